Context: an optimization exercise on an open-source flow, tuned for a short achievable clock period and few clock cycles. The choices shown serve that exercise and are no tape-out recipe.
Where RTL was checked, it was by simulation tests only, not by an equivalence proof against the original.
Order is by start time. A run may have started before the one above it ended, and the first run may already hold edits.
The series may have gaps, and a smaller design here may also do less where the tests do not look.
The RTL of runs 2, 3 and 5 to 7 was laid out without a check of its function.

===== flow/config.mk =====
export PLATFORM = sky130hd
export DESIGN_NAME = gencp_ack_checker
export DESIGN_NICKNAME = gencp_ack_checker
export VERILOG_FILES = /design/flow/design.v
export SDC_FILE = /design/flow/constraint.sdc
export NUM_CORES = 4
export LEC_CHECK = 0
export CAP_MARGIN = 20
export CORE_AREA = 10 10 510 510
export DIE_AREA = 0 0 520 520
export SLEW_MARGIN = 20

===== flow/run.sh =====
#!/bin/bash
# synth_recipe.tcl (not shown) runs the flow's synth.tcl, then flattens the netlist and writes it again
# the make line also repeats each setting of config.mk as NAME=value (left out here)
make -C /OpenROAD-flow-scripts/flow DESIGN_CONFIG=/design/flow/config.mk WORK_HOME=/design/flow/orfs CLKGATE_MAP_FILE= SYNTH_SCRIPT=/design/flow/synth_recipe.tcl finish

===== flow/constraint.sdc =====
create_clock -name core_clock -period 20.0 [get_ports {clk}]
set_input_delay 4.0000 -clock core_clock [delete_from_list [all_inputs] [get_ports {clk}]]
set_output_delay 4.0000 -clock core_clock [all_outputs]
set_load 0.01 [all_outputs]

===== flow/design.v =====
module gencp_ack_checker (
    input  wire         clk,
    input  wire         rst,
    input  wire         start,
    input  wire [7:0]   op,
    input  wire [15:0]  rid,
    input  wire [15:0]  cap,
    input  wire [15:0]  rxlen,
    input  wire [703:0] pkt,
    output wire         done,
    output reg  [1:0]   rc,
    output reg  [11:0]  kind,
    output reg  [15:0]  erid,
    output reg  [3:0]   step,
    output reg  [2:0]   reason,
    output reg          warn,
    output reg  [63:0]  val,
    output reg  [511:0] dout,
    output reg  [15:0]  olen,
    output reg  [15:0]  adv
);
    localparam [15:0] RX_MAX      = 16'd88;
    localparam [15:0] MAX_PAYLOAD = 16'd64;
    localparam [15:0] PREAMBLE    = 16'h0100;
    localparam [15:0] CMD_RD_ACK  = 16'h0801;
    localparam [15:0] CMD_WR_ACK  = 16'h0803;
    localparam [11:0] CODE_INVALID_PARAMETER = 12'd2;
    localparam [11:0] KIND_CMD_MISMATCH      = 12'd2;
    localparam [1:0] RC_OK = 2'd0, RC_ERR = 2'd1, RC_TRUNC = 2'd2, RC_REFUSED = 2'd3;
    localparam [2:0] RSN_ILLEGAL_OP = 3'd1, RSN_RX_RANGE = 3'd5;
    localparam [1:0] S_IDLE = 2'd0, S_SUM = 2'd1, S_FIN = 2'd2;
    function [7:0] pbyte(input [703:0] p, input integer i);
        pbyte = p[8*i +: 8];
    endfunction
    wire [15:0] f_preamble = {pkt[7:0],     pkt[15:8]};
    wire [15:0] f_ccd_cs   = {pkt[23:16],   pkt[31:24]};
    wire [15:0] f_scd_cs   = {pkt[39:32],   pkt[47:40]};
    wire [15:0] f_status   = {pkt[71:64],   pkt[79:72]};
    wire [15:0] f_cmd      = {pkt[87:80],   pkt[95:88]};
    wire [15:0] f_scdlen   = {pkt[103:96],  pkt[111:104]};
    wire [15:0] f_reqid    = {pkt[119:112], pkt[127:120]};
    wire op_val_rd = (op == 8'h30);
    wire op_val_wr = (op == 8'h31);
    wire op_ext_b  = (op == 8'h40);
    wire op_ext_sc = (op >= 8'h41) && (op <= 8'h45);
    wire op_legal  = op_val_rd | op_val_wr | op_ext_b | op_ext_sc;
    wire is_read   = ~op_val_wr;
    wire        too_long  = (rxlen > RX_MAX);
    wire        too_short = (rxlen < 16'd16);
    wire [16:0] adv_end   = {1'b0, f_scdlen} + 17'd16;
    wire        len_ok    = (adv_end <= {1'b0, rxlen});
    wire [16:0] scd_words = ({1'b0, f_scdlen} + 17'd11) >> 1;
    wire [5:0]  nwords    = len_ok ? scd_words[5:0] : 6'd5;
    reg [1:0]  state;
    reg [5:0]  idx;
    reg [5:0]  last_idx;
    reg [23:0] acc;
    reg [23:0] ccd_acc;
    wire [7:0]  w_hi_idx = 8'd6 + {idx, 1'b0};
    wire [7:0]  w_lo_idx = 8'd7 + {idx, 1'b0};
    wire [7:0]  w_hi = pkt[{w_hi_idx, 3'b000} +: 8];
    wire [7:0]  w_lo = ({9'd0, w_lo_idx} < adv_end) ? pkt[{w_lo_idx, 3'b000} +: 8] : 8'h00;
    wire [23:0] acc_next = acc + {8'd0, w_hi, w_lo};
    always @(posedge clk) begin
        if (rst) begin
            state    <= S_IDLE;
            idx      <= 6'd0;
            last_idx <= 6'd0;
            acc      <= 24'd0;
            ccd_acc  <= 24'd0;
        end else begin
            case (state)
                S_IDLE: begin
                    if (start) begin
                        idx      <= 6'd0;
                        last_idx <= nwords - 6'd1;
                        acc      <= 24'd0;
                        ccd_acc  <= 24'd0;
                        if (!op_legal || too_long || too_short)
                            state <= S_FIN;
                        else
                            state <= S_SUM;
                    end
                end
                S_SUM: begin
                    acc <= acc_next;
                    if (idx == 6'd4)
                        ccd_acc <= acc_next;
                    if (idx == last_idx)
                        state <= S_FIN;
                    else
                        idx <= idx + 6'd1;
                end
                default: begin
                    state <= S_IDLE;
                end
            endcase
        end
    end
    assign done = (state == S_FIN);
    function [15:0] fold_not(input [23:0] a);
        reg [16:0] s1;
        reg [15:0] s2;
        begin
            s1 = {1'b0, a[15:0]} + {9'd0, a[23:16]};
            s2 = s1[15:0] + {15'd0, s1[16]};
            fold_not = ~s2;
        end
    endfunction
    wire ccd_ok = (fold_not(ccd_acc) == f_ccd_cs);
    wire scd_ok = (fold_not(acc) == f_scd_cs);
    reg [3:0] sc_width;
    always @(*) begin
        case (op)
            8'h41:   sc_width = 4'd2;
            8'h42:   sc_width = 4'd4;
            8'h44:   sc_width = 4'd4;
            default: sc_width = 4'd8;
        endcase
    end
    reg        v_fail;
    reg [11:0] v_kind;
    reg [3:0]  v_step;
    reg        v_warn;
    always @(*) begin
        v_fail = 1'b0;
        v_kind = 12'd0;
        v_step = 4'd0;
        v_warn = 1'b0;
        if (too_short) begin
            v_fail = 1'b1; v_kind = CODE_INVALID_PARAMETER; v_step = 4'd0;
        end else if (f_preamble != PREAMBLE) begin
            v_fail = 1'b1; v_kind = CODE_INVALID_PARAMETER; v_step = 4'd1;
        end else begin
            if (f_reqid != rid && !is_read)
                v_warn = 1'b1;
            if (f_reqid != rid && is_read) begin
                v_fail = 1'b1; v_kind = CODE_INVALID_PARAMETER; v_step = 4'd2;
            end else if (!ccd_ok) begin
                v_fail = 1'b1; v_kind = CODE_INVALID_PARAMETER; v_step = 4'd3;
            end else if (!len_ok || !scd_ok) begin
                v_fail = 1'b1; v_kind = CODE_INVALID_PARAMETER; v_step = 4'd4;
            end else if (f_cmd != (is_read ? CMD_RD_ACK : CMD_WR_ACK)) begin
                v_fail = 1'b1; v_kind = KIND_CMD_MISMATCH; v_step = 4'd5;
            end else if (f_scdlen > MAX_PAYLOAD) begin
                v_fail = 1'b1; v_kind = CODE_INVALID_PARAMETER; v_step = 4'd6;
            end else if (f_status[15]) begin
                v_fail = 1'b1; v_kind = f_status[11:0]; v_step = 4'd7;
            end
        end
    end
    wire [63:0] be_u64 = {pbyte(pkt,16), pbyte(pkt,17), pbyte(pkt,18), pbyte(pkt,19),
                          pbyte(pkt,20), pbyte(pkt,21), pbyte(pkt,22), pbyte(pkt,23)};
    wire [63:0] be_u32 = {32'd0, be_u64[63:32]};
    wire [63:0] be_u16 = {48'd0, be_u64[63:48]};
    wire [15:0] copy_len = (f_scdlen > cap) ? cap : f_scdlen;
    reg [511:0] payload_masked;
    integer j;
    always @(*) begin
        for (j = 0; j < 64; j = j + 1)
            payload_masked[8*j +: 8] = (j < copy_len) ? pbyte(pkt, 16 + j) : 8'h00;
    end
    always @(*) begin
        rc     = RC_OK;
        kind   = 12'd0;
        erid   = 16'd0;
        step   = 4'd0;
        reason = 3'd0;
        warn   = 1'b0;
        val    = 64'd0;
        dout   = 512'd0;
        olen   = 16'd0;
        adv    = 16'd0;
        if (!op_legal) begin
            rc = RC_REFUSED; reason = RSN_ILLEGAL_OP;
        end else if (too_long) begin
            rc = RC_REFUSED; reason = RSN_RX_RANGE;
        end else if (v_fail) begin
            rc   = RC_ERR;
            kind = v_kind;
            erid = rid;
            step = v_step;
            warn = op_val_wr & v_warn;
        end else if (op_val_wr) begin
            warn = v_warn;
        end else if (op_ext_sc) begin
            if (f_scdlen < {12'd0, sc_width}) begin
                rc   = RC_ERR;
                kind = CODE_INVALID_PARAMETER;
                erid = rid;
                step = 4'd8;
            end else begin
                case (sc_width)
                    4'd2:    val = be_u16;
                    4'd4:    val = be_u32;
                    default: val = be_u64;
                endcase
            end
        end else if (op_ext_b) begin
            rc   = (f_scdlen > cap) ? RC_TRUNC : RC_OK;
            dout = payload_masked;
            olen = copy_len;
            adv  = f_scdlen;
        end
    end
endmodule

==> results.json, run 1 <==
{
  "drt_iter0_markers": 3642,
  "grt_pass1_wl_um": 421000,
  "cts_buffers": 9,
  "yosysSeqAreaShare": 0.0637,
  "path_cells": "clkdlybuf4s50_1 > clkinv_1 > nor2_1 > nand2_1 > xnor2_1 > ha_1 > nand4_1 > nor3_1 > a211o_1 > a21oi_1 > o21a_1 > nor4bb_1 > nand4_1 > nor4_1 > and4_1 > and3_4 > buf_4 > and3_1 > clkdlybuf4s50_1",
  "dieArea_mm2": 0.270,
  "cts_setup_buffers": 0,
  "ys.flop_type": "dfxtp_1",
  "worst_path_max_delay_cell": "buf_4",
  "outcome": "no timing/DRC/antenna violations",
  "max_slew.worst_pin.slew_ps": 1160,
  "place_inst": 7242,
  "firstDrtPassIters": 6,
  "core_area_mm2": 0.249,
  "detail-route-antenna-nets": 0,
  "rrSetupSlack_ps": 12040,
  "hold_violations": 0,
  "r2r_end": "ccd_acc[21]$_SDFFE_PP0P_",
  "cts.htree.levels": 3,
  "hold_buffers": 0,
  "cp-start-kind": "input port",
  "netlist_top_cells_area": "mux4_2 (16%), nor3b_1 (13%), dfxtp_1 (6.4%), ha_1 (5.5%), and3_1 (5.4%)",
  "max-cap-violations": 0,
  "ys_warn_count": 1,
  "skew_ps": 13.7,
  "min_path_type": "reg -> reg",
  "crit_fanout": 95,
  "synth.cell_area_mm2": 0.0195,
  "yosysMostFrequentCell": "nor3b_1",
  "post_cts_resized": 0,
  "grt_max_degree": 96,
  "yosys.area.top_type": "mux4_2",
  "clk_pin_slew_worst_paths_ps": 50,
  "synth-seq-cells": 62,
  "vias": 31580,
  "start_util": 0.0784,
  "critical_path_class": "in -> out",
  "grt_antenna_before_repair": 365,
  "rows": 183,
  "slowest_delay_ps": 860,
  "cts_root_buf": "clkbuf_16",
  "cp-end-kind": "output port",
  "track_usage": 0.245,
  "syn2layout_area_growth_pct": 97.2,
  "viasPerCell": 4.29,
  "synth_cell_type_count": 89,
  "synth_commonest_cells": "nor3b_1 (326), nor2_1 (185), nand2_1 (179), a21oi_1 (169), and3_1 (168)",
  "fin_tns_setup_ps": 0,
  "drc": 0,
  "fmax_ghz": 0.0637,
  "routed_wl_um": 352000,
  "synth.avg_cell_area_um2": 7.46,
  "crit_arrival_ps": 11710,
  "rsz0062_at_grt": "false",
  "hold_end": "ccd_acc[0]$_SDFFE_PP0P_",
  "synth_edf_count": 0,
  "fillers": 28466,
  "min_from": "ccd_acc[0]$_SDFFE_PP0P_",
  "final_util": 0.155,
  "min_period_ps": 15710,
  "clockBufferDepth": 2,
  "setup_viol": 0,
  "r2r_start": "idx[0]$_SDFFE_PP0P_",
  "drive_gt1_frac": 0.0858,
  "period_share": 0.785,
  "routabilityCongestion": 0.991,
  "async_flop_share": 0,
  "clk_latency_ps": 350,
  "cp.required_ps": 16000,
  "clkSinkCount": 62,
  "port_buffers": 1399,
  "dpl.hpwl_um": 320000,
  "grt_pass1_vias": 29728,
  "io_pins": 1410,
  "synthCells": 2612,
  "instances_no_fill": 7359,
  "cts_tree": "done",
  "hold_path_depth": 2,
  "drv_slew": 0,
  "die_y_um": 520,
  "wl_per_cell_um": 47.8,
  "die_w_um": 520,
  "nNetsFinal": 4775,
  "slew_headroom": 0.227,
  "r2r_cells": 20,
  "grt_overflow": 0,
  "yosys.area.top_type_share": 0.157
}
area by class of cell:
cell class,count,area (um^2),area share
timing repair buffer,1503,14800,0.385
clock buffer,11,233,0.00606
tap,3330,4170,0.108
multi-input combinational,2224,17200,0.448
sequential,62,1260,0.0327
clock inverter,5,36.3,0.000944
antenna,101,253,0.00658
inverter,123,462,0.0120
cell usage in the layout, fill, tap and decap left out, types with 12 or more instances in the layout:
cell type and count:
a31oi_1 19, nor3_1 109, nand3_1 66, or3_1 13
dfxtp_1 57, clkdlybuf4s50_1 1398, nor2b_1 18, a21oi_1 164
a22oi_1 13, diode_2 101, ha_1 85, xor2_1 31
nor4_1 21, nor3b_1 325, and3_1 167, nand4_1 33
a211oi_1 24, and2_1 46, mux4_2 136, nand2b_1 12
buf_4 102, nand2_1 179, o21ai_0 110, inv_1 120
mux2i_1 87, nor2_1 181, xnor2_1 89, a21o_1 27
a221o_1 17, o21a_1 13
worst max-delay path by stage:
stage,start,end,cells past startpoint
3_3_place_gp,pkt[108],dout[144],19
2_1_floorplan,pkt[110],dout[276],20
6_report,pkt[108],dout[506],19
3_5_place_dp,pkt[108],dout[506],19
4_1_cts,pkt[108],dout[506],19
5_1_grt,pkt[108],dout[506],19
flip-flops by register name (all words and copies together) (netlist names):
signal and count:
last_idx 6, idx 6, state 2, ccd_acc 24, acc 24
per-stage QoR:
step	setup WS [ps]	hold slack, ps	cell area, um^2
floorplan	8330	429	19500
CTS	4470	467	38200
finish	4290	465	38400
global placement	4310	453	37800
global route	3870	496	38300
detailed placement	4480	459	37900
critical path, delay by kind of cell:
kind | cells | cell delay (ps)
and+or+nand+nor | 10 | 3680
buffers and inverters | 4 | 2670
AOI/OAI and AO/OA | 3 | 720
adders and majority gates | 1 | 280
xor gates and xnor gates | 1 | 220
layer usage:
metal / GRT usage / vias up / part of all wire
li1: - / 12614 / -
met1: 0.301 / 15915 / 0.41
met2: 0.416 / 2366 / 0.47
met3: 0.0762 / 569 / 0.086
met4: 0.0536 / 116 / 0.028
met5: 0 / - / 0.0021
cells by family (layout without fill, tap and decap cells):
logic type,after synthesis,after routing,synth area share
AO/OA/AOI/OAI,525,525,0.173
XOR/XNOR,124,124,0.0586
adder cells (fa/ha/maj),91,91,0.0593
buffers and inverters,335,1642,0.0681
flip-flops,62,62,0.0637
multiplexers,237,237,0.210
other,1,111,0.000192
AND/OR/NAND/NOR,1237,1237,0.368
Testbench counts, summed over its fixed seeds: cycles 27,665.
Power of run 1 is not shown: the default activity estimate is doubtful for this run.
==> run 2: changes to the inputs <==
==> flow/design.v (replaced) <==
module gencp_ack_checker (
    input  wire         clk,
    input  wire         rst,
    input  wire         start,
    input  wire [7:0]   op,
    input  wire [15:0]  rid,
    input  wire [15:0]  cap,
    input  wire [15:0]  rxlen,
    input  wire [703:0] pkt,
    output wire         done,
    output reg  [1:0]   rc,
    output reg  [11:0]  kind,
    output reg  [15:0]  erid,
    output reg  [3:0]   step,
    output reg  [2:0]   reason,
    output reg          warn,
    output reg  [63:0]  val,
    output reg  [511:0] dout,
    output reg  [15:0]  olen,
    output reg  [15:0]  adv
);
    localparam [15:0] PREAMBLE    = 16'h0100;
    localparam [15:0] CMD_RD_ACK  = 16'h0801;
    localparam [15:0] CMD_WR_ACK  = 16'h0803;
    localparam [11:0] CODE_INVALID_PARAMETER = 12'd2;
    localparam [11:0] KIND_CMD_MISMATCH      = 12'd2;
    localparam [1:0] RC_OK = 2'd0, RC_ERR = 2'd1, RC_TRUNC = 2'd2, RC_REFUSED = 2'd3;
    localparam [2:0] RSN_ILLEGAL_OP = 3'd1, RSN_RX_RANGE = 3'd5;
    function [7:0] pbyte(input [703:0] p, input integer i);
        pbyte = p[8*i +: 8];
    endfunction
    function zmod(input [15:0] x, input [15:0] y);
        zmod = (&(x ^ y)) | (~|(x | y)) | (&(x & y));
    endfunction
    wire [15:0] f_preamble = {pkt[7:0],     pkt[15:8]};
    wire [15:0] f_ccd_cs   = {pkt[23:16],   pkt[31:24]};
    wire [15:0] f_scd_cs   = {pkt[39:32],   pkt[47:40]};
    wire [15:0] f_status   = {pkt[71:64],   pkt[79:72]};
    wire [15:0] f_cmd      = {pkt[87:80],   pkt[95:88]};
    wire [15:0] f_scdlen   = {pkt[103:96],  pkt[111:104]};
    wire [15:0] f_reqid    = {pkt[119:112], pkt[127:120]};
    wire op_val_rd = (op == 8'h30);
    wire op_val_wr = (op == 8'h31);
    wire op_ext_b  = (op == 8'h40);
    wire op_ext_sc = (op >= 8'h41) && (op <= 8'h45);
    wire op_legal  = op_val_rd | op_val_wr | op_ext_b | op_ext_sc;
    wire is_read   = ~op_val_wr;
    wire        too_long  = (rxlen > 16'd88);
    wire        too_short = (rxlen < 16'd16);
    wire [16:0] adv_end   = {1'b0, f_scdlen} + 17'd16;
    wire        len_ok    = (adv_end <= {1'b0, rxlen});
    wire        pre_bad   = (f_preamble != PREAMBLE);
    wire        rid_mm    = (f_reqid != rid);
    wire [6:0] l7 = f_scdlen[6:0];
    wire [87:16] inc;
    genvar gb;
    generate
        for (gb = 16; gb < 88; gb = gb + 1) begin : g_inc
            assign inc[gb] = (l7 > (gb - 16));
        end
    endgenerate
    wire [15:0] hw0 = {pkt[8*6 +: 8],  pkt[8*7 +: 8]};
    wire [15:0] hw1 = {pkt[8*8 +: 8],  pkt[8*9 +: 8]};
    wire [15:0] hw2 = {pkt[8*10 +: 8], pkt[8*11 +: 8]};
    wire [15:0] hw3 = {pkt[8*12 +: 8], pkt[8*13 +: 8]};
    wire [15:0] hw4 = {pkt[8*14 +: 8], pkt[8*15 +: 8]};
    wire [15:0] pw [0:35];
    wire [35:0] pw_nz;
    genvar gw;
    generate
        for (gw = 0; gw < 36; gw = gw + 1) begin : g_pw
            assign pw[gw] = {pkt[8*(16+2*gw) +: 8] & {8{inc[16+2*gw]}},
                             pkt[8*(17+2*gw) +: 8] & {8{inc[17+2*gw]}}};
            assign pw_nz[gw] = |pw[gw];
        end
    endgenerate
    wire hdr_nz  = |pkt[8*6 +: 80];
    wire scd_nz  = hdr_nz | (|pw_nz);
    wire [15:0] cs0_0 = f_ccd_cs ^ hw0 ^ hw1;
    wire [15:0] cc0_0_m = (f_ccd_cs & hw0) | (f_ccd_cs & hw1) | (hw0 & hw1);
    wire [15:0] cc0_0 = {cc0_0_m[14:0], cc0_0_m[15]};
    wire [15:0] cs0_1 = hw2 ^ hw3 ^ hw4;
    wire [15:0] cc0_1_m = (hw2 & hw3) | (hw2 & hw4) | (hw3 & hw4);
    wire [15:0] cc0_1 = {cc0_1_m[14:0], cc0_1_m[15]};
    wire [15:0] cs1_0 = cs0_0 ^ cc0_0 ^ cs0_1;
    wire [15:0] cc1_0_m = (cs0_0 & cc0_0) | (cs0_0 & cs0_1) | (cc0_0 & cs0_1);
    wire [15:0] cc1_0 = {cc1_0_m[14:0], cc1_0_m[15]};
    wire [15:0] cs2_0 = cs1_0 ^ cc1_0 ^ cc0_1;
    wire [15:0] cc2_0_m = (cs1_0 & cc1_0) | (cs1_0 & cc0_1) | (cc1_0 & cc0_1);
    wire [15:0] cc2_0 = {cc2_0_m[14:0], cc2_0_m[15]};
    wire ccd_ok = zmod(cs2_0, cc2_0)
                & ~((f_ccd_cs == 16'hFFFF) & hdr_nz)
                & ~((f_ccd_cs == 16'h0000) & ~hdr_nz);
    wire scd_bad = ((f_scd_cs == 16'hFFFF) & scd_nz)
                 | ((f_scd_cs == 16'h0000) & ~scd_nz);
    wire [15:0] ts0_0 = f_scd_cs ^ hw0 ^ hw1;
    wire [15:0] tc0_0_m = (f_scd_cs & hw0) | (f_scd_cs & hw1) | (hw0 & hw1);
    wire [15:0] tc0_0 = {tc0_0_m[14:0], tc0_0_m[15]};
    wire [15:0] ts0_1 = hw2 ^ hw3 ^ hw4;
    wire [15:0] tc0_1_m = (hw2 & hw3) | (hw2 & hw4) | (hw3 & hw4);
    wire [15:0] tc0_1 = {tc0_1_m[14:0], tc0_1_m[15]};
    wire [15:0] ts0_2 = pw[0] ^ pw[1] ^ pw[2];
    wire [15:0] tc0_2_m = (pw[0] & pw[1]) | (pw[0] & pw[2]) | (pw[1] & pw[2]);
    wire [15:0] tc0_2 = {tc0_2_m[14:0], tc0_2_m[15]};
    wire [15:0] ts0_3 = pw[3] ^ pw[4] ^ pw[5];
    wire [15:0] tc0_3_m = (pw[3] & pw[4]) | (pw[3] & pw[5]) | (pw[4] & pw[5]);
    wire [15:0] tc0_3 = {tc0_3_m[14:0], tc0_3_m[15]};
    wire [15:0] ts0_4 = pw[6] ^ pw[7] ^ pw[8];
    wire [15:0] tc0_4_m = (pw[6] & pw[7]) | (pw[6] & pw[8]) | (pw[7] & pw[8]);
    wire [15:0] tc0_4 = {tc0_4_m[14:0], tc0_4_m[15]};
    wire [15:0] ts0_5 = pw[9] ^ pw[10] ^ pw[11];
    wire [15:0] tc0_5_m = (pw[9] & pw[10]) | (pw[9] & pw[11]) | (pw[10] & pw[11]);
    wire [15:0] tc0_5 = {tc0_5_m[14:0], tc0_5_m[15]};
    wire [15:0] ts0_6 = pw[12] ^ pw[13] ^ pw[14];
    wire [15:0] tc0_6_m = (pw[12] & pw[13]) | (pw[12] & pw[14]) | (pw[13] & pw[14]);
    wire [15:0] tc0_6 = {tc0_6_m[14:0], tc0_6_m[15]};
    wire [15:0] ts0_7 = pw[15] ^ pw[16] ^ pw[17];
    wire [15:0] tc0_7_m = (pw[15] & pw[16]) | (pw[15] & pw[17]) | (pw[16] & pw[17]);
    wire [15:0] tc0_7 = {tc0_7_m[14:0], tc0_7_m[15]};
    wire [15:0] ts0_8 = pw[18] ^ pw[19] ^ pw[20];
    wire [15:0] tc0_8_m = (pw[18] & pw[19]) | (pw[18] & pw[20]) | (pw[19] & pw[20]);
    wire [15:0] tc0_8 = {tc0_8_m[14:0], tc0_8_m[15]};
    wire [15:0] ts0_9 = pw[21] ^ pw[22] ^ pw[23];
    wire [15:0] tc0_9_m = (pw[21] & pw[22]) | (pw[21] & pw[23]) | (pw[22] & pw[23]);
    wire [15:0] tc0_9 = {tc0_9_m[14:0], tc0_9_m[15]};
    wire [15:0] ts0_10 = pw[24] ^ pw[25] ^ pw[26];
    wire [15:0] tc0_10_m = (pw[24] & pw[25]) | (pw[24] & pw[26]) | (pw[25] & pw[26]);
    wire [15:0] tc0_10 = {tc0_10_m[14:0], tc0_10_m[15]};
    wire [15:0] ts0_11 = pw[27] ^ pw[28] ^ pw[29];
    wire [15:0] tc0_11_m = (pw[27] & pw[28]) | (pw[27] & pw[29]) | (pw[28] & pw[29]);
    wire [15:0] tc0_11 = {tc0_11_m[14:0], tc0_11_m[15]};
    wire [15:0] ts0_12 = pw[30] ^ pw[31] ^ pw[32];
    wire [15:0] tc0_12_m = (pw[30] & pw[31]) | (pw[30] & pw[32]) | (pw[31] & pw[32]);
    wire [15:0] tc0_12 = {tc0_12_m[14:0], tc0_12_m[15]};
    wire [15:0] ts0_13 = pw[33] ^ pw[34] ^ pw[35];
    wire [15:0] tc0_13_m = (pw[33] & pw[34]) | (pw[33] & pw[35]) | (pw[34] & pw[35]);
    wire [15:0] tc0_13 = {tc0_13_m[14:0], tc0_13_m[15]};
    wire [15:0] ts1_0 = ts0_0 ^ tc0_0 ^ ts0_1;
    wire [15:0] tc1_0_m = (ts0_0 & tc0_0) | (ts0_0 & ts0_1) | (tc0_0 & ts0_1);
    wire [15:0] tc1_0 = {tc1_0_m[14:0], tc1_0_m[15]};
    wire [15:0] ts1_1 = tc0_1 ^ ts0_2 ^ tc0_2;
    wire [15:0] tc1_1_m = (tc0_1 & ts0_2) | (tc0_1 & tc0_2) | (ts0_2 & tc0_2);
    wire [15:0] tc1_1 = {tc1_1_m[14:0], tc1_1_m[15]};
    wire [15:0] ts1_2 = ts0_3 ^ tc0_3 ^ ts0_4;
    wire [15:0] tc1_2_m = (ts0_3 & tc0_3) | (ts0_3 & ts0_4) | (tc0_3 & ts0_4);
    wire [15:0] tc1_2 = {tc1_2_m[14:0], tc1_2_m[15]};
    wire [15:0] ts1_3 = tc0_4 ^ ts0_5 ^ tc0_5;
    wire [15:0] tc1_3_m = (tc0_4 & ts0_5) | (tc0_4 & tc0_5) | (ts0_5 & tc0_5);
    wire [15:0] tc1_3 = {tc1_3_m[14:0], tc1_3_m[15]};
    wire [15:0] ts1_4 = ts0_6 ^ tc0_6 ^ ts0_7;
    wire [15:0] tc1_4_m = (ts0_6 & tc0_6) | (ts0_6 & ts0_7) | (tc0_6 & ts0_7);
    wire [15:0] tc1_4 = {tc1_4_m[14:0], tc1_4_m[15]};
    wire [15:0] ts1_5 = tc0_7 ^ ts0_8 ^ tc0_8;
    wire [15:0] tc1_5_m = (tc0_7 & ts0_8) | (tc0_7 & tc0_8) | (ts0_8 & tc0_8);
    wire [15:0] tc1_5 = {tc1_5_m[14:0], tc1_5_m[15]};
    wire [15:0] ts1_6 = ts0_9 ^ tc0_9 ^ ts0_10;
    wire [15:0] tc1_6_m = (ts0_9 & tc0_9) | (ts0_9 & ts0_10) | (tc0_9 & ts0_10);
    wire [15:0] tc1_6 = {tc1_6_m[14:0], tc1_6_m[15]};
    wire [15:0] ts1_7 = tc0_10 ^ ts0_11 ^ tc0_11;
    wire [15:0] tc1_7_m = (tc0_10 & ts0_11) | (tc0_10 & tc0_11) | (ts0_11 & tc0_11);
    wire [15:0] tc1_7 = {tc1_7_m[14:0], tc1_7_m[15]};
    wire [15:0] ts1_8 = ts0_12 ^ tc0_12 ^ ts0_13;
    wire [15:0] tc1_8_m = (ts0_12 & tc0_12) | (ts0_12 & ts0_13) | (tc0_12 & ts0_13);
    wire [15:0] tc1_8 = {tc1_8_m[14:0], tc1_8_m[15]};
    wire [15:0] ts2_0 = ts1_0 ^ tc1_0 ^ ts1_1;
    wire [15:0] tc2_0_m = (ts1_0 & tc1_0) | (ts1_0 & ts1_1) | (tc1_0 & ts1_1);
    wire [15:0] tc2_0 = {tc2_0_m[14:0], tc2_0_m[15]};
    wire [15:0] ts2_1 = tc1_1 ^ ts1_2 ^ tc1_2;
    wire [15:0] tc2_1_m = (tc1_1 & ts1_2) | (tc1_1 & tc1_2) | (ts1_2 & tc1_2);
    wire [15:0] tc2_1 = {tc2_1_m[14:0], tc2_1_m[15]};
    wire [15:0] ts2_2 = ts1_3 ^ tc1_3 ^ ts1_4;
    wire [15:0] tc2_2_m = (ts1_3 & tc1_3) | (ts1_3 & ts1_4) | (tc1_3 & ts1_4);
    wire [15:0] tc2_2 = {tc2_2_m[14:0], tc2_2_m[15]};
    wire [15:0] ts2_3 = tc1_4 ^ ts1_5 ^ tc1_5;
    wire [15:0] tc2_3_m = (tc1_4 & ts1_5) | (tc1_4 & tc1_5) | (ts1_5 & tc1_5);
    wire [15:0] tc2_3 = {tc2_3_m[14:0], tc2_3_m[15]};
    wire [15:0] ts2_4 = ts1_6 ^ tc1_6 ^ ts1_7;
    wire [15:0] tc2_4_m = (ts1_6 & tc1_6) | (ts1_6 & ts1_7) | (tc1_6 & ts1_7);
    wire [15:0] tc2_4 = {tc2_4_m[14:0], tc2_4_m[15]};
    wire [15:0] ts2_5 = tc1_7 ^ ts1_8 ^ tc1_8;
    wire [15:0] tc2_5_m = (tc1_7 & ts1_8) | (tc1_7 & tc1_8) | (ts1_8 & tc1_8);
    wire [15:0] tc2_5 = {tc2_5_m[14:0], tc2_5_m[15]};
    wire [15:0] ts3_0 = ts2_0 ^ tc2_0 ^ ts2_1;
    wire [15:0] tc3_0_m = (ts2_0 & tc2_0) | (ts2_0 & ts2_1) | (tc2_0 & ts2_1);
    wire [15:0] tc3_0 = {tc3_0_m[14:0], tc3_0_m[15]};
    wire [15:0] ts3_1 = tc2_1 ^ ts2_2 ^ tc2_2;
    wire [15:0] tc3_1_m = (tc2_1 & ts2_2) | (tc2_1 & tc2_2) | (ts2_2 & tc2_2);
    wire [15:0] tc3_1 = {tc3_1_m[14:0], tc3_1_m[15]};
    wire [15:0] ts3_2 = ts2_3 ^ tc2_3 ^ ts2_4;
    wire [15:0] tc3_2_m = (ts2_3 & tc2_3) | (ts2_3 & ts2_4) | (tc2_3 & ts2_4);
    wire [15:0] tc3_2 = {tc3_2_m[14:0], tc3_2_m[15]};
    wire [15:0] ts3_3 = tc2_4 ^ ts2_5 ^ tc2_5;
    wire [15:0] tc3_3_m = (tc2_4 & ts2_5) | (tc2_4 & tc2_5) | (ts2_5 & tc2_5);
    wire [15:0] tc3_3 = {tc3_3_m[14:0], tc3_3_m[15]};
    wire [15:0] ts4_0 = ts3_0 ^ tc3_0 ^ ts3_1;
    wire [15:0] tc4_0_m = (ts3_0 & tc3_0) | (ts3_0 & ts3_1) | (tc3_0 & ts3_1);
    wire [15:0] tc4_0 = {tc4_0_m[14:0], tc4_0_m[15]};
    wire [15:0] ts4_1 = tc3_1 ^ ts3_2 ^ tc3_2;
    wire [15:0] tc4_1_m = (tc3_1 & ts3_2) | (tc3_1 & tc3_2) | (ts3_2 & tc3_2);
    wire [15:0] tc4_1 = {tc4_1_m[14:0], tc4_1_m[15]};
    wire [15:0] ts4_2 = ts3_3 ^ tc3_3 ^ tc0_13;
    wire [15:0] tc4_2_m = (ts3_3 & tc3_3) | (ts3_3 & tc0_13) | (tc3_3 & tc0_13);
    wire [15:0] tc4_2 = {tc4_2_m[14:0], tc4_2_m[15]};
    wire [15:0] ts5_0 = ts4_0 ^ tc4_0 ^ ts4_1;
    wire [15:0] tc5_0_m = (ts4_0 & tc4_0) | (ts4_0 & ts4_1) | (tc4_0 & ts4_1);
    wire [15:0] tc5_0 = {tc5_0_m[14:0], tc5_0_m[15]};
    wire [15:0] ts5_1 = tc4_1 ^ ts4_2 ^ tc4_2;
    wire [15:0] tc5_1_m = (tc4_1 & ts4_2) | (tc4_1 & tc4_2) | (ts4_2 & tc4_2);
    wire [15:0] tc5_1 = {tc5_1_m[14:0], tc5_1_m[15]};
    wire [15:0] ts6_0 = ts5_0 ^ tc5_0 ^ ts5_1;
    wire [15:0] tc6_0_m = (ts5_0 & tc5_0) | (ts5_0 & ts5_1) | (tc5_0 & ts5_1);
    wire [15:0] tc6_0 = {tc6_0_m[14:0], tc6_0_m[15]};
    wire warn_v = op_val_wr & ~too_long & ~too_short & ~pre_bad & rid_mm;
    reg        det;
    reg [1:0]  e_rc;
    reg [3:0]  e_step;
    reg [2:0]  e_reason;
    always @(*) begin
        det = 1'b1; e_rc = RC_ERR; e_step = 4'd0; e_reason = 3'd0;
        if (!op_legal) begin
            e_rc = RC_REFUSED; e_reason = RSN_ILLEGAL_OP;
        end else if (too_long) begin
            e_rc = RC_REFUSED; e_reason = RSN_RX_RANGE;
        end else if (too_short) begin
            e_step = 4'd0;
        end else if (pre_bad) begin
            e_step = 4'd1;
        end else if (rid_mm & is_read) begin
            e_step = 4'd2;
        end else if (!ccd_ok) begin
            e_step = 4'd3;
        end else if (!len_ok) begin
            e_step = 4'd4;
        end else begin
            det = 1'b0;
        end
    end
    wire [3:0] sc_width = (op == 8'h41) ? 4'd2 :
                          ((op == 8'h42) || (op == 8'h44)) ? 4'd4 : 4'd8;
    wire       cmd_bad  = (f_cmd != (is_read ? CMD_RD_ACK : CMD_WR_ACK));
    wire       l_big    = (f_scdlen > 16'd64);
    wire       short_sc = (f_scdlen < {12'd0, sc_width});
    reg        a_err;
    reg [11:0] a_kind;
    reg [3:0]  a_step;
    reg        a_sc, a_b;
    always @(*) begin
        a_err = 1'b1; a_kind = CODE_INVALID_PARAMETER; a_step = 4'd0;
        a_sc = 1'b0; a_b = 1'b0;
        if (cmd_bad) begin
            a_kind = KIND_CMD_MISMATCH; a_step = 4'd5;
        end else if (l_big) begin
            a_step = 4'd6;
        end else if (f_status[15]) begin
            a_kind = f_status[11:0]; a_step = 4'd7;
        end else if (op_ext_sc & short_sc) begin
            a_step = 4'd8;
        end else begin
            a_err = 1'b0; a_kind = 12'd0;
            a_sc = op_ext_sc;
            a_b  = op_ext_b;
        end
    end
    wire [63:0] be_u64 = {pbyte(pkt,16), pbyte(pkt,17), pbyte(pkt,18), pbyte(pkt,19),
                          pbyte(pkt,20), pbyte(pkt,21), pbyte(pkt,22), pbyte(pkt,23)};
    wire [63:0] sc_val = (sc_width == 4'd2) ? {48'd0, be_u64[63:48]} :
                         (sc_width == 4'd4) ? {32'd0, be_u64[63:32]} : be_u64;
    wire        cap_big = |cap[15:7];
    wire        trunc   = ~cap_big & (l7 > cap[6:0]);
    wire [6:0]  m7      = trunc ? cap[6:0] : l7;
    wire [63:0] bmask;
    genvar gj;
    generate
        for (gj = 0; gj < 64; gj = gj + 1) begin : g_bm
            assign bmask[gj] = (l7 > gj) & ((|cap[15:6]) | (cap[5:0] > gj));
        end
    endgenerate
    wire pass_a = ~det & ~scd_bad;    
    wire a_b_ok = pass_a & a_b;
    wire a_sc_ok = pass_a & a_sc;
    reg         q_done;
    reg  [1:0]  qa_rc,   qb_rc;
    reg  [11:0] qa_kind, qb_kind;
    reg  [3:0]  qa_step, qb_step;
    reg  [15:0] qa_erid, qb_erid;
    reg  [2:0]  q_reason;
    reg         q_warn;
    reg  [63:0] qa_val;
    reg  [511:0] qa_dout;
    reg  [15:0] qa_olen, qa_adv;
    reg  [15:0] q_row0;
    reg  [15:0] q_row1;
    reg  [15:0] q_row2;
    integer j;
    always @(posedge clk) begin
        if (rst)
            q_done <= 1'b0;
        else
            q_done <= start;
        q_reason <= e_reason;
        q_warn   <= warn_v;
        if (det) begin
            qa_rc <= e_rc; qa_kind <= (e_rc == RC_ERR) ? CODE_INVALID_PARAMETER : 12'd0;
            qa_step <= e_step; qa_erid <= (e_rc == RC_ERR) ? rid : 16'd0;
            qb_rc <= e_rc; qb_kind <= (e_rc == RC_ERR) ? CODE_INVALID_PARAMETER : 12'd0;
            qb_step <= e_step; qb_erid <= (e_rc == RC_ERR) ? rid : 16'd0;
        end else begin
            qb_rc <= RC_ERR; qb_kind <= CODE_INVALID_PARAMETER;
            qb_step <= 4'd4; qb_erid <= rid;
            if (scd_bad) begin
                qa_rc <= RC_ERR; qa_kind <= CODE_INVALID_PARAMETER;
                qa_step <= 4'd4; qa_erid <= rid;
            end else begin
                qa_rc   <= a_err ? RC_ERR : ((a_b & trunc) ? RC_TRUNC : RC_OK);
                qa_kind <= a_kind;
                qa_step <= a_step;
                qa_erid <= a_err ? rid : 16'd0;
            end
        end
        qa_val  <= a_sc_ok ? sc_val : 64'd0;
        for (j = 0; j < 64; j = j + 1)
            qa_dout[8*j +: 8] <= (a_b_ok & bmask[j]) ? pkt[8*(16+j) +: 8] : 8'h00;
        qa_olen <= a_b_ok ? {9'd0, m7} : 16'd0;
        qa_adv  <= a_b_ok ? f_scdlen : 16'd0;
        q_row0 <= ts6_0;
        q_row1 <= tc6_0;
        q_row2 <= tc5_1;
    end
    assign done = q_done;
    wire [15:0] us0_0 = q_row0 ^ q_row1 ^ q_row2;
    wire [15:0] uc0_0_m = (q_row0 & q_row1) | (q_row0 & q_row2) | (q_row1 & q_row2);
    wire [15:0] uc0_0 = {uc0_0_m[14:0], uc0_0_m[15]};
    wire zm = zmod(us0_0, uc0_0);
    always @(*) begin
        rc     = zm ? qa_rc   : qb_rc;
        kind   = zm ? qa_kind : qb_kind;
        step   = zm ? qa_step : qb_step;
        erid   = zm ? qa_erid : qb_erid;
        reason = q_reason;
        warn   = q_warn;
        val    = zm ? qa_val  : 64'd0;
        dout   = zm ? qa_dout : 512'd0;
        olen   = zm ? qa_olen : 16'd0;
        adv    = zm ? qa_adv  : 16'd0;
    end
endmodule
==> run 2 against run 1 <==
  * Die area unchanged
  * Synthesized cell count increased by 110%
  * Routed wire length increased by 26%
  * Count of clock-buffer cells in the layout increased by 112
  * Core utilization increased by 14 points
==> results.json, run 2 <==
{
  "hold_violations": 0,
  "max-cap-violations": 0,
  "place_area_mm2": 0.0697,
  "firstDrtPassIters": 8,
  "crit_arrival_ps": 12610,
  "dpl.hpwl_um": 383000,
  "ys_warn_count": 1,
  "largestRegisters": "qa_dout x512, qa_val x64",
  "grt_antenna_before_repair": 228,
  "io_pins": 1410,
  "post_cts_resized": 0,
  "fmax_ghz": 0.0833,
  "grt_pass1_vias": 52108,
  "detail-route-antenna-nets": 0,
  "max_slew.worst_pin.slew_ps": 1190,
  "mostFrequentLayoutCells": "clkdlybuf4s50_1 (1392), inv_1 (885), dfxtp_1 (706), fa_1 (673), nor2b_1 (663)",
  "clockBufferDepth": 3,
  "vias": 51211,
  "cp_common_cell": "buf_4",
  "drv_slew": 0,
  "period_share": 0.600,
  "drt_iter0_markers": 5530,
  "dieArea_mm2": 0.270,
  "synth.cell_area_mm2": 0.0514,
  "clk_pin_slew_worst_paths_ps": 60,
  "synth-seq-cells": 706,
  "routed_wl_um": 443000,
  "hold_buffers": 0,
  "netlist_top_cells_area": "dfxtp_1 (28%), fa_1 (26%), nor2b_1 (8.1%), inv_1 (6.5%), and3_1 (5.1%)",
  "min_period_ps": 12000,
  "cp.required_ps": 20610,
  "die_w_um": 520,
  "cts_setup_buffers": 0,
  "slew_headroom": 0.206,
  "yosysMostFrequentCell": "inv_1",
  "yosys.area.top_type": "dfxtp_1",
  "synth_edf_count": 0,
  "cts_buffers": 93,
  "final_common_cell": "clkdlybuf4s50_1",
  "synth_cell_type_count": 92,
  "nNetsFinal": 8454,
  "setup_viol": 0,
  "clkSinkCount": 706,
  "grt_pass1_wl_um": 558000,
  "min_path_type": "in -> reg",
  "wl_per_cell_um": 42.5,
  "grt_max_degree": 242,
  "cp.depth": 16,
  "critical_path_class": "in -> reg",
  "track_usage": 0.313,
  "cts.htree.levels": 3,
  "routabilityCongestion": 1.05,
  "core_area_mm2": 0.249,
  "path_buf_inv": 6,
  "cp-start-kind": "input port",
  "worst_path_max_delay_cell": "buf_4",
  "fillers": 26557,
  "drc": 0,
  "synth.avg_cell_area_um2": 9.28,
  "rows": 183,
  "yosysSeqAreaShare": 0.275,
  "top_register": "qa_dout",
  "syn2layout_area_growth_pct": 42.9,
  "cp_top_family": "simple AND/OR/NAND/NOR gates",
  "largest_register_ffs": 512,
  "hold_path_depth": 4,
  "drive_gt1_frac": 0.0578,
  "synth_commonest_cells": "inv_1 (885), dfxtp_1 (706), fa_1 (673), nor2b_1 (664), and3_1 (419)",
  "fin_tns_setup_ps": 0,
  "viasPerCell": 4.91,
  "slowest_delay_ps": 780,
  "path_cells": "buf_2 > buf_4 > inv_1 > ha_1 > nand2b_1 > nor4_2 > and3_1 > nand4_1 > or4_1 > nor4_1 > nand4_2 > a2111oi_4 > buf_4 > buf_12 > buf_16 > nor3b_1",
  "async_flop_share": 0,
  "synthCells": 5539,
  "die_y_um": 520,
  "cp-end-kind": "flip-flop",
  "final_area_mm2": 0.0734,
  "ys.flop_type": "dfxtp_1",
  "grt_overflow": 0,
  "port_buffers": 1399,
  "start_util": 0.207,
  "crit_fanout": 190,
  "final_util": 0.295,
  "cts_root_buf": "clkbuf_16",
  "rsz0062_at_grt": "false",
  "yosys.area.top_type_share": 0.275,
  "outcome": "no timing/DRC/antenna violations",
  "cts_tree": "done"
}
## run 2: changes by cell type after synthesis, moves of 244 or more
cell     change
and2_1     +259
and3_1     +251
nor2b_1    +645
fa_1       +670
inv_1      +765
nor3b_1    -244
dfxtp_1    +644
## run 2: path summary, 6_finish.rpt
kind / start / end
worst max-delay path: pkt[108] / qa_dout[314]$_SDFF_PN0_
worst min-delay path: pkt[105] / qa_olen[1]$_SDFF_PN0_
## run 2: stage by stage
stage | setup WS, ps | instances | hold WS, ps
4_1_cts | 8400 | 10321 | 3740
3_3_place_gp | 7260 | 10155 | 4590
5_1_grt | 8010 | 10362 | 3780
3_5_place_dp | 7640 | 10155 | 4590
2_1_floorplan | 10450 | 5557 | 4070
6_report | 8000 | 10431 | 3810
## run 2: layout make-up
class / instances / area, um^2 / share of cell area
antenna: 107 / 268 / 0.00365
clock inverter: 43 / 734 / 0.0100
clock buffer: 123 / 2630 / 0.0358
sequential: 706 / 14100 / 0.192
tap: 3330 / 4170 / 0.0567
multi-input combinational: 3693 / 33000 / 0.450
inverter: 886 / 3330 / 0.0453
timing repair buffer: 1543 / 15100 / 0.206
## run 2: worst min-delay path: cells and delay by family
family,cells,cell delay (ps)
compound gates,1,160
buf+inv,2,300
simple gates,1,50
## run 2: layer usage
metal	part of all wire	wire length [um]	up-vias	track usage
met5	0.00075	332	-	0
met4	0.063	28000	48	0.163
met3	0.091	40200	913	0.0930
met2	0.47	208000	3501	0.519
met1	0.38	167000	26204	0.365
li1	-	-	20545	-
## run 2: cell families (layout without fill, tap and decap cells)
logic type | count (synthesis) | in the layout | share of synthesized area
buf+inv | 1158 | 2595 | 0.0873
other cells | 1 | 126 | 0.0000730
compound gates | 449 | 449 | 0.0593
flops | 706 | 706 | 0.275
simple gates | 2363 | 2363 | 0.275
xor+xnor | 57 | 57 | 0.00972
mux | 22 | 22 | 0.00480
fa+ha+maj | 783 | 783 | 0.288
Power of run 2 is not shown: the default activity estimate is doubtful for this run.
==> run 3: changes to the inputs <==
--- a/flow/design.v
+++ b/flow/design.v
@@ -52,11 +52,25 @@
     wire        pre_bad   = (f_preamble != PREAMBLE);
     wire        rid_mm    = (f_reqid != rid);
     wire [6:0] l7 = f_scdlen[6:0];
+    wire [3:0] l_hi = l7[6:3];
+    wire [2:0] l_lo = l7[2:0];
+    wire [8:0] hi_gt, hi_eq;
+    wire [7:0] lo_gt;
+    genvar gk;
+    generate
+        for (gk = 0; gk < 9; gk = gk + 1) begin : g_hi
+            assign hi_gt[gk] = (l_hi > gk);
+            assign hi_eq[gk] = (l_hi == gk);
+        end
+        for (gk = 0; gk < 8; gk = gk + 1) begin : g_lo
+            assign lo_gt[gk] = (l_lo > gk);
+        end
+    endgenerate
     wire [87:16] inc;
     genvar gb;
     generate
         for (gb = 16; gb < 88; gb = gb + 1) begin : g_inc
-            assign inc[gb] = (l7 > (gb - 16));
+            assign inc[gb] = hi_gt[(gb - 16) >> 3] | (hi_eq[(gb - 16) >> 3] & lo_gt[(gb - 16) & 7]);
         end
     endgenerate
     wire [15:0] hw0 = {pkt[8*6 +: 8],  pkt[8*7 +: 8]};
@@ -210,6 +224,9 @@
     wire [15:0] ts6_0 = ts5_0 ^ tc5_0 ^ ts5_1;
     wire [15:0] tc6_0_m = (ts5_0 & tc5_0) | (ts5_0 & ts5_1) | (tc5_0 & ts5_1);
     wire [15:0] tc6_0 = {tc6_0_m[14:0], tc6_0_m[15]};
+    wire [15:0] ts7_0 = ts6_0 ^ tc6_0 ^ tc5_1;
+    wire [15:0] tc7_0_m = (ts6_0 & tc6_0) | (ts6_0 & tc5_1) | (tc6_0 & tc5_1);
+    wire [15:0] tc7_0 = {tc7_0_m[14:0], tc7_0_m[15]};
     wire warn_v = op_val_wr & ~too_long & ~too_short & ~pre_bad & rid_mm;
     reg        det;
     reg [1:0]  e_rc;
@@ -272,7 +289,7 @@
     genvar gj;
     generate
         for (gj = 0; gj < 64; gj = gj + 1) begin : g_bm
-            assign bmask[gj] = (l7 > gj) & ((|cap[15:6]) | (cap[5:0] > gj));
+            assign bmask[gj] = inc[16+gj] & ((|cap[15:6]) | (cap[5:0] > gj));
         end
     endgenerate
     wire pass_a = ~det & ~scd_bad;    
@@ -288,9 +305,9 @@
     reg  [63:0] qa_val;
     reg  [511:0] qa_dout;
     reg  [15:0] qa_olen, qa_adv;
+    reg         q_sc_ok, q_b_ok;
     reg  [15:0] q_row0;
     reg  [15:0] q_row1;
-    reg  [15:0] q_row2;
     integer j;
     always @(posedge clk) begin
         if (rst)
@@ -317,20 +334,18 @@
                 qa_erid <= a_err ? rid : 16'd0;
             end
         end
-        qa_val  <= a_sc_ok ? sc_val : 64'd0;
+        q_sc_ok <= a_sc_ok;
+        q_b_ok  <= a_b_ok;
+        qa_val  <= sc_val;
         for (j = 0; j < 64; j = j + 1)
-            qa_dout[8*j +: 8] <= (a_b_ok & bmask[j]) ? pkt[8*(16+j) +: 8] : 8'h00;
-        qa_olen <= a_b_ok ? {9'd0, m7} : 16'd0;
-        qa_adv  <= a_b_ok ? f_scdlen : 16'd0;
-        q_row0 <= ts6_0;
-        q_row1 <= tc6_0;
-        q_row2 <= tc5_1;
+            qa_dout[8*j +: 8] <= bmask[j] ? pkt[8*(16+j) +: 8] : 8'h00;
+        qa_olen <= {9'd0, m7};
+        qa_adv  <= f_scdlen;
+        q_row0 <= ts7_0;
+        q_row1 <= tc7_0;
     end
     assign done = q_done;
-    wire [15:0] us0_0 = q_row0 ^ q_row1 ^ q_row2;
-    wire [15:0] uc0_0_m = (q_row0 & q_row1) | (q_row0 & q_row2) | (q_row1 & q_row2);
-    wire [15:0] uc0_0 = {uc0_0_m[14:0], uc0_0_m[15]};
-    wire zm = zmod(us0_0, uc0_0);
+    wire zm = zmod(q_row0, q_row1);
     always @(*) begin
         rc     = zm ? qa_rc   : qb_rc;
         kind   = zm ? qa_kind : qb_kind;
@@ -338,9 +353,9 @@
         erid   = zm ? qa_erid : qb_erid;
         reason = q_reason;
         warn   = q_warn;
-        val    = zm ? qa_val  : 64'd0;
-        dout   = zm ? qa_dout : 512'd0;
-        olen   = zm ? qa_olen : 16'd0;
-        adv    = zm ? qa_adv  : 16'd0;
+        val    = (zm & q_sc_ok) ? qa_val  : 64'd0;
+        dout   = (zm & q_b_ok)  ? qa_dout : 512'd0;
+        olen   = (zm & q_b_ok)  ? qa_olen : 16'd0;
+        adv    = (zm & q_b_ok)  ? qa_adv  : 16'd0;
     end
 endmodule
==> flow/flow/run.sh (new file) <==
#!/bin/bash
set -euo pipefail
MARGIN=14
bash standard.sh SETUP_SLACK_MARGIN=$MARGIN ADDER_MAP_FILE= MATCH_CELL_FOOTPRINT=0 TNS_END_PERCENT=10 BUFFER_PORTS_ARGS="-buffer_cell sky130_fd_sc_hd__buf_8" PLACE_PINS_ARGS="-min_distance 1 -min_distance_in_tracks" finish > standard.log 2>&1
==> flow/standard.sh (new file) <==
#!/bin/bash
# synth_recipe.tcl (not shown) runs the flow's synth.tcl, then flattens the netlist and writes it again
# the make line also repeats each setting of config.mk as NAME=value (left out here)
make -C /OpenROAD-flow-scripts/flow DESIGN_CONFIG=/design/flow/config.mk WORK_HOME=/design/flow/orfs CLKGATE_MAP_FILE= SYNTH_SCRIPT=/design/flow/synth_recipe.tcl "${@:-finish}"
--- a/flow/config.mk
+++ b/flow/config.mk
@@ -6,6 +6,6 @@
 export NUM_CORES = 4
 export LEC_CHECK = 0
 export CAP_MARGIN = 20
-export CORE_AREA = 10 10 510 510
-export DIE_AREA = 0 0 520 520
+export CORE_AREA = 5 5 395 395
+export DIE_AREA = 0 0 400 400
 export SLEW_MARGIN = 20
removed: flow/run.sh
==> run 3 against run 2 <==
  * Fmax is 51% higher
  * Global-route usage is 9.8 points higher
  * Cell count is 3.1% lower
  * Core utilization is 30 points higher
  * Worst hold slack worse by 410 ps
  * Count of clock-buffer cells in the layout stayed put
  * First-iteration DRC count is 18% higher
  * Synthesized cell count is 14% higher
  * Area after synthesis is 5.6% higher
  * Design area is 24% higher
  * Sequential share of layout area is 4.0 points lower
  * Non-clock buffer count is 389 higher
  * Highest routed layer unchanged
==> results.json, run 3 <==
{
  "yosys.area.top_type": "dfxtp_1",
  "clkSinkCount": 692,
  "drt_iter0_markers": 6520,
  "dpl.hpwl_um": 253000,
  "final_common_cell": "buf_8",
  "period_share": 0.397,
  "grt_max_degree": 125,
  "drv_slew": 0,
  "fillers": 12928,
  "die_w_um": 400,
  "grt_pass1_vias": 56822,
  "ys_warn_count": 1,
  "routed_wl_um": 353000,
  "dieArea_mm2": 0.160,
  "setup_viol": 0,
  "detail-route-antenna-nets": 0,
  "grt_overflow": 0,
  "cts_buffers": 87,
  "min_period_ps": 7940,
  "cts_tree": "done",
  "nNetsFinal": 8762,
  "crit_arrival_ps": 8510,
  "io_pins": 1410,
  "synth.cell_area_mm2": 0.0542,
  "slew_headroom": 0.132,
  "grt_pass1_wl_um": 463000,
  "largestRegisters": "qa_dout x512, qa_val x64",
  "hold_buffers": 0,
  "critical_path_class": "in -> reg",
  "cp-start-kind": "input port",
  "netlist_top_cells_area": "dfxtp_1 (26%), xnor2_1 (13%), maj3_1 (8.1%), and3_1 (7.6%), and2_1 (4.0%)",
  "cp_common_cell": "xnor2_2",
  "ys.flop_type": "dfxtp_1",
  "firstDrtPassIters": 8,
  "grt_antenna_before_repair": 18,
  "cts_root_buf": "clkbuf_16",
  "rsz0062_at_grt": "true",
  "path_cells": "buf_16 > buf_16 > buf_12 > nor2_4 > buf_4 > buf_12 > a21oi_4 > nand2_1 > xor3_2 > xor3_2 > xnor2_2 > xnor2_2 > maj3_2 > xnor2_2 > xnor2_2 > buf_4 > inv_1 > maj3_2 > xnor3_1 > inv_2 > maj3_2",
  "cp.required_ps": 20570,
  "drc": 0,
  "min_path_type": "in -> reg",
  "worst_path_max_delay_cell": "xor3_2",
  "vias": 60091,
  "yosys.area.top_type_share": 0.255,
  "clockBufferDepth": 3,
  "async_flop_share": 0,
  "critPathLaunch": "pkt[110]",
  "top_register": "qa_dout",
  "track_usage": 0.412,
  "viasPerCell": 5.95,
  "core_area_mm2": 0.152,
  "holdWs_ps": 3400,
  "outcome": "no timing/DRC/antenna violations",
  "mostFrequentLayoutCells": "buf_8 (1403), dfxtp_1 (676), and3_1 (588), xnor2_1 (498), nand2_1 (435)",
  "cp-end-kind": "flip-flop",
  "wl_per_cell_um": 35.0,
  "min_from": "rst",
  "rows": 143,
  "max-cap-violations": 0,
  "routabilityCongestion": 0.985,
  "syn2layout_area_growth_pct": 67.4,
  "synth-seq-cells": 692,
  "yosysMostFrequentCell": "xnor2_1",
  "synth_commonest_cells": "xnor2_1 (775), dfxtp_1 (692), and3_1 (659), nand2_1 (474), maj3_1 (440)",
  "slowest_delay_ps": 510,
  "fmax_ghz": 0.126,
  "cts.htree.levels": 3,
  "crit_fanout": 11,
  "synth.avg_cell_area_um2": 8.58,
  "synth_edf_count": 0,
  "port_buffers": 1399,
  "die_y_um": 400,
  "start_util": 0.358,
  "max_slew.worst_pin.slew_ps": 1300,
  "fin_tns_setup_ps": 0,
  "drive_gt1_frac": 0.412,
  "largest_register_ffs": 512,
  "synth_cell_type_count": 127,
  "hold_violations": 0,
  "synthCells": 6323,
  "yosysSeqAreaShare": 0.255,
  "clk_pin_slew_worst_paths_ps": 60
}
==> run 3: final timing paths <==
check | to | slack, ps | cells after the start
max | q_row1[15]$_DFF_P_ | 12060 | 21
min | q_done$_SDFF_PP0_ | 3400 | 2
==> run 3: stage by stage <==
step	cells	instance area (um^2)	util	worst slack, ps
2_1_floorplan	6332	54500	-	12020
3_3_place_gp	9434	76400	0.504	9760
3_5_place_dp	9436	76400	0.504	9740
4_1_cts	9976	87600	0.578	12150
5_1_grt	10099	90800	0.599	12040
6_report	10103	90800	0.599	12060
==> run 3: worst max-delay path: cells and delay by family <==
| kind | cells | cell delay [ps] |
|---|---|---|
| xor gates and xnor gates | 7 | 2070 |
| buffers and inverters | 8 | 1020 |
| adders and majority gates | 3 | 960 |
| AOI/OAI and AO/OA | 1 | 210 |
| and+or+nand+nor | 2 | 190 |
==> run 3: final cells by class <==
class / instances / area, um^2 / share of cell area
inverters: 170 / 652 / 0.00718
flip-flops and latches: 692 / 13900 / 0.153
multi-input cells: 5116 / 43400 / 0.477
well taps: 2030 / 2540 / 0.0280
repair buffers: 1932 / 27300 / 0.300
clock buffers: 123 / 2530 / 0.0279
clock inverters: 36 / 554 / 0.00610
diodes: 4 / 10.0 / 0.000110
==> run 3: cells by family after synthesis <==
logic type      after synthesis  share of synthesized area
buf+inv                     546                     0.0485
mux                          53                     0.0104
simple gates               2304                      0.227
flops                       692                      0.255
other cells                   1                  0.0000691
fa+ha+maj                   529                     0.0997
xor+xnor                   1186                      0.232
compound gates             1012                      0.127
==> run 3: timing repair <==
item                       in CTS  in global routing
setup endpoints to repair     921                911
gates resized for setup       867                414
pin swaps                     351                300
cloned                         82                 12
setup buffers                 299                111
==> run 3: per-layer routing <==
| layer | GRT usage | share of wire | up-vias |
|---|---|---|---|
| met2 | 0.664 | 0.44 | 4035 |
| met4 | 0.262 | 0.086 | 6 |
| li1 | - | - | 25510 |
| met3 | 0.134 | 0.12 | 1226 |
| met5 | 0 | 0.00018 | - |
| met1 | 0.470 | 0.35 | 29314 |
Power of run 3 is not shown: the default activity estimate is doubtful for this run.
==> run 4: changes to the inputs <==
--- a/flow/design.v
+++ b/flow/design.v
@@ -224,9 +224,6 @@
     wire [15:0] ts6_0 = ts5_0 ^ tc5_0 ^ ts5_1;
     wire [15:0] tc6_0_m = (ts5_0 & tc5_0) | (ts5_0 & ts5_1) | (tc5_0 & ts5_1);
     wire [15:0] tc6_0 = {tc6_0_m[14:0], tc6_0_m[15]};
-    wire [15:0] ts7_0 = ts6_0 ^ tc6_0 ^ tc5_1;
-    wire [15:0] tc7_0_m = (ts6_0 & tc6_0) | (ts6_0 & tc5_1) | (tc6_0 & tc5_1);
-    wire [15:0] tc7_0 = {tc7_0_m[14:0], tc7_0_m[15]};
     wire warn_v = op_val_wr & ~too_long & ~too_short & ~pre_bad & rid_mm;
     reg        det;
     reg [1:0]  e_rc;
@@ -308,6 +305,7 @@
     reg         q_sc_ok, q_b_ok;
     reg  [15:0] q_row0;
     reg  [15:0] q_row1;
+    reg  [15:0] q_row2;
     integer j;
     always @(posedge clk) begin
         if (rst)
@@ -341,11 +339,15 @@
             qa_dout[8*j +: 8] <= bmask[j] ? pkt[8*(16+j) +: 8] : 8'h00;
         qa_olen <= {9'd0, m7};
         qa_adv  <= f_scdlen;
-        q_row0 <= ts7_0;
-        q_row1 <= tc7_0;
+        q_row0 <= ts6_0;
+        q_row1 <= tc6_0;
+        q_row2 <= tc5_1;
     end
     assign done = q_done;
-    wire zm = zmod(q_row0, q_row1);
+    wire [15:0] us0_0 = q_row0 ^ q_row1 ^ q_row2;
+    wire [15:0] uc0_0_m = (q_row0 & q_row1) | (q_row0 & q_row2) | (q_row1 & q_row2);
+    wire [15:0] uc0_0 = {uc0_0_m[14:0], uc0_0_m[15]};
+    wire zm = zmod(us0_0, uc0_0);
     always @(*) begin
         rc     = zm ? qa_rc   : qb_rc;
         kind   = zm ? qa_kind : qb_kind;
==> run 4 against run 3 <==
  * Still clean on timing, DRC and antenna
  * Fmax rose by 4.2%
  * Routed wire length is 1.1% higher
  * Count of clock-buffer cells in the layout decreased by 5
  * Area after synthesis fell by 2.1%
  * Non-clock buffer count is 110 lower
  * Flip-flop and latch count is 16 higher
  * Via count fell by 2.8%
  * Die area is the same
  * Worst setup slack better by 320 ps
  * Global-route usage up 0.37 points
  * Sequential share of layout area rose by 0.77 points
  * Synthesized cell count is 3.4% lower
==> results.json, run 4 <==
{
  "grt_pass1_vias": 55004,
  "netlist_top_cells_area": "dfxtp_1 (27%), xnor2_1 (13%), maj3_1 (9.9%), and3_1 (8.0%), xnor3_1 (3.4%)",
  "max-cap-violations": 0,
  "synth.cell_area_mm2": 0.0531,
  "yosys.area.top_type": "dfxtp_1",
  "hold_path_depth": 2,
  "drt_iter0_markers": 6455,
  "hold_buffers": 0,
  "yosys.area.top_type_share": 0.267,
  "critical_path_class": "reg -> out",
  "die_y_um": 400,
  "viasPerCell": 5.96,
  "wl_met1_um": 131000,
  "detail-route-antenna-nets": 0,
  "port_buffers": 1399,
  "grt_overflow": 0,
  "die_w_um": 400,
  "synth.avg_cell_area_um2": 8.69,
  "cts_root_buf": "clkbuf_16",
  "dpl.hpwl_um": 260000,
  "core_area_mm2": 0.152,
  "crit_arrival_ps": 3620,
  "min_path_type": "in -> reg",
  "place_area_mm2": 0.0762,
  "wl_met3_um": 39900,
  "start_util": 0.350,
  "final_area_mm2": 0.0883,
  "routed.top_layer": "met5",
  "mostFrequentLayoutCells": "buf_8 (1402), dfxtp_1 (703), and3_1 (623), xnor2_1 (538), nor2_1 (441)",
  "yosysSeqAreaShare": 0.267,
  "outcome": "no timing/DRC/antenna violations",
  "cts_tree": "done",
  "min_period_ps": 7620,
  "cp-start-kind": "flip-flop",
  "setup_slack_ps": 12380,
  "clk_pin_slew_worst_paths_ps": 60,
  "async_flop_share": 0,
  "cp.required_ps": 16000,
  "syn2layout_area_growth_pct": 66.4,
  "vias": 58420,
  "fmax_ghz": 0.131,
  "yosysMostFrequentCell": "xnor2_1",
  "drc": 0,
  "clockBufferDepth": 3,
  "wl_per_cell_um": 36.4,
  "grt_max_degree": 131,
  "top_register": "qa_dout",
  "wl_met2_um": 154000,
  "largest_register_ffs": 512,
  "cts_buffers": 89,
  "firstDrtPassIters": 9,
  "min_from": "rst",
  "critPathLaunch": "q_b_ok$_DFF_P_",
  "track_usage": 0.415,
  "rows": 143,
  "grt_antenna_before_repair": 20,
  "crit_end": "dout[325]",
  "slew_headroom": 0.198,
  "synth_edf_count": 0,
  "place_ws_ps": 10050,
  "synthCells": 6108,
  "rsz0062_at_grt": "true",
  "final_common_cell": "buf_8",
  "period_share": 0.381,
  "routabilityCongestion": 1.05,
  "largestRegisters": "qa_dout x512, qa_val x64",
  "cp-end-kind": "output port",
  "drv_slew": 0,
  "io_pins": 1410,
  "cts.htree.levels": 3,
  "synth_cell_type_count": 111,
  "synth-seq-cells": 708,
  "crit_fanout": 130,
  "dieArea_mm2": 0.160,
  "synth_commonest_cells": "xnor2_1 (785), dfxtp_1 (708), and3_1 (683), maj3_1 (525), nor2_1 (461)",
  "nNetsFinal": 8459,
  "setup_viol": 0,
  "max_slew.worst_pin.slew_ps": 1200,
  "routed_wl_um": 357000,
  "hold_violations": 0,
  "drive_gt1_frac": 0.392,
  "fin_tns_setup_ps": 0,
  "clkSinkCount": 708,
  "ys_warn_count": 1,
  "grt_pass1_wl_um": 464000,
  "ys.flop_type": "dfxtp_1",
  "fillers": 13194
}
-- run 4: cell count changes after synthesis, moves of 27 or more --
cell	before	now
maj3_2	88	40
o21ai_1	110	83
nor2_1	411	461
xor2_1	246	207
nand2_1	474	389
and2_1	346	228
maj3_1	440	525
-- run 4: timing repair --
action                     in CTS  in global routing
pin swaps                     117                294
gates resized for setup       455                557
setup endpoints to repair     924                910
cloned                         62                 29
setup buffers                 103                198
-- run 4: logic make-up after synthesis --
kind of cell,share of synthesized area
compound gates,0.112
fa+ha+maj,0.107
other cells,0.0000706
mux,0.0138
xor+xnor,0.235
simple gates,0.219
buf+inv,0.0450
flops,0.267
-- run 4: worst min-delay path by stage --
stage                                   end  slack, ps
after CTS                 q_done$_SDFF_PP0_       3370
after global placement    q_done$_SDFF_PP0_       4150
after detailed placement  q_done$_SDFF_PP0_       4150
after global routing      q_done$_SDFF_PP0_       3400
final                     q_done$_SDFF_PP0_       3410
after floorplan           qa_adv[0]$_DFF_P_       4030
-- run 4: cell type report --
class	count	area (um^2)	area share
repair buffers	1822	26200	0.296
clock buffers	118	2510	0.0284
clock inverters	47	593	0.00671
diodes	7	17.5	0.000198
well taps	2030	2540	0.0288
flip-flops and latches	708	14200	0.161
multi-input cells	4905	41700	0.472
inverters	170	657	0.00744
-- run 4: worst max-delay path, stage by stage, from the launching register on --
cell and delay (ps):
dfxtp_4 750, buf_12 410, buf_12 390, buf_8 470
and3_1 430, buf_8 150
-- run 4: per-stage QoR --
step	instances	utilization	hold WS, ps
2_1_floorplan	6117	-	4030
5_1_grt	9801	0.583	3400
6_report	9807	0.583	3410
3_5_place_dp	9243	0.503	4150
4_1_cts	9573	0.551	3370
3_3_place_gp	9243	0.503	4150
-- run 4: layer usage --
| layer | track usage | up-vias |
|---|---|---|
| li1 | - | 24594 |
| met1 | 0.491 | 28542 |
| met2 | 0.644 | 4030 |
| met3 | 0.126 | 1244 |
| met4 | 0.292 | 10 |
| met5 | 0 | - |
Testbench counts for the RTL of run 4, summed over its fixed seeds: cycles 3,992.
Power of run 4 is not shown: the default activity estimate is doubtful for this run.
==> run 5: changes to the inputs <==
==> flow/design.v (replaced) <==
module gencp_ack_checker (
    input  wire         clk,
    input  wire         rst,
    input  wire         start,
    input  wire [7:0]   op,
    input  wire [15:0]  rid,
    input  wire [15:0]  cap,
    input  wire [15:0]  rxlen,
    input  wire [703:0] pkt,
    output wire         done,
    output reg  [1:0]   rc,
    output reg  [11:0]  kind,
    output reg  [15:0]  erid,
    output reg  [3:0]   step,
    output reg  [2:0]   reason,
    output reg          warn,
    output reg  [63:0]  val,
    output reg  [511:0] dout,
    output reg  [15:0]  olen,
    output reg  [15:0]  adv
);
    localparam [15:0] PREAMBLE    = 16'h0100;
    localparam [15:0] CMD_RD_ACK  = 16'h0801;
    localparam [15:0] CMD_WR_ACK  = 16'h0803;
    localparam [11:0] CODE_INVALID_PARAMETER = 12'd2;
    localparam [11:0] KIND_CMD_MISMATCH      = 12'd2;
    localparam [1:0] RC_OK = 2'd0, RC_ERR = 2'd1, RC_TRUNC = 2'd2, RC_REFUSED = 2'd3;
    localparam [2:0] RSN_ILLEGAL_OP = 3'd1, RSN_RX_RANGE = 3'd5;
    function [7:0] pbyte(input [703:0] p, input integer i);
        pbyte = p[8*i +: 8];
    endfunction
    function zmod(input [15:0] x, input [15:0] y);
        zmod = (&(x ^ y)) | (~|(x | y)) | (&(x & y));
    endfunction
    wire [15:0] f_preamble = {pkt[7:0],     pkt[15:8]};
    wire [15:0] f_ccd_cs   = {pkt[23:16],   pkt[31:24]};
    wire [15:0] f_scd_cs   = {pkt[39:32],   pkt[47:40]};
    wire [15:0] f_status   = {pkt[71:64],   pkt[79:72]};
    wire [15:0] f_cmd      = {pkt[87:80],   pkt[95:88]};
    wire [15:0] f_scdlen   = {pkt[103:96],  pkt[111:104]};
    wire [15:0] f_reqid    = {pkt[119:112], pkt[127:120]};
    wire op_val_rd = (op == 8'h30);
    wire op_val_wr = (op == 8'h31);
    wire op_ext_b  = (op == 8'h40);
    wire op_ext_sc = (op >= 8'h41) && (op <= 8'h45);
    wire op_legal  = op_val_rd | op_val_wr | op_ext_b | op_ext_sc;
    wire is_read   = ~op_val_wr;
    wire        too_long  = (rxlen > 16'd88);
    wire        too_short = (rxlen < 16'd16);
    wire [16:0] adv_end   = {1'b0, f_scdlen} + 17'd16;
    wire        len_ok    = (adv_end <= {1'b0, rxlen});
    wire        pre_bad   = (f_preamble != PREAMBLE);
    wire        rid_mm    = (f_reqid != rid);
    wire [6:0] l7 = f_scdlen[6:0];
    wire [3:0] l_hi = l7[6:3];
    wire [2:0] l_lo = l7[2:0];
    wire [8:0] hi_gt, hi_eq;
    wire [7:0] lo_gt;
    genvar gk;
    generate
        for (gk = 0; gk < 9; gk = gk + 1) begin : g_hi
            assign hi_gt[gk] = (l_hi > gk);
            assign hi_eq[gk] = (l_hi == gk);
        end
        for (gk = 0; gk < 8; gk = gk + 1) begin : g_lo
            assign lo_gt[gk] = (l_lo > gk);
        end
    endgenerate
    wire [87:16] inc;
    genvar gb;
    generate
        for (gb = 16; gb < 88; gb = gb + 1) begin : g_inc
            assign inc[gb] = hi_gt[(gb - 16) >> 3] | (hi_eq[(gb - 16) >> 3] & lo_gt[(gb - 16) & 7]);
        end
    endgenerate
    wire [15:0] hw0 = {pkt[8*6 +: 8],  pkt[8*7 +: 8]};
    wire [15:0] hw1 = {pkt[8*8 +: 8],  pkt[8*9 +: 8]};
    wire [15:0] hw2 = {pkt[8*10 +: 8], pkt[8*11 +: 8]};
    wire [15:0] hw3 = {pkt[8*12 +: 8], pkt[8*13 +: 8]};
    wire [15:0] hw4 = {pkt[8*14 +: 8], pkt[8*15 +: 8]};
    wire [15:0] pw [0:35];
    wire [35:0] pw_nz;
    genvar gw;
    generate
        for (gw = 0; gw < 36; gw = gw + 1) begin : g_pw
            assign pw[gw] = {pkt[8*(16+2*gw) +: 8] & {8{inc[16+2*gw]}},
                             pkt[8*(17+2*gw) +: 8] & {8{inc[17+2*gw]}}};
            assign pw_nz[gw] = |pw[gw];
        end
    endgenerate
    reg [63:0] pblk;
    integer pk;
    always @(*) begin
        pblk = 64'd0;
        for (pk = 0; pk < 9; pk = pk + 1)
            pblk = pblk | (pkt[8*(16+8*pk) +: 64] & {64{hi_eq[pk]}});
    end
    wire [7:0] pb [0:7];
    generate
        for (gw = 0; gw < 8; gw = gw + 1) begin : g_pb
            assign pb[gw] = pblk[8*gw +: 8] & {8{lo_gt[gw]}};
        end
    endgenerate
    wire [15:0] pp0 = {pb[0], pb[1]};
    wire [15:0] pp1 = {pb[2], pb[3]};
    wire [15:0] pp2 = {pb[4], pb[5]};
    wire [15:0] pp3 = {pb[6], pb[7]};
    wire hdr_nz  = |pkt[8*6 +: 80];
    wire scd_nz  = hdr_nz | (|pw_nz);
    wire [15:0] cs0 = f_ccd_cs ^ hw0 ^ hw1;
    wire [15:0] cc0_m = (f_ccd_cs & hw0) | (f_ccd_cs & hw1) | (hw0 & hw1);
    wire [15:0] cc0 = {cc0_m[14:0], cc0_m[15]};
    wire [15:0] cs1 = hw2 ^ hw3 ^ hw4;
    wire [15:0] cc1_m = (hw2 & hw3) | (hw2 & hw4) | (hw3 & hw4);
    wire [15:0] cc1 = {cc1_m[14:0], cc1_m[15]};
    wire [15:0] cs2 = cc0 ^ cc1 ^ cs0;
    wire [15:0] cc2_m = (cc0 & cc1) | (cc0 & cs0) | (cc1 & cs0);
    wire [15:0] cc2 = {cc2_m[14:0], cc2_m[15]};
    wire [15:0] cs3 = cs1 ^ cc2 ^ cs2;
    wire [15:0] cc3_m = (cs1 & cc2) | (cs1 & cs2) | (cc2 & cs2);
    wire [15:0] cc3 = {cc3_m[14:0], cc3_m[15]};
    wire ccd_ok = zmod(cc3, cs3)
                & ~((f_ccd_cs == 16'hFFFF) & hdr_nz)
                & ~((f_ccd_cs == 16'h0000) & ~hdr_nz);
    wire scd_bad = ((f_scd_cs == 16'hFFFF) & scd_nz)
                 | ((f_scd_cs == 16'h0000) & ~scd_nz);
    wire [15:0] ts0 = {pkt[8*16 +: 8], pkt[8*17 +: 8]} ^ {pkt[8*18 +: 8], pkt[8*19 +: 8]} ^ {pkt[8*20 +: 8], pkt[8*21 +: 8]};
    wire [15:0] tc0_m = ({pkt[8*16 +: 8], pkt[8*17 +: 8]} & {pkt[8*18 +: 8], pkt[8*19 +: 8]}) | ({pkt[8*16 +: 8], pkt[8*17 +: 8]} & {pkt[8*20 +: 8], pkt[8*21 +: 8]}) | ({pkt[8*18 +: 8], pkt[8*19 +: 8]} & {pkt[8*20 +: 8], pkt[8*21 +: 8]});
    wire [15:0] tc0 = {tc0_m[14:0], tc0_m[15]};
    wire [15:0] ts1 = ts0 ^ tc0 ^ {pkt[8*22 +: 8], pkt[8*23 +: 8]};
    wire [15:0] tc1_m = (ts0 & tc0) | (ts0 & {pkt[8*22 +: 8], pkt[8*23 +: 8]}) | (tc0 & {pkt[8*22 +: 8], pkt[8*23 +: 8]});
    wire [15:0] tc1 = {tc1_m[14:0], tc1_m[15]};
    wire [15:0] bm0_s = ts1 & {16{hi_gt[0]}};
    wire [15:0] bm0_c = tc1 & {16{hi_gt[0]}};
    wire [15:0] ts2 = {pkt[8*24 +: 8], pkt[8*25 +: 8]} ^ {pkt[8*26 +: 8], pkt[8*27 +: 8]} ^ {pkt[8*28 +: 8], pkt[8*29 +: 8]};
    wire [15:0] tc2_m = ({pkt[8*24 +: 8], pkt[8*25 +: 8]} & {pkt[8*26 +: 8], pkt[8*27 +: 8]}) | ({pkt[8*24 +: 8], pkt[8*25 +: 8]} & {pkt[8*28 +: 8], pkt[8*29 +: 8]}) | ({pkt[8*26 +: 8], pkt[8*27 +: 8]} & {pkt[8*28 +: 8], pkt[8*29 +: 8]});
    wire [15:0] tc2 = {tc2_m[14:0], tc2_m[15]};
    wire [15:0] ts3 = ts2 ^ tc2 ^ {pkt[8*30 +: 8], pkt[8*31 +: 8]};
    wire [15:0] tc3_m = (ts2 & tc2) | (ts2 & {pkt[8*30 +: 8], pkt[8*31 +: 8]}) | (tc2 & {pkt[8*30 +: 8], pkt[8*31 +: 8]});
    wire [15:0] tc3 = {tc3_m[14:0], tc3_m[15]};
    wire [15:0] bm1_s = ts3 & {16{hi_gt[1]}};
    wire [15:0] bm1_c = tc3 & {16{hi_gt[1]}};
    wire [15:0] ts4 = {pkt[8*32 +: 8], pkt[8*33 +: 8]} ^ {pkt[8*34 +: 8], pkt[8*35 +: 8]} ^ {pkt[8*36 +: 8], pkt[8*37 +: 8]};
    wire [15:0] tc4_m = ({pkt[8*32 +: 8], pkt[8*33 +: 8]} & {pkt[8*34 +: 8], pkt[8*35 +: 8]}) | ({pkt[8*32 +: 8], pkt[8*33 +: 8]} & {pkt[8*36 +: 8], pkt[8*37 +: 8]}) | ({pkt[8*34 +: 8], pkt[8*35 +: 8]} & {pkt[8*36 +: 8], pkt[8*37 +: 8]});
    wire [15:0] tc4 = {tc4_m[14:0], tc4_m[15]};
    wire [15:0] ts5 = ts4 ^ tc4 ^ {pkt[8*38 +: 8], pkt[8*39 +: 8]};
    wire [15:0] tc5_m = (ts4 & tc4) | (ts4 & {pkt[8*38 +: 8], pkt[8*39 +: 8]}) | (tc4 & {pkt[8*38 +: 8], pkt[8*39 +: 8]});
    wire [15:0] tc5 = {tc5_m[14:0], tc5_m[15]};
    wire [15:0] bm2_s = ts5 & {16{hi_gt[2]}};
    wire [15:0] bm2_c = tc5 & {16{hi_gt[2]}};
    wire [15:0] ts6 = {pkt[8*40 +: 8], pkt[8*41 +: 8]} ^ {pkt[8*42 +: 8], pkt[8*43 +: 8]} ^ {pkt[8*44 +: 8], pkt[8*45 +: 8]};
    wire [15:0] tc6_m = ({pkt[8*40 +: 8], pkt[8*41 +: 8]} & {pkt[8*42 +: 8], pkt[8*43 +: 8]}) | ({pkt[8*40 +: 8], pkt[8*41 +: 8]} & {pkt[8*44 +: 8], pkt[8*45 +: 8]}) | ({pkt[8*42 +: 8], pkt[8*43 +: 8]} & {pkt[8*44 +: 8], pkt[8*45 +: 8]});
    wire [15:0] tc6 = {tc6_m[14:0], tc6_m[15]};
    wire [15:0] ts7 = ts6 ^ tc6 ^ {pkt[8*46 +: 8], pkt[8*47 +: 8]};
    wire [15:0] tc7_m = (ts6 & tc6) | (ts6 & {pkt[8*46 +: 8], pkt[8*47 +: 8]}) | (tc6 & {pkt[8*46 +: 8], pkt[8*47 +: 8]});
    wire [15:0] tc7 = {tc7_m[14:0], tc7_m[15]};
    wire [15:0] bm3_s = ts7 & {16{hi_gt[3]}};
    wire [15:0] bm3_c = tc7 & {16{hi_gt[3]}};
    wire [15:0] ts8 = {pkt[8*48 +: 8], pkt[8*49 +: 8]} ^ {pkt[8*50 +: 8], pkt[8*51 +: 8]} ^ {pkt[8*52 +: 8], pkt[8*53 +: 8]};
    wire [15:0] tc8_m = ({pkt[8*48 +: 8], pkt[8*49 +: 8]} & {pkt[8*50 +: 8], pkt[8*51 +: 8]}) | ({pkt[8*48 +: 8], pkt[8*49 +: 8]} & {pkt[8*52 +: 8], pkt[8*53 +: 8]}) | ({pkt[8*50 +: 8], pkt[8*51 +: 8]} & {pkt[8*52 +: 8], pkt[8*53 +: 8]});
    wire [15:0] tc8 = {tc8_m[14:0], tc8_m[15]};
    wire [15:0] ts9 = ts8 ^ tc8 ^ {pkt[8*54 +: 8], pkt[8*55 +: 8]};
    wire [15:0] tc9_m = (ts8 & tc8) | (ts8 & {pkt[8*54 +: 8], pkt[8*55 +: 8]}) | (tc8 & {pkt[8*54 +: 8], pkt[8*55 +: 8]});
    wire [15:0] tc9 = {tc9_m[14:0], tc9_m[15]};
    wire [15:0] bm4_s = ts9 & {16{hi_gt[4]}};
    wire [15:0] bm4_c = tc9 & {16{hi_gt[4]}};
    wire [15:0] ts10 = {pkt[8*56 +: 8], pkt[8*57 +: 8]} ^ {pkt[8*58 +: 8], pkt[8*59 +: 8]} ^ {pkt[8*60 +: 8], pkt[8*61 +: 8]};
    wire [15:0] tc10_m = ({pkt[8*56 +: 8], pkt[8*57 +: 8]} & {pkt[8*58 +: 8], pkt[8*59 +: 8]}) | ({pkt[8*56 +: 8], pkt[8*57 +: 8]} & {pkt[8*60 +: 8], pkt[8*61 +: 8]}) | ({pkt[8*58 +: 8], pkt[8*59 +: 8]} & {pkt[8*60 +: 8], pkt[8*61 +: 8]});
    wire [15:0] tc10 = {tc10_m[14:0], tc10_m[15]};
    wire [15:0] ts11 = ts10 ^ tc10 ^ {pkt[8*62 +: 8], pkt[8*63 +: 8]};
    wire [15:0] tc11_m = (ts10 & tc10) | (ts10 & {pkt[8*62 +: 8], pkt[8*63 +: 8]}) | (tc10 & {pkt[8*62 +: 8], pkt[8*63 +: 8]});
    wire [15:0] tc11 = {tc11_m[14:0], tc11_m[15]};
    wire [15:0] bm5_s = ts11 & {16{hi_gt[5]}};
    wire [15:0] bm5_c = tc11 & {16{hi_gt[5]}};
    wire [15:0] ts12 = {pkt[8*64 +: 8], pkt[8*65 +: 8]} ^ {pkt[8*66 +: 8], pkt[8*67 +: 8]} ^ {pkt[8*68 +: 8], pkt[8*69 +: 8]};
    wire [15:0] tc12_m = ({pkt[8*64 +: 8], pkt[8*65 +: 8]} & {pkt[8*66 +: 8], pkt[8*67 +: 8]}) | ({pkt[8*64 +: 8], pkt[8*65 +: 8]} & {pkt[8*68 +: 8], pkt[8*69 +: 8]}) | ({pkt[8*66 +: 8], pkt[8*67 +: 8]} & {pkt[8*68 +: 8], pkt[8*69 +: 8]});
    wire [15:0] tc12 = {tc12_m[14:0], tc12_m[15]};
    wire [15:0] ts13 = ts12 ^ tc12 ^ {pkt[8*70 +: 8], pkt[8*71 +: 8]};
    wire [15:0] tc13_m = (ts12 & tc12) | (ts12 & {pkt[8*70 +: 8], pkt[8*71 +: 8]}) | (tc12 & {pkt[8*70 +: 8], pkt[8*71 +: 8]});
    wire [15:0] tc13 = {tc13_m[14:0], tc13_m[15]};
    wire [15:0] bm6_s = ts13 & {16{hi_gt[6]}};
    wire [15:0] bm6_c = tc13 & {16{hi_gt[6]}};
    wire [15:0] ts14 = {pkt[8*72 +: 8], pkt[8*73 +: 8]} ^ {pkt[8*74 +: 8], pkt[8*75 +: 8]} ^ {pkt[8*76 +: 8], pkt[8*77 +: 8]};
    wire [15:0] tc14_m = ({pkt[8*72 +: 8], pkt[8*73 +: 8]} & {pkt[8*74 +: 8], pkt[8*75 +: 8]}) | ({pkt[8*72 +: 8], pkt[8*73 +: 8]} & {pkt[8*76 +: 8], pkt[8*77 +: 8]}) | ({pkt[8*74 +: 8], pkt[8*75 +: 8]} & {pkt[8*76 +: 8], pkt[8*77 +: 8]});
    wire [15:0] tc14 = {tc14_m[14:0], tc14_m[15]};
    wire [15:0] ts15 = ts14 ^ tc14 ^ {pkt[8*78 +: 8], pkt[8*79 +: 8]};
    wire [15:0] tc15_m = (ts14 & tc14) | (ts14 & {pkt[8*78 +: 8], pkt[8*79 +: 8]}) | (tc14 & {pkt[8*78 +: 8], pkt[8*79 +: 8]});
    wire [15:0] tc15 = {tc15_m[14:0], tc15_m[15]};
    wire [15:0] bm7_s = ts15 & {16{hi_gt[7]}};
    wire [15:0] bm7_c = tc15 & {16{hi_gt[7]}};
    wire [15:0] ts16 = {pkt[8*80 +: 8], pkt[8*81 +: 8]} ^ {pkt[8*82 +: 8], pkt[8*83 +: 8]} ^ {pkt[8*84 +: 8], pkt[8*85 +: 8]};
    wire [15:0] tc16_m = ({pkt[8*80 +: 8], pkt[8*81 +: 8]} & {pkt[8*82 +: 8], pkt[8*83 +: 8]}) | ({pkt[8*80 +: 8], pkt[8*81 +: 8]} & {pkt[8*84 +: 8], pkt[8*85 +: 8]}) | ({pkt[8*82 +: 8], pkt[8*83 +: 8]} & {pkt[8*84 +: 8], pkt[8*85 +: 8]});
    wire [15:0] tc16 = {tc16_m[14:0], tc16_m[15]};
    wire [15:0] ts17 = ts16 ^ tc16 ^ {pkt[8*86 +: 8], pkt[8*87 +: 8]};
    wire [15:0] tc17_m = (ts16 & tc16) | (ts16 & {pkt[8*86 +: 8], pkt[8*87 +: 8]}) | (tc16 & {pkt[8*86 +: 8], pkt[8*87 +: 8]});
    wire [15:0] tc17 = {tc17_m[14:0], tc17_m[15]};
    wire [15:0] bm8_s = ts17 & {16{hi_gt[8]}};
    wire [15:0] bm8_c = tc17 & {16{hi_gt[8]}};
    wire [15:0] ts18 = f_scd_cs ^ hw0 ^ hw1;
    wire [15:0] tc18_m = (f_scd_cs & hw0) | (f_scd_cs & hw1) | (hw0 & hw1);
    wire [15:0] tc18 = {tc18_m[14:0], tc18_m[15]};
    wire [15:0] ts19 = hw2 ^ hw3 ^ hw4;
    wire [15:0] tc19_m = (hw2 & hw3) | (hw2 & hw4) | (hw3 & hw4);
    wire [15:0] tc19 = {tc19_m[14:0], tc19_m[15]};
    wire [15:0] ts20 = tc18 ^ tc19 ^ ts18;
    wire [15:0] tc20_m = (tc18 & tc19) | (tc18 & ts18) | (tc19 & ts18);
    wire [15:0] tc20 = {tc20_m[14:0], tc20_m[15]};
    wire [15:0] ts21 = ts19 ^ tc20 ^ ts20;
    wire [15:0] tc21_m = (ts19 & tc20) | (ts19 & ts20) | (tc20 & ts20);
    wire [15:0] tc21 = {tc21_m[14:0], tc21_m[15]};
    wire [15:0] ts22 = bm0_c ^ bm0_s ^ bm1_c;
    wire [15:0] tc22_m = (bm0_c & bm0_s) | (bm0_c & bm1_c) | (bm0_s & bm1_c);
    wire [15:0] tc22 = {tc22_m[14:0], tc22_m[15]};
    wire [15:0] ts23 = bm1_s ^ bm2_c ^ bm2_s;
    wire [15:0] tc23_m = (bm1_s & bm2_c) | (bm1_s & bm2_s) | (bm2_c & bm2_s);
    wire [15:0] tc23 = {tc23_m[14:0], tc23_m[15]};
    wire [15:0] ts24 = bm3_c ^ bm3_s ^ bm4_c;
    wire [15:0] tc24_m = (bm3_c & bm3_s) | (bm3_c & bm4_c) | (bm3_s & bm4_c);
    wire [15:0] tc24 = {tc24_m[14:0], tc24_m[15]};
    wire [15:0] ts25 = bm4_s ^ bm5_c ^ bm5_s;
    wire [15:0] tc25_m = (bm4_s & bm5_c) | (bm4_s & bm5_s) | (bm5_c & bm5_s);
    wire [15:0] tc25 = {tc25_m[14:0], tc25_m[15]};
    wire [15:0] ts26 = bm6_c ^ bm6_s ^ bm7_c;
    wire [15:0] tc26_m = (bm6_c & bm6_s) | (bm6_c & bm7_c) | (bm6_s & bm7_c);
    wire [15:0] tc26 = {tc26_m[14:0], tc26_m[15]};
    wire [15:0] ts27 = bm7_s ^ bm8_c ^ bm8_s;
    wire [15:0] tc27_m = (bm7_s & bm8_c) | (bm7_s & bm8_s) | (bm8_c & bm8_s);
    wire [15:0] tc27 = {tc27_m[14:0], tc27_m[15]};
    wire [15:0] ts28 = tc21 ^ ts21 ^ pp0;
    wire [15:0] tc28_m = (tc21 & ts21) | (tc21 & pp0) | (ts21 & pp0);
    wire [15:0] tc28 = {tc28_m[14:0], tc28_m[15]};
    wire [15:0] ts29 = pp1 ^ pp2 ^ pp3;
    wire [15:0] tc29_m = (pp1 & pp2) | (pp1 & pp3) | (pp2 & pp3);
    wire [15:0] tc29 = {tc29_m[14:0], tc29_m[15]};
    wire [15:0] ts30 = tc22 ^ tc23 ^ tc24;
    wire [15:0] tc30_m = (tc22 & tc23) | (tc22 & tc24) | (tc23 & tc24);
    wire [15:0] tc30 = {tc30_m[14:0], tc30_m[15]};
    wire [15:0] ts31 = tc25 ^ tc26 ^ tc27;
    wire [15:0] tc31_m = (tc25 & tc26) | (tc25 & tc27) | (tc26 & tc27);
    wire [15:0] tc31 = {tc31_m[14:0], tc31_m[15]};
    wire [15:0] ts32 = ts22 ^ ts23 ^ ts24;
    wire [15:0] tc32_m = (ts22 & ts23) | (ts22 & ts24) | (ts23 & ts24);
    wire [15:0] tc32 = {tc32_m[14:0], tc32_m[15]};
    wire [15:0] ts33 = ts25 ^ ts26 ^ ts27;
    wire [15:0] tc33_m = (ts25 & ts26) | (ts25 & ts27) | (ts26 & ts27);
    wire [15:0] tc33 = {tc33_m[14:0], tc33_m[15]};
    wire [15:0] ts34 = tc28 ^ tc29 ^ tc30;
    wire [15:0] tc34_m = (tc28 & tc29) | (tc28 & tc30) | (tc29 & tc30);
    wire [15:0] tc34 = {tc34_m[14:0], tc34_m[15]};
    wire [15:0] ts35 = tc31 ^ tc32 ^ tc33;
    wire [15:0] tc35_m = (tc31 & tc32) | (tc31 & tc33) | (tc32 & tc33);
    wire [15:0] tc35 = {tc35_m[14:0], tc35_m[15]};
    wire [15:0] ts36 = ts28 ^ ts29 ^ ts30;
    wire [15:0] tc36_m = (ts28 & ts29) | (ts28 & ts30) | (ts29 & ts30);
    wire [15:0] tc36 = {tc36_m[14:0], tc36_m[15]};
    wire [15:0] ts37 = ts31 ^ ts32 ^ ts33;
    wire [15:0] tc37_m = (ts31 & ts32) | (ts31 & ts33) | (ts32 & ts33);
    wire [15:0] tc37 = {tc37_m[14:0], tc37_m[15]};
    wire [15:0] ts38 = tc34 ^ tc35 ^ tc36;
    wire [15:0] tc38_m = (tc34 & tc35) | (tc34 & tc36) | (tc35 & tc36);
    wire [15:0] tc38 = {tc38_m[14:0], tc38_m[15]};
    wire [15:0] ts39 = tc37 ^ ts34 ^ ts35;
    wire [15:0] tc39_m = (tc37 & ts34) | (tc37 & ts35) | (ts34 & ts35);
    wire [15:0] tc39 = {tc39_m[14:0], tc39_m[15]};
    wire [15:0] ts40 = ts36 ^ ts37 ^ tc38;
    wire [15:0] tc40_m = (ts36 & ts37) | (ts36 & tc38) | (ts37 & tc38);
    wire [15:0] tc40 = {tc40_m[14:0], tc40_m[15]};
    wire [15:0] ts41 = tc39 ^ ts38 ^ ts39;
    wire [15:0] tc41_m = (tc39 & ts38) | (tc39 & ts39) | (ts38 & ts39);
    wire [15:0] tc41 = {tc41_m[14:0], tc41_m[15]};
    wire [15:0] ts42 = tc40 ^ tc41 ^ ts40;
    wire [15:0] tc42_m = (tc40 & tc41) | (tc40 & ts40) | (tc41 & ts40);
    wire [15:0] tc42 = {tc42_m[14:0], tc42_m[15]};
    wire [15:0] ts43 = ts41 ^ tc42 ^ ts42;
    wire [15:0] tc43_m = (ts41 & tc42) | (ts41 & ts42) | (tc42 & ts42);
    wire [15:0] tc43 = {tc43_m[14:0], tc43_m[15]};
    wire warn_v = op_val_wr & ~too_long & ~too_short & ~pre_bad & rid_mm;
    reg        det;
    reg [1:0]  e_rc;
    reg [3:0]  e_step;
    reg [2:0]  e_reason;
    always @(*) begin
        det = 1'b1; e_rc = RC_ERR; e_step = 4'd0; e_reason = 3'd0;
        if (!op_legal) begin
            e_rc = RC_REFUSED; e_reason = RSN_ILLEGAL_OP;
        end else if (too_long) begin
            e_rc = RC_REFUSED; e_reason = RSN_RX_RANGE;
        end else if (too_short) begin
            e_step = 4'd0;
        end else if (pre_bad) begin
            e_step = 4'd1;
        end else if (rid_mm & is_read) begin
            e_step = 4'd2;
        end else if (!ccd_ok) begin
            e_step = 4'd3;
        end else if (!len_ok) begin
            e_step = 4'd4;
        end else begin
            det = 1'b0;
        end
    end
    wire [3:0] sc_width = (op == 8'h41) ? 4'd2 :
                          ((op == 8'h42) || (op == 8'h44)) ? 4'd4 : 4'd8;
    wire       cmd_bad  = (f_cmd != (is_read ? CMD_RD_ACK : CMD_WR_ACK));
    wire       l_big    = (f_scdlen > 16'd64);
    wire       short_sc = (f_scdlen < {12'd0, sc_width});
    reg        a_err;
    reg [11:0] a_kind;
    reg [3:0]  a_step;
    reg        a_sc, a_b;
    always @(*) begin
        a_err = 1'b1; a_kind = CODE_INVALID_PARAMETER; a_step = 4'd0;
        a_sc = 1'b0; a_b = 1'b0;
        if (cmd_bad) begin
            a_kind = KIND_CMD_MISMATCH; a_step = 4'd5;
        end else if (l_big) begin
            a_step = 4'd6;
        end else if (f_status[15]) begin
            a_kind = f_status[11:0]; a_step = 4'd7;
        end else if (op_ext_sc & short_sc) begin
            a_step = 4'd8;
        end else begin
            a_err = 1'b0; a_kind = 12'd0;
            a_sc = op_ext_sc;
            a_b  = op_ext_b;
        end
    end
    wire [63:0] be_u64 = {pbyte(pkt,16), pbyte(pkt,17), pbyte(pkt,18), pbyte(pkt,19),
                          pbyte(pkt,20), pbyte(pkt,21), pbyte(pkt,22), pbyte(pkt,23)};
    wire [63:0] sc_val = (sc_width == 4'd2) ? {48'd0, be_u64[63:48]} :
                         (sc_width == 4'd4) ? {32'd0, be_u64[63:32]} : be_u64;
    wire        cap_big = |cap[15:7];
    wire        trunc   = ~cap_big & (l7 > cap[6:0]);
    wire [6:0]  m7      = trunc ? cap[6:0] : l7;
    wire [63:0] bmask;
    genvar gj;
    generate
        for (gj = 0; gj < 64; gj = gj + 1) begin : g_bm
            assign bmask[gj] = inc[16+gj] & ((|cap[15:6]) | (cap[5:0] > gj));
        end
    endgenerate
    wire pass_a = ~det & ~scd_bad;    
    wire a_b_ok = pass_a & a_b;
    wire a_sc_ok = pass_a & a_sc;
    reg         q_done;
    reg  [1:0]  qa_rc,   qb_rc;
    reg  [11:0] qa_kind, qb_kind;
    reg  [3:0]  qa_step, qb_step;
    reg  [15:0] qa_erid, qb_erid;
    reg  [2:0]  q_reason;
    reg         q_warn;
    reg  [63:0] qa_val;
    reg  [511:0] qa_dout;
    reg  [15:0] qa_olen, qa_adv;
    reg  [15:0] q_row0;
    reg  [15:0] q_row1;
    integer j;
    always @(posedge clk) begin
        if (rst)
            q_done <= 1'b0;
        else
            q_done <= start;
        q_reason <= e_reason;
        q_warn   <= warn_v;
        if (det) begin
            qa_rc <= e_rc; qa_kind <= (e_rc == RC_ERR) ? CODE_INVALID_PARAMETER : 12'd0;
            qa_step <= e_step; qa_erid <= (e_rc == RC_ERR) ? rid : 16'd0;
            qb_rc <= e_rc; qb_kind <= (e_rc == RC_ERR) ? CODE_INVALID_PARAMETER : 12'd0;
            qb_step <= e_step; qb_erid <= (e_rc == RC_ERR) ? rid : 16'd0;
        end else begin
            qb_rc <= RC_ERR; qb_kind <= CODE_INVALID_PARAMETER;
            qb_step <= 4'd4; qb_erid <= rid;
            if (scd_bad) begin
                qa_rc <= RC_ERR; qa_kind <= CODE_INVALID_PARAMETER;
                qa_step <= 4'd4; qa_erid <= rid;
            end else begin
                qa_rc   <= a_err ? RC_ERR : ((a_b & trunc) ? RC_TRUNC : RC_OK);
                qa_kind <= a_kind;
                qa_step <= a_step;
                qa_erid <= a_err ? rid : 16'd0;
            end
        end
        qa_val  <= a_sc_ok ? sc_val : 64'd0;
        for (j = 0; j < 64; j = j + 1)
            qa_dout[8*j +: 8] <= (a_b_ok & bmask[j]) ? pkt[8*(16+j) +: 8] : 8'h00;
        qa_olen <= a_b_ok ? {9'd0, m7} : 16'd0;
        qa_adv  <= a_b_ok ? f_scdlen : 16'd0;
        q_row0 <= tc43;
        q_row1 <= ts43;
    end
    assign done = q_done;
    wire zm = zmod(q_row0, q_row1);
    always @(*) begin
        rc     = zm ? qa_rc   : qb_rc;
        kind   = zm ? qa_kind : qb_kind;
        step   = zm ? qa_step : qb_step;
        erid   = zm ? qa_erid : qb_erid;
        reason = q_reason;
        warn   = q_warn;
        val    = zm ? qa_val  : 64'd0;
        dout   = zm ? qa_dout : 512'd0;
        olen   = zm ? qa_olen : 16'd0;
        adv    = zm ? qa_adv  : 16'd0;
    end
endmodule
==> run 5 against run 4 <==
  * Die area is the same
  * Count of clock-buffer cells in the layout shrank 2
  * Worst setup slack lost 360 ps
  * Synthesized cell count shrank 3.3%
  * Core utilization shrank 1.3 points
  * Worst hold slack gained 1.6 ps
  * Area after synthesis grew 6.7%
  * Non-clock buffer count shrank 207
  * Critical path depth grew 10
  * Via count shrank 0.64%
  * Global-route usage grew 6.0 points
  * Highest routed layer unchanged
==> results.json, run 5 <==
{
  "firstDrtPassIters": 10,
  "vias": 58047,
  "routed_wl_um": 403000,
  "syn2layout_area_growth_pct": 52.5,
  "multi_input_area_mm2": 0.0430,
  "synth-seq-cells": 690,
  "synth_commonest_cells": "and2_1 (1103), dfxtp_1 (690), maj3_1 (644), xnor2_1 (523), nand2_1 (331)",
  "seq_area_mm2": 0.0138,
  "path_cells": "buf_16 > buf_4 > clkinv_1 > buf_4 > mux4_2 > a21oi_2 > o21ai_0 > maj3_1 > xor2_1 > xnor2_1 > xnor2_1 > xnor2_1 > maj3_1 > xor3_1 > maj3_1",
  "drv_slew": 0,
  "cts_buffers": 82,
  "max-cap-violations": 0,
  "synth_edf_count": 0,
  "hold_buffers": 0,
  "final_common_cell": "buf_8",
  "synthCells": 5908,
  "wl_met2_um": 164000,
  "viasPerCell": 6.14,
  "grt_overflow": 0,
  "cp-start-kind": "input port",
  "clockBufferDepth": 3,
  "critical_path_class": "in -> reg",
  "grt_antenna_before_repair": 58,
  "dieArea_mm2": 0.160,
  "cts_root_buf": "clkbuf_16",
  "grt_pass1_wl_um": 508000,
  "ys.flop_type": "dfxtp_1",
  "slew_headroom": 0.112,
  "top_register": "qa_dout",
  "wl_met1_um": 144000,
  "synth.avg_cell_area_um2": 9.59,
  "largest_register_ffs": 512,
  "crit_fanout": 19,
  "detail-route-antenna-nets": 0,
  "slowest_delay_ps": 580,
  "path_buf_inv": 4,
  "largestRegisters": "qa_dout x512, qa_val x64",
  "min_from": "rst",
  "hold_violations": 0,
  "port_buffers": 1399,
  "drc": 0,
  "crit_arrival_ps": 8580,
  "setup_viol": 0,
  "min_period_ps": 7980,
  "fmax_ghz": 0.125,
  "period_share": 0.399,
  "drt_iter0_markers": 7852,
  "fin_tns_setup_ps": 0,
  "cts.htree.levels": 3,
  "synth_cell_type_count": 96,
  "yosysSeqAreaShare": 0.244,
  "rows": 143,
  "min_path_type": "in -> reg",
  "cp.required_ps": 20600,
  "worst_path_max_delay_cell": "mux4_2",
  "critPathLaunch": "pkt[107]",
  "grt_pass1_vias": 54166,
  "fillers": 13114,
  "wl_met3_um": 54500,
  "routed.top_layer": "met5",
  "die_w_um": 400,
  "drive_gt1_frac": 0.304,
  "die_y_um": 400,
  "core_area_mm2": 0.152,
  "dpl.hpwl_um": 323000,
  "clk_pin_slew_worst_paths_ps": 60,
  "wl_per_cell_um": 42.6,
  "outcome": "no timing/DRC/antenna violations",
  "final_util": 0.570,
  "max_slew.worst_pin.slew_ps": 1330,
  "mostFrequentLayoutCells": "buf_8 (1399), and2_1 (1084), dfxtp_1 (685), maj3_1 (522), xnor2_1 (468)",
  "netlist_top_cells_area": "dfxtp_1 (24%), xor3_1 (14%), and2_1 (12%), maj3_1 (11%), xnor2_1 (8.1%)",
  "yosys.area.top_type": "dfxtp_1",
  "cp-end-kind": "flip-flop",
  "synth.cell_area_mm2": 0.0566,
  "track_usage": 0.476,
  "clkSinkCount": 690,
  "async_flop_share": 0,
  "routabilityCongestion": 1.10,
  "yosys.area.top_type_share": 0.244,
  "start_util": 0.374,
  "cp_top_family": "adder cells",
  "rsz0062_at_grt": "true",
  "yosysMostFrequentCell": "and2_1",
  "grt_max_degree": 224,
  "ys_warn_count": 1,
  "cts_tree": "done",
  "nNetsFinal": 8091,
  "io_pins": 1410
}
run 5: metrics by stage:
stage / hold slack, ps / area (um^2) / cells / setup WS (ps)
floorplan: 4070 / 57400 / 5926 / 12240
detailed placement: 4140 / 80000 / 9123 / 9810
finish: 3410 / 86400 / 9450 / 12020
global placement: 4140 / 80000 / 9123 / 9850
CTS: 3380 / 85200 / 9367 / 12180
global route: 3400 / 86300 / 9419 / 12120
run 5: layout make-up:
class	instances	share of cell area
multi-input cells	4825	0.498
diodes	32	0.000927
clock buffers	116	0.0270
flip-flops and latches	690	0.160
well taps	2030	0.0294
repair buffers	1615	0.275
clock inverters	28	0.00449
inverters	114	0.00504
run 5: path summary, 6_finish.rpt:
| path | end | cells after the start | slack [ps] |
|---|---|---|---|
| worst min-delay path | q_done$_SDFF_PP0_ | 2 | 3410 |
| worst max-delay path | q_row0[5]$_DFF_P_ | 15 | 12020 |
run 5: layer usage:
layer	up-vias	track usage
li1	23351	-
met1	28284	0.551
met2	4897	0.686
met3	1503	0.205
met4	12	0.372
met5	-	0.000308
run 5: repair_timing:
item                        CTS  global route
gates resized for setup     289            95
setup buffers                83            35
pin swaps                    78            17
cloned                       17            16
setup endpoints to repair  1292          1292
hold endpoints to repair      0             0
run 5: cell families (layout without fill, tap and decap cells):
kind of cell | after synthesis | count (layout) | share of synthesized area
other | 1 | 51 | 0.0000662
buffers and inverters | 413 | 1873 | 0.0304
DFF | 690 | 690 | 0.244
adders and majority gates | 645 | 645 | 0.114
AOI/OAI and AO/OA | 695 | 695 | 0.0847
xor gates and xnor gates | 1113 | 1113 | 0.282
muxes | 122 | 122 | 0.0243
and+or+nand+nor | 2229 | 2231 | 0.221
Power of run 5 is not shown: the default activity estimate is doubtful for this run.
==> run 6: changes to the inputs <==
--- a/flow/design.v
+++ b/flow/design.v
@@ -275,12 +275,12 @@
     wire [15:0] tc43_m = (ts41 & tc42) | (ts41 & ts42) | (tc42 & ts42);
     wire [15:0] tc43 = {tc43_m[14:0], tc43_m[15]};
     wire warn_v = op_val_wr & ~too_long & ~too_short & ~pre_bad & rid_mm;
-    reg        det;
+    reg        det0;
     reg [1:0]  e_rc;
     reg [3:0]  e_step;
     reg [2:0]  e_reason;
     always @(*) begin
-        det = 1'b1; e_rc = RC_ERR; e_step = 4'd0; e_reason = 3'd0;
+        det0 = 1'b1; e_rc = RC_ERR; e_step = 4'd0; e_reason = 3'd0;
         if (!op_legal) begin
             e_rc = RC_REFUSED; e_reason = RSN_ILLEGAL_OP;
         end else if (too_long) begin
@@ -291,12 +291,8 @@
             e_step = 4'd1;
         end else if (rid_mm & is_read) begin
             e_step = 4'd2;
-        end else if (!ccd_ok) begin
-            e_step = 4'd3;
-        end else if (!len_ok) begin
-            e_step = 4'd4;
         end else begin
-            det = 1'b0;
+            det0 = 1'b0;
         end
     end
     wire [3:0] sc_width = (op == 8'h41) ? 4'd2 :
@@ -339,9 +335,11 @@
             assign bmask[gj] = inc[16+gj] & ((|cap[15:6]) | (cap[5:0] > gj));
         end
     endgenerate
-    wire pass_a = ~det & ~scd_bad;    
-    wire a_b_ok = pass_a & a_b;
-    wire a_sc_ok = pass_a & a_sc;
+    wire nd_rest = op_legal & ~too_long & ~too_short & ~pre_bad &
+                   ~(rid_mm & is_read) & len_ok;
+    wire a_b_ok  = nd_rest & a_b;
+    wire a_sc_ok = nd_rest & a_sc;
+    wire zt_en   = ccd_ok & ~scd_bad;
     reg         q_done;
     reg  [1:0]  qa_rc,   qb_rc;
     reg  [11:0] qa_kind, qb_kind;
@@ -352,8 +350,7 @@
     reg  [63:0] qa_val;
     reg  [511:0] qa_dout;
     reg  [15:0] qa_olen, qa_adv;
-    reg  [15:0] q_row0;
-    reg  [15:0] q_row1;
+    reg  [15:0] q_zt, q_zz, q_zo;
     integer j;
     always @(posedge clk) begin
         if (rst)
@@ -362,15 +359,15 @@
             q_done <= start;
         q_reason <= e_reason;
         q_warn   <= warn_v;
-        if (det) begin
+        if (det0) begin
             qa_rc <= e_rc; qa_kind <= (e_rc == RC_ERR) ? CODE_INVALID_PARAMETER : 12'd0;
             qa_step <= e_step; qa_erid <= (e_rc == RC_ERR) ? rid : 16'd0;
             qb_rc <= e_rc; qb_kind <= (e_rc == RC_ERR) ? CODE_INVALID_PARAMETER : 12'd0;
             qb_step <= e_step; qb_erid <= (e_rc == RC_ERR) ? rid : 16'd0;
         end else begin
             qb_rc <= RC_ERR; qb_kind <= CODE_INVALID_PARAMETER;
-            qb_step <= 4'd4; qb_erid <= rid;
-            if (scd_bad) begin
+            qb_step <= ccd_ok ? 4'd4 : 4'd3; qb_erid <= rid;
+            if (!len_ok) begin
                 qa_rc <= RC_ERR; qa_kind <= CODE_INVALID_PARAMETER;
                 qa_step <= 4'd4; qa_erid <= rid;
             end else begin
@@ -385,11 +382,12 @@
             qa_dout[8*j +: 8] <= (a_b_ok & bmask[j]) ? pkt[8*(16+j) +: 8] : 8'h00;
         qa_olen <= a_b_ok ? {9'd0, m7} : 16'd0;
         qa_adv  <= a_b_ok ? f_scdlen : 16'd0;
-        q_row0 <= tc43;
-        q_row1 <= ts43;
+        q_zt <= (tc43 ^ ts43) & {15'h7FFF, zt_en};
+        q_zz <= ~(tc43 | ts43) & {15'h7FFF, zt_en};
+        q_zo <= (tc43 & ts43) & {15'h7FFF, zt_en};
     end
     assign done = q_done;
-    wire zm = zmod(q_row0, q_row1);
+    wire zm = (&q_zt) | (&q_zz) | (&q_zo);
     always @(*) begin
         rc     = zm ? qa_rc   : qb_rc;
         kind   = zm ? qa_kind : qb_kind;
==> flow/flow/run.sh (replaced) <==
#!/bin/bash
set -euo pipefail
MARGIN=14
bash standard.sh SETUP_SLACK_MARGIN=$MARGIN ADDER_MAP_FILE= MATCH_CELL_FOOTPRINT=0 TNS_END_PERCENT=100 BUFFER_PORTS_ARGS="-buffer_cell sky130_fd_sc_hd__buf_8" PLACE_PINS_ARGS="-min_distance 1 -min_distance_in_tracks" finish > standard.log 2>&1
==> run 6 against run 5 <==
  * The run now fails in 5_1_grt
  * Synthesized cell count up 1.2%
  * Area after synthesis increased by 0.63%
==> results.json, run 6 <==
{
  "outcome": "stopped before the end",
  "lastStage": "5_1_grt",
  "error": "[ERROR GRT-0116] Global routing finished with congestion. Check the congestion regions in the DRC Viewer.",
  "yosysMostFrequentCell": "dfxtp_1",
  "clockBufferDepth": 3,
  "synth-seq-cells": 706,
  "yosysSeqAreaShare": 0.248,
  "start_util": 0.376,
  "async_flop_share": 0,
  "ys.flop_type": "dfxtp_1",
  "ys_warn_count": 1,
  "track_usage": 0.562,
  "yosys.area.top_type_share": 0.248,
  "rows": 143,
  "grt_overflow": 2,
  "place_inst": 9219,
  "synthCells": 5976,
  "grt_pass1_wl_um": 598000,
  "clkSinkCount": 706,
  "synth_cell_type_count": 102,
  "synth.cell_area_mm2": 0.0570,
  "cts.htree.levels": 3,
  "die_w_um": 400,
  "dpl.hpwl_um": 339000,
  "grt_max_degree": 36,
  "routabilityCongestion": 1.10,
  "place_area_mm2": 0.0814,
  "yosys.area.top_type": "dfxtp_1",
  "io_pins": 1410,
  "cts_root_buf": "clkbuf_16",
  "die_y_um": 400,
  "netlist_top_cells_area": "dfxtp_1 (25%), xor3_1 (12%), maj3_1 (9.6%), xnor2_1 (7.4%), nor2b_1 (7.1%)",
  "synth.avg_cell_area_um2": 9.54,
  "synth_commonest_cells": "dfxtp_1 (706), nor2b_1 (644), and2_1 (560), maj3_1 (545), xnor2_1 (483)",
  "grt_pass1_vias": 64836,
  "cts_buffers": 84,
  "hold_buffers": 0,
  "synth_edf_count": 0,
  "port_buffers": 1399
}
==> run 6: changes by cell type after synthesis, moves of 52 or more <==
cell     delta
nor2b_1   +620
and2_1    -543
maj3_1     -99
maj3_2     +85
and3_1     -52
==> run 6: logic make-up after synthesis <==
group / after synthesis / share of synthesized area
muxes: 153 / 0.0289
and+or+nand+nor: 2261 / 0.224
buffers and inverters: 438 / 0.0360
other: 1 / 0.0000658
xor gates and xnor gates: 1093 / 0.272
adders and majority gates: 631 / 0.113
DFF: 706 / 0.248
AOI/OAI and AO/OA: 693 / 0.0790
==> run 6: worst max-delay path by stage <==
stage                         from                to  cells past startpoint
after floorplan           pkt[526]   q_zt[9]$_DFF_P_                     13
after global placement    pkt[108]  q_zt[14]$_DFF_P_                     15
after detailed placement  pkt[110]  q_zt[14]$_DFF_P_                     16
after CTS                 pkt[297]   q_zt[4]$_DFF_P_                     17
==> run 6: timing repair <==
| action | CTS |
|---|---|
| pin swaps | 388 |
| gates cloned | 167 |
| endpoints found under the hold margin | 0 |
| gates resized for setup | 2133 |
| endpoints found under the setup margin | 1308 |
| setup buffers | 329 |
==> run 6: metrics by stage <==
| stage | utilization | worst slack [ps] |
|---|---|---|
| floorplan | - | 12340 |
| global placement | 0.537 | 9960 |
| detailed placement | 0.537 | 10030 |
| CTS | 0.658 | 12530 |
==> run 6: layer usage <==
metal / GRT overflow / global-route usage
met1: 0 / 0.599
met2: 2 / 0.770
met3: 0 / 0.308
met4: 0 / 0.549
met5: 0 / 0.0292
==> run 7: changes to the inputs <==
==> flow/flow/run.sh (replaced) <==
#!/bin/bash
set -euo pipefail
MARGIN=14
bash standard.sh PRE_RESIZE_TCL=$PWD/flow/gain.tcl SETUP_SLACK_MARGIN=$MARGIN ADDER_MAP_FILE= MATCH_CELL_FOOTPRINT=0 TNS_END_PERCENT=10 BUFFER_PORTS_ARGS="-buffer_cell sky130_fd_sc_hd__buf_8" PLACE_PINS_ARGS="-min_distance 1 -min_distance_in_tracks" finish > standard.log 2>&1
==> flow/flow/gain.tcl (new file) <==
# Gain-based buffering of high-fanout nets before the standard resizing
# (builds balanced buffer trees for the result select nets).
log_cmd estimate_parasitics -placement
set_dont_use $::env(DONT_USE_CELLS)
log_cmd repair_design -buffer_gain 4.0 -verbose
==> run 7 against run 6 <==
  * The run fails in 3_4_place_resized
  * Area after synthesis unchanged
  * Synthesized cell count unchanged
==> results.json, run 7 <==
{
  "outcome": "stopped before the end",
  "lastStage": "3_4_place_resized",
  "error": "[ERROR EST-0104] inconsistent parasitics state",
  "muxShareOfSynthArea": 0.0289,
  "synth.cell_area_mm2": 0.0570,
  "routabilityCongestion": 1.14,
  "synth_compound_area_frac": 0.0790,
  "yosysMostFrequentCell": "dfxtp_1",
  "port_buffers": 1399,
  "die_y_um": 400,
  "synth.avg_cell_area_um2": 9.54,
  "synth_xor_xnor_area_share": 0.272,
  "synth-simple-area-share": 0.224,
  "async_flop_share": 0,
  "synth_commonest_cells": "dfxtp_1 (706), nor2b_1 (644), and2_1 (560), maj3_1 (545), xnor2_1 (483)",
  "synth-seq-cells": 706,
  "start_util": 0.376,
  "die_w_um": 400,
  "synth_fa_ha_area_frac": 0.113,
  "ys_warn_count": 1,
  "synth_edf_count": 0,
  "synth_comb_area_leader": "XOR/XNOR gates",
  "rows": 143,
  "yosysSeqAreaShare": 0.248,
  "netlist_top_cells_area": "dfxtp_1 (25%), xor3_1 (12%), maj3_1 (9.6%), xnor2_1 (7.4%), nor2b_1 (7.1%)",
  "yosys.area.top_type": "dfxtp_1",
  "synthCells": 5976,
  "io_pins": 1410,
  "synth_cell_type_count": 102,
  "yosys.area.top_type_share": 0.248,
  "ys.flop_type": "dfxtp_1"
}
run 7: worst max-delay path by stage:
stage / startpoint / end / slack, ps / cells past startpoint
global placement: pkt[108] / qa_dout[428]$_SDFF_PN0_ / 9160 / 17
floorplan: pkt[526] / q_zt[9]$_DFF_P_ / 12340 / 13
run 7: logic make-up after synthesis:
logic type / Yosys count
compound gates: 693
other cells: 1
xor+xnor: 1093
mux: 153
simple gates: 2261
fa+ha+maj: 631
flops: 706
buf+inv: 438
run 7: per-stage QoR:
| step | setup slack [ps] | instance area (um^2) | hold slack [ps] | instances |
|---|---|---|---|---|
| 3_3_place_gp | 9160 | 80500 | 4140 | 9218 |
| 2_1_floorplan | 12340 | 57900 | 4070 | 5994 |
==> run 8: changes to the inputs <==
--- a/flow/design.v
+++ b/flow/design.v
@@ -350,7 +350,8 @@
     reg  [63:0] qa_val;
     reg  [511:0] qa_dout;
     reg  [15:0] qa_olen, qa_adv;
-    reg  [15:0] q_zt, q_zz, q_zo;
+    reg  [15:0] q_x, q_y;
+    reg         q_en;
     integer j;
     always @(posedge clk) begin
         if (rst)
@@ -382,12 +383,12 @@
             qa_dout[8*j +: 8] <= (a_b_ok & bmask[j]) ? pkt[8*(16+j) +: 8] : 8'h00;
         qa_olen <= a_b_ok ? {9'd0, m7} : 16'd0;
         qa_adv  <= a_b_ok ? f_scdlen : 16'd0;
-        q_zt <= (tc43 ^ ts43) & {15'h7FFF, zt_en};
-        q_zz <= ~(tc43 | ts43) & {15'h7FFF, zt_en};
-        q_zo <= (tc43 & ts43) & {15'h7FFF, zt_en};
+        q_x  <= tc43;
+        q_y  <= ts43;
+        q_en <= zt_en;
     end
     assign done = q_done;
-    wire zm = (&q_zt) | (&q_zz) | (&q_zo);
+    wire zm = zmod(q_x, q_y) & q_en;
     always @(*) begin
         rc     = zm ? qa_rc   : qb_rc;
         kind   = zm ? qa_kind : qb_kind;
==> flow/flow/run.sh (replaced) <==
#!/bin/bash
set -euo pipefail
MARGIN=14
bash standard.sh SETUP_SLACK_MARGIN=$MARGIN ADDER_MAP_FILE= MATCH_CELL_FOOTPRINT=0 TNS_END_PERCENT=100 BUFFER_PORTS_ARGS="-buffer_cell sky130_fd_sc_hd__buf_8" PLACE_PINS_ARGS="-min_distance 1 -min_distance_in_tracks" ROUTING_LAYER_ADJUSTMENT=0.10 finish > standard.log 2>&1
removed: flow/flow/gain.tcl
==> run 8 against run 7 <==
  * Now clean on timing, DRC and antenna
  * Area after synthesis shrank 1.1%
  * Synthesized cell count shrank 0.25%
==> results.json, run 8 <==
{
  "cts_buffers": 82,
  "yosysMostFrequentCell": "and2_1",
  "top_register": "qa_dout",
  "crit_fanout": 26,
  "critical_path_class": "in -> reg",
  "routed_wl_um": 440000,
  "fillers": 11843,
  "synth.avg_cell_area_um2": 9.46,
  "cts_tree": "done",
  "max_slew.worst_pin.slew_ps": 1140,
  "start_util": 0.372,
  "port_buffers": 1399,
  "drive_gt1_frac": 0.529,
  "wl_per_cell_um": 44.0,
  "drv_slew": 0,
  "routabilityCongestion": 1.14,
  "outcome": "no timing/DRC/antenna violations",
  "largest_register_ffs": 512,
  "worst_path_max_delay_cell": "a21oi_1",
  "grt_max_degree": 42,
  "synth_cell_type_count": 104,
  "mostFrequentLayoutCells": "buf_8 (1413), and2_4 (770), dfxtp_1 (668), xnor2_1 (404), and2_1 (378)",
  "fmax_ghz": 0.135,
  "fin_tns_setup_ps": 0,
  "die_y_um": 400,
  "min_period_ps": 7420,
  "synthCells": 5961,
  "firstDrtPassIters": 12,
  "dieArea_mm2": 0.160,
  "hold_violations": 0,
  "async_flop_share": 0,
  "grt_antenna_before_repair": 43,
  "yosys.area.top_type_share": 0.245,
  "cts.htree.levels": 3,
  "cp.required_ps": 20610,
  "core_area_mm2": 0.152,
  "cp-end-kind": "flip-flop",
  "slew_headroom": 0.234,
  "slowest_delay_ps": 440,
  "track_usage": 0.523,
  "viasPerCell": 6.28,
  "yosys.area.top_type": "dfxtp_1",
  "ys.flop_type": "dfxtp_1",
  "final_common_cell": "buf_8",
  "setup_viol": 0,
  "max-cap-violations": 0,
  "dpl.hpwl_um": 326000,
  "hold_buffers": 0,
  "netlist_top_cells_area": "dfxtp_1 (25%), and2_1 (13%), xor3_1 (12%), maj3_1 (11%), xnor2_1 (9.2%)",
  "holdWs_ps": 3390,
  "synth.cell_area_mm2": 0.0564,
  "clk_pin_slew_worst_paths_ps": 60,
  "cp_common_cell": "xor2_1",
  "drt_iter0_markers": 8191,
  "io_pins": 1410,
  "detail-route-antenna-nets": 0,
  "drc": 0,
  "die_w_um": 400,
  "rsz0062_at_grt": "true",
  "grt_overflow": 0,
  "rows": 143,
  "synth_commonest_cells": "and2_1 (1147), dfxtp_1 (691), maj3_1 (596), xnor2_1 (592), nand2_1 (394)",
  "period_share": 0.371,
  "largestRegisters": "qa_dout x512, qa_val x64",
  "path_cells": "buf_12 > clkinvlp_4 > nor2_2 > buf_4 > nand2_2 > a21oi_1 > maj3_1 > xnor2_2 > xnor2_4 > xor2_1 > xnor2_2 > maj3_2 > xnor3_1 > xor2_1 > xor2_1",
  "ys_warn_count": 1,
  "grt_pass1_vias": 59106,
  "vias": 62790,
  "min_path_type": "in -> reg",
  "cts_root_buf": "clkbuf_16",
  "nNetsFinal": 8637,
  "grt_pass1_wl_um": 558000,
  "synth_edf_count": 0,
  "synth-seq-cells": 691,
  "crit_arrival_ps": 8030,
  "syn2layout_area_growth_pct": 75.3,
  "yosysSeqAreaShare": 0.245,
  "clockBufferDepth": 3,
  "clkSinkCount": 691,
  "cp-start-kind": "input port"
}
-- run 8: cell types whose count changed after synthesis, moves of 32 or more --
cell      change
nor2b_1     -619
maj3_1       +51
maj3_2       -60
and2_1      +587
nand2_1      +52
a21oi_1      -32
xnor2_1     +109
nand3b_1     -43
-- run 8: kinds of logic (layout without fill, tap and decap cells) --
family	Yosys count	in the layout	synth area share
AOI/OAI and AO/OA	709	715	0.0882
DFF	691	691	0.245
other	1	47	0.0000665
xor gates and xnor gates	1137	1137	0.272
adders and majority gates	622	622	0.111
buffers and inverters	438	2383	0.0333
and+or+nand+nor	2230	2241	0.223
muxes	133	133	0.0272
-- run 8: cell type report --
cell class	instances	area [um^2]	share of cell area
clock inverter	48	594	0.00601
timing repair buffer	2070	30300	0.306
tap	2030	2540	0.0257
inverter	162	658	0.00666
sequential	691	13900	0.140
multi-input combinational	4867	48600	0.491
antenna	28	70.1	0.000709
clock buffer	103	2250	0.0228
-- run 8: worst paths after layout --
kind | to | slack (ps) | cells after the start | start
setup / recovery | q_y[12]$_DFF_P_ | 12580 | 15 | pkt[106]
hold / removal | q_done$_SDFF_PP0_ | 3390 | 2 | rst
-- run 8: per-stage QoR --
stage	util	area, um^2	worst slack [ps]	instances
global route	0.652	98800	12580	9982
detailed placement	0.530	80300	10110	9184
CTS	0.627	95100	12790	9850
global placement	0.529	80200	10210	9180
floorplan	-	57900	12450	5979
finish	0.652	98800	12580	9999
-- run 8: per-layer routing --
layer	routed length [um]	share of wire	GRT usage	vias to the layer above
met3	63600	0.14	0.251	1998
li1	-	-	-	24402
met2	176000	0.40	0.746	5678
met1	150000	0.34	0.583	30696
met4	50800	0.12	0.447	16
met5	146	0.00033	0	-
-- run 8: worst max-delay path, delay by kind of cell --
family                     cells  cell delay (ps)
buffers and inverters          3              850
adders and majority gates      2              730
and+or+nand+nor                2              480
AOI/OAI and AO/OA              1              440
xor gates and xnor gates       7             1490
-- run 8: repair_timing --
item                       in CTS  in global routing
gates cloned                  150                  8
hold endpoints to repair        0                  0
setup endpoints to repair    1293               1293
setup buffers                 365                113
gates resized for setup      1505                675
pin swaps                     922                501
Testbench counts for the RTL of run 8, summed over its fixed seeds: cycles 3,992.
Power of run 8 is not shown: the default activity estimate is doubtful for this run.

[re-timing with driven ports]
The flow's constraints put no driver on any port. The routed layouts listed below were extracted and timed again, unchanged, in two steps. Step 1 (the two cells are an assumption about what drives the block):
set clk [get_ports {clk}]
set_driving_cell -lib_cell sky130_fd_sc_hd__clkbuf_16 $clk
set_driving_cell -lib_cell sky130_fd_sc_hd__buf_2 [delete_from_list [all_inputs] $clk]
Step 2, shift: input delay + t, output delay - t, t = (earliest + latest rising clock arrival at the registers) / 2. This alone moves slack from input paths to output paths. Slacks: ideal / step 1 / step 2; pairs: ideal / step 1.
| run | shift t [ns] | slack for setup (ns) | hold WS [ns] | clock arrival spread, ns | worst register clock-pin slew, ns |
|---|---|---|---|---|---|
| run 1 | 0.395 | 4.293 / 4.130 / 4.130 | 0.465 / 0.465 / 0.465 | 0.013 / 0.014 | 0.06 / 0.06 |
| run 2 | 0.867 | 7.996 / 8.079 / 7.211 | 3.809 / 3.731 / 4.598 | 0.045 / 0.045 | 0.07 / 0.07 |
| run 3 | 0.792 | 12.057 / 11.654 / 10.862 | 3.403 / 3.372 / 4.164 | 0.050 / 0.050 | 0.08 / 0.08 |
| run 4 | 0.810 | 12.381 / 12.105 / 11.294 | 3.413 / 3.403 / 4.213 | 0.035 / 0.035 | 0.07 / 0.07 |
| run 5 | 0.804 | 12.020 / 11.850 / 11.045 | 3.415 / 3.383 / 4.187 | 0.055 / 0.055 | 0.07 / 0.07 |
| run 8 | 0.825 | 12.583 / 12.327 / 11.502 | 3.385 / 3.387 / 4.212 | 0.048 / 0.048 | 0.07 / 0.07 |
After both steps every run listed still meets setup and hold. The setup slack of run 3, which loses most, moves by -0.403 ns with the drivers and by -1.195 ns with both steps.
